Source: an optimization exercise on an open RTL-to-GDS flow (aim: a short achievable clock period and few clock cycles). Production flows keep margins and buffers that such runs may drop. Function was checked by simulation only, so behaviour that the tests miss may differ from the original. The runs stand in the order in which they began. Some may have run side by side, so a run need not build on the results above it, and the first need not be the original design. Some runs may be left out. An edit can pass the tests and still lose a function that they never use.

$ cat flow/config.mk
export PLATFORM = sky130hd
export DESIGN_NAME = vm16_core
export DESIGN_NICKNAME = vm16_core
export VERILOG_FILES = /design/flow/design.v
export SDC_FILE = /design/flow/constraint.sdc
export NUM_CORES = 4
export LEC_CHECK = 0
export CAP_MARGIN = 20
export CORE_MARGIN = 2
export CORE_UTILIZATION = 40
export SLEW_MARGIN = 20
$ cat flow/constraint.sdc
create_clock -name core_clock -period 8.0 [get_ports {clk}]
set_input_delay 1.6000 -clock core_clock [delete_from_list [all_inputs] [get_ports {clk}]]
set_output_delay 1.6000 -clock core_clock [all_outputs]
set_load 0.01 [all_outputs]
$ cat flow/design.v
module vm16_core (
    input  wire        clk,
    input  wire        rst,         
    output reg         mem_req,
    output reg         mem_we,
    output reg  [15:0] mem_addr,
    output reg  [15:0] mem_wdata,
    input  wire [15:0] mem_rdata,
    input  wire        mem_ready,
    input  wire        in_valid,
    input  wire [7:0]  in_data,
    output reg         in_ready,
    output reg         out_valid,
    output reg  [7:0]  out_data,
    input  wire        out_ready,
    output wire        halted
);
    localparam [15:0] RESET_PC = 16'h3000;
    localparam [2:0] F_POS = 3'b001, F_ZRO = 3'b010, F_NEG = 3'b100;
    localparam [3:0] OP_BR   = 4'h0, OP_ADD = 4'h1, OP_LD  = 4'h2, OP_ST   = 4'h3,
                     OP_JSR  = 4'h4, OP_AND = 4'h5, OP_LDR = 4'h6, OP_STR  = 4'h7,
                     OP_RTI  = 4'h8, OP_NOT = 4'h9, OP_LDI = 4'hA, OP_STI  = 4'hB,
                     OP_JMP  = 4'hC, OP_RES = 4'hD, OP_LEA = 4'hE, OP_TRAP = 4'hF;
    localparam [3:0] S_FETCH     = 4'd0,
                     S_EXEC      = 4'd1,
                     S_IND       = 4'd2,   
                     S_LOAD      = 4'd3,   
                     S_STORE     = 4'd4,   
                     S_GETC      = 4'd5,   
                     S_OUT       = 4'd6,   
                     S_STR_RD    = 4'd7,   
                     S_STR_LO    = 4'd8,   
                     S_STR_HI    = 4'd9,   
                     S_IN_PROMPT = 4'd10,  
                     S_IN_WAIT   = 4'd11,  
                     S_IN_ECHO   = 4'd12,  
                     S_HALT_MSG  = 4'd13,  
                     S_HALTED    = 4'd14;
    localparam [2:0] PROMPT_LEN = 3'd2;
    localparam [2:0] NOTICE_LEN = 3'd5;
    function [7:0] prompt_byte(input [2:0] i);
        case (i)
            3'd0:    prompt_byte = 8'h3E;  
            default: prompt_byte = 8'h20;  
        endcase
    endfunction
    function [7:0] notice_byte(input [2:0] i);
        case (i)
            3'd0:    notice_byte = 8'h48;  
            3'd1:    notice_byte = 8'h41;  
            3'd2:    notice_byte = 8'h4C;  
            3'd3:    notice_byte = 8'h54;  
            default: notice_byte = 8'h0A;  
        endcase
    endfunction
    reg [15:0] regs [0:7];
    reg [15:0] pc;
    reg [2:0]  cond;
    reg [3:0]  state;
    reg [15:0] ir;
    reg [15:0] addr;      
    reg [15:0] word;      
    reg [7:0]  ibyte;     
    reg [2:0]  msg_idx;   
    wire [3:0]  opcode = ir[15:12];
    wire [2:0]  dr     = ir[11:9];
    wire [2:0]  sr1    = ir[8:6];
    wire [2:0]  sr2    = ir[2:0];
    wire [15:0] imm5   = {{11{ir[4]}},  ir[4:0]};
    wire [15:0] off6   = {{10{ir[5]}},  ir[5:0]};
    wire [15:0] off9   = {{7{ir[8]}},   ir[8:0]};
    wire [15:0] off11  = {{5{ir[10]}},  ir[10:0]};
    wire [7:0]  vector = ir[7:0];
    wire [15:0] sr1_val = regs[sr1];
    wire [15:0] sr2_val = regs[sr2];
    wire [15:0] dr_val  = regs[dr];    
    wire [15:0] r0_val  = regs[0];
    wire [15:0] pc_rel9 = pc + off9;
    wire [15:0] base6   = sr1_val + off6;
    wire [15:0] opnd2   = ir[5] ? imm5 : sr2_val;
    function [2:0] flags_of(input [15:0] v);
        if (v == 16'h0000)  flags_of = F_ZRO;
        else if (v[15])     flags_of = F_NEG;
        else                flags_of = F_POS;
    endfunction
    assign halted = (state == S_HALTED);
    always @(*) begin
        mem_req   = 1'b0;
        mem_we    = 1'b0;
        mem_addr  = pc;
        mem_wdata = dr_val;
        in_ready  = 1'b0;
        out_valid = 1'b0;
        out_data  = r0_val[7:0];
        case (state)
            S_FETCH:  begin mem_req = 1'b1; mem_addr = pc; end
            S_IND:    begin mem_req = 1'b1; mem_addr = addr; end
            S_LOAD:   begin mem_req = 1'b1; mem_addr = addr; end
            S_STORE:  begin mem_req = 1'b1; mem_we = 1'b1; mem_addr = addr; end
            S_STR_RD: begin mem_req = 1'b1; mem_addr = addr; end
            S_GETC:   in_ready = 1'b1;
            S_IN_WAIT: in_ready = 1'b1;
            S_OUT:    begin out_valid = 1'b1; out_data = r0_val[7:0]; end
            S_STR_LO: begin out_valid = 1'b1; out_data = word[7:0]; end
            S_STR_HI: begin out_valid = 1'b1; out_data = word[15:8]; end
            S_IN_PROMPT: begin out_valid = 1'b1; out_data = prompt_byte(msg_idx); end
            S_IN_ECHO:   begin out_valid = 1'b1; out_data = ibyte; end
            S_HALT_MSG:  begin out_valid = 1'b1; out_data = notice_byte(msg_idx); end
            default: ;
        endcase
    end
    wire mem_done = mem_req & mem_ready;
    wire out_done = out_valid & out_ready;
    wire in_done  = in_ready & in_valid;
    integer i;
    always @(posedge clk) begin
        if (rst) begin
            for (i = 0; i < 8; i = i + 1)
                regs[i] <= 16'h0000;
            pc      <= RESET_PC;
            cond    <= 3'b000;
            state   <= S_FETCH;
            ir      <= 16'h0000;
            addr    <= 16'h0000;
            word    <= 16'h0000;
            ibyte   <= 8'h00;
            msg_idx <= 3'd0;
        end else begin
            case (state)
                S_FETCH: if (mem_done) begin
                    ir    <= mem_rdata;
                    pc    <= pc + 16'd1;
                    state <= S_EXEC;
                end
                S_EXEC: begin
                    state <= S_FETCH;
                    case (opcode)
                        OP_BR:
                            if ((dr & cond) != 3'b000)
                                pc <= pc_rel9;
                        OP_ADD: begin
                            regs[dr] <= sr1_val + opnd2;
                            cond     <= flags_of(sr1_val + opnd2);
                        end
                        OP_AND: begin
                            regs[dr] <= sr1_val & opnd2;
                            cond     <= flags_of(sr1_val & opnd2);
                        end
                        OP_NOT: begin
                            regs[dr] <= ~sr1_val;
                            cond     <= flags_of(~sr1_val);
                        end
                        OP_LEA: begin
                            regs[dr] <= pc_rel9;
                            cond     <= flags_of(pc_rel9);
                        end
                        OP_JMP:
                            pc <= sr1_val;
                        OP_JSR: begin
                            regs[7] <= pc;
                            if (ir[11]) pc <= pc + off11;
                            else        pc <= sr1_val;
                        end
                        OP_LD:  begin addr <= pc_rel9; state <= S_LOAD;  end
                        OP_LDR: begin addr <= base6;   state <= S_LOAD;  end
                        OP_LDI: begin addr <= pc_rel9; state <= S_IND;   end
                        OP_ST:  begin addr <= pc_rel9; state <= S_STORE; end
                        OP_STR: begin addr <= base6;   state <= S_STORE; end
                        OP_STI: begin addr <= pc_rel9; state <= S_IND;   end
                        OP_TRAP: begin
                            msg_idx <= 3'd0;
                            addr    <= r0_val;
                            case (vector)
                                8'h20: state <= S_GETC;
                                8'h21: state <= S_OUT;
                                8'h22: state <= S_STR_RD;
                                8'h23: state <= S_IN_PROMPT;
                                8'h24: state <= S_STR_RD;
                                8'h25: state <= S_HALT_MSG;
                                default: state <= S_FETCH;
                            endcase
                        end
                        default: ;  
                    endcase
                end
                S_IND: if (mem_done) begin
                    addr  <= mem_rdata;
                    state <= (opcode == OP_STI) ? S_STORE : S_LOAD;
                end
                S_LOAD: if (mem_done) begin
                    regs[dr] <= mem_rdata;
                    cond     <= flags_of(mem_rdata);
                    state    <= S_FETCH;
                end
                S_STORE: if (mem_done)
                    state <= S_FETCH;
                S_GETC: if (in_done) begin
                    regs[0] <= {8'h00, in_data};
                    state   <= S_FETCH;
                end
                S_OUT: if (out_done)
                    state <= S_FETCH;
                S_STR_RD: if (mem_done) begin
                    word <= mem_rdata;
                    if (mem_rdata == 16'h0000) state <= S_FETCH;
                    else                       state <= S_STR_LO;
                end
                S_STR_LO: if (out_done) begin
                    if (vector == 8'h24 && word[15:8] != 8'h00) begin
                        state <= S_STR_HI;
                    end else begin
                        addr  <= addr + 16'd1;
                        state <= S_STR_RD;
                    end
                end
                S_STR_HI: if (out_done) begin
                    addr  <= addr + 16'd1;
                    state <= S_STR_RD;
                end
                S_IN_PROMPT: if (out_done) begin
                    if (msg_idx == PROMPT_LEN - 3'd1) begin
                        msg_idx <= 3'd0;
                        state   <= S_IN_WAIT;
                    end else begin
                        msg_idx <= msg_idx + 3'd1;
                    end
                end
                S_IN_WAIT: if (in_done) begin
                    ibyte   <= in_data;
                    regs[0] <= {8'h00, in_data};
                    state   <= S_IN_ECHO;
                end
                S_IN_ECHO: if (out_done)
                    state <= S_FETCH;
                S_HALT_MSG: if (out_done) begin
                    if (msg_idx == NOTICE_LEN - 3'd1) state <= S_HALTED;
                    else                           msg_idx <= msg_idx + 3'd1;
                end
                S_HALTED: ;
                default: state <= S_FETCH;
            endcase
        end
    end
endmodule
$ cat flow/run.sh
#!/bin/bash
# synth_recipe.tcl (not shown) runs the flow's synth.tcl, then flattens the netlist and writes it again
# the make line also repeats each setting of config.mk as NAME=value (left out here)
make -C /OpenROAD-flow-scripts/flow DESIGN_CONFIG=/design/flow/config.mk WORK_HOME=/design/flow/orfs CLKGATE_MAP_FILE= SYNTH_SCRIPT=/design/flow/synth_recipe.tcl finish
==> results.yml, run 1 <==
run_status:
  outcome: "complete, no violations"
global_routing:
  grtUsageMet2: 0.4565
  gr-max-usage-layer: "met2"
  gr-total-overflow: 0
  grt_usage: 0.3003
  use_met3: 0.06436
  grt_pass1_vias: 14723
  grt_max_degree: 54
  grt_use_met1: 0.4267
  antenna_found_initial: 4
  grt_first_pass_wirelength_mm: 95.08
timing:
  setup_viol: 0
  slew_headroom: 0.2534
  grt_setup_unrepaired: "no"
  fin_setup_tns_ns: 0
  finalCritPeriodShare: 0.6525
  final-max-slew-violation-count: 0
  hold_violations: 0
  tightest_slew_ns: 1.120
  finClkSkew_ns: 0.01170
  fmax_mhz: 191.6
  period_needed_ns: 5.220
critical_path:
  cp.required_ns: 8.30
  crit_fanout: 31
  worstPathArrival_ns: 5.52
  endpoint_kind: "flop"
  start_kind: "flop"
  critPathKind: "flop to flop"
layout:
  synthToLayoutAreaGrowth_pct: 13.75
  layout_common_cells: "245 x nor2_1, 214 x nand2_1, 128 x edfxtp_1, 116 x a21oi_1, 98 x o21ai_0"
  final_nets: 1903
  final_common_cell: "nor2_1"
  drive_gt1_frac: 0.1381
  antenna_cells: 0
floorplan:
  fp.dieArea_mm2: 0.04283
  die_x_um: 207.0
  rows: 74
  start_util: 0.4045
  ios: 74
  die-height_um: 207.0
  core_area_mm2: 0.04074
drt:
  antenna_left: 0
  drt-wirelength-per-cell_um: 27.35
  drc: 0
  drt_iter0_markers: 2227
  routed_wl_mm: 64.66
  vias: 15475
  drt-pass1-iter-count: 9
  via_per_inst: 6.546
placement:
  gp_congestion: 0.9672
  dpl.hpwl_mm: 46.87
  numPortBuffers: 73
logic_synthesis:
  synth_area_per_cell_um2: 9.278
  yosysUniqueCellTypes: 82
  ys_seq_area_frac: 0.3438
  syn_inst: 1776
  synth_ff_type: "edfxtp_1"
  synth-edff-count: 128
  syn-cell-area_mm2: 0.01648
  yosysWarnings: 1
  synth_fp_nets: 1867
  synth-seq-cells: 219
  async_reset_ff_frac: 0
cts:
  path_clk_slew_ns: 0.06
  cts_resized: 0
  cts_tree: "built"
  cts.sinks: 219
  cts_hold_buf: 0
  cts_root_buf: "clkbuf_16"
  clockBufferDepth: 3
  ctsHtreeMaxLevel: 1
  clock_latency_ns: 0.58
  numCtsBuffers: 26
  cts_setup_buffers: 0
run:
  cap_violations: 0
min_path:
  hp-class: "flop to flop"
[worst max-delay path, stage by stage (launching register included)]
cell       delay [ns]
dfxtp_2          0.34
buf_4            0.52
mux4_2           0.58
mux2i_1          0.53
inv_1            0.21
ha_1             0.38
o21ai_0          0.36
o21bai_1         0.17
a31o_2           0.26
a21oi_1          0.17
xor2_1           0.25
o211ai_1         0.12
o2bb2ai_1        0.17
mux2i_1          0.70
o21ai_0          0.14
[through the flow]
step           worst slack (ns)  cell area [um2]  instances    util  hold WS [ns]
2_1_floorplan             3.515            16480       1776       -        0.4357
3_3_place_gp              2.821            17800       2315  0.4370        0.4450
3_5_place_dp              2.746            17800       2315  0.4370        0.4541
4_1_cts                   2.773            18740       2363  0.4600        0.4624
5_1_grt                   2.441            18740       2364  0.4601        0.4783
6_report                  2.780            18740       2364  0.4601        0.4612
[area by class of cell]
cell class / instances / area (um2)
fill: 3906 / 21990
multi-input combinational: 1413 / 10290
sequential: 219 / 5670
timing repair buffer: 117 / 1056
clock buffer: 29 / 683.2
tap: 532 / 665.6
clock inverter: 19 / 250.2
inverter: 35 / 131.4
[metal layers]
metal | wire length (um) | vias to the layer above | share of wire
li1 | - | 6803 | -
met1 | 26890 | 7572 | 0.42
met2 | 28420 | 948 | 0.44
met3 | 7116 | 148 | 0.11
met4 | 2208 | 4 | 0.034
met5 | 23 | - | 0.00036
[registers in the layout, summed over array words and instances, names as in the netlist, named ones only]
register	flops
regs	128
addr	16
ir	16
pc	16
word	16
ibyte	8
state	4
cond	3
msg_idx	3
[kinds of logic after synthesis]
logic type / Yosys count / synth area share
DFF: 219 / 0.3438
buffers and inverters: 144 / 0.03371
adders and majority gates: 62 / 0.04844
AOI/OAI and AO/OA: 463 / 0.1862
and+or+nand+nor: 668 / 0.1820
muxes: 170 / 0.1793
xor gates and xnor gates: 50 / 0.02658
[cell usage after synthesis, drive strengths merged, types with 4 or more instances]
master | instances | area (um2)
nor4 | 12 | 75.07
xnor2 | 30 | 262.8
nand3b | 4 | 30.03
o21ai | 112 | 575.6
inv | 35 | 131.4
nor2 | 246 | 923.4
nand4 | 17 | 106.4
dfxtp | 91 | 1822
nor3b | 6 | 45.04
edfxtp | 128 | 3844
mux4 | 96 | 2162
clkbuf | 89 | 334.1
and2 | 4 | 25.03
o211ai | 21 | 171.4
o31ai | 5 | 37.54
a221oi | 24 | 222.7
or3 | 8 | 55.05
nand2 | 214 | 803.3
ha | 59 | 738.2
and3 | 16 | 100.1
a21o | 14 | 105.1
or4b | 4 | 43.79
xor2 | 20 | 175.2
a32oi | 4 | 35.03
o21a | 13 | 105.1
buf | 20 | 90.09
nor2b | 29 | 181.4
mux2 | 41 | 461.7
a2111oi | 8 | 82.58
nand3 | 38 | 190.2
nand2b | 21 | 131.4
a211oi | 39 | 292.8
a21oi | 116 | 580.6
nor3 | 35 | 180.2
o22ai | 9 | 56.30
a31oi | 23 | 143.9
a211o | 5 | 43.79
o221ai | 4 | 35.03
or2 | 5 | 31.28
a31o | 4 | 35.03
mux2i | 33 | 330.3
a22oi | 23 | 172.7
[worst paths after layout]
path | cells after the start | to | start | slack, ns
max | 14 | regs[7][9] | flop | 2.78
min | 2 | word[4] | word[4] | 0.46
max reg2reg | 14 | regs[7][9] | flop | 2.78
min reg2reg | 2 | word[4] | word[4] | 0.46
Testbench counts, summed over its fixed seeds: cycles 274,361.
Power of run 1 is not shown: the default activity estimate is doubtful for this run.
==> run 2, diff against run 1 <==
==> flow/design.v (replaced) <==
module vm16_core (
    input  wire        clk,
    input  wire        rst,         
    output wire        mem_req,
    output wire        mem_we,
    output wire [15:0] mem_addr,
    output wire [15:0] mem_wdata,
    input  wire [15:0] mem_rdata,
    input  wire        mem_ready,
    input  wire        in_valid,
    input  wire [7:0]  in_data,
    output wire        in_ready,
    output wire        out_valid,
    output wire [7:0]  out_data,
    input  wire        out_ready,
    output wire        halted
);
    localparam [15:0] RESET_PC = 16'h3000;
    localparam EX   = 0,    
               LD   = 1,    
               ST   = 2,    
               IND  = 3,    
               GETC = 4,    
               OUT  = 5,    
               SRD  = 6,    
               SLO  = 7,    
               SHI  = 8,    
               INP  = 9,    
               INW  = 10,   
               INE  = 11,   
               HMSG = 12,   
               HLT  = 13;   
    localparam NS = 14;
    reg [NS-1:0] st;
    reg [15:0] regs [0:7];
    reg [2:0]  cond;
    reg        iv;           
    reg [15:0] ir;
    reg [15:0] ipc;          
    reg [15:0] ipc1;         
    reg [15:0] tgt;          
    reg [15:0] fa;           
    reg [15:0] mar;          
    reg d_br, d_jsr, d_jsrr, d_jmp, d_add, d_and, d_not, d_lea;
    reg d_ld, d_ldr, d_ldi, d_st, d_str, d_sti;
    reg t_getc, t_out, t_puts, t_in, t_putsp, t_halt;
    reg [2:0]  ldr;          
    reg        is_sti;
    reg        putsp;
    reg [15:0] wdata;
    reg [15:0] word;
    reg [7:0]  obyte;
    reg [2:0]  msg_idx;
    wire        xv   = st[EX] & iv;
    wire [2:0]  dr   = ir[11:9];
    wire [2:0]  sr1  = ir[8:6];
    wire [2:0]  sr2  = ir[2:0];
    wire [15:0] imm5 = {{11{ir[4]}}, ir[4:0]};
    wire [15:0] off6 = {{10{ir[5]}}, ir[5:0]};
    wire [15:0] sr1_val = regs[sr1];
    wire [15:0] sr2_val = regs[sr2];
    wire [15:0] dr_val  = regs[dr];
    wire [15:0] r0_val  = regs[0];
    wire [15:0] opnd2   = ir[5] ? imm5 : sr2_val;
    wire take_rel = xv & ((d_br & ((dr & cond) != 3'b000)) | d_jsr);
    wire take_jmp = xv & (d_jmp | d_jsrr);
    assign mem_addr = take_rel ? tgt : (take_jmp ? sr1_val : mar);
    assign mem_req  = st[EX] | st[LD] | st[ST] | st[IND] | st[SRD];
    assign mem_we   = st[ST];
    assign mem_wdata = wdata;
    assign in_ready  = st[GETC] | st[INW];
    assign out_valid = st[OUT] | st[SLO] | st[SHI] | st[INP] | st[INE] | st[HMSG];
    assign out_data  = obyte;
    assign halted    = st[HLT];
    wire mem_done = mem_req & mem_ready;
    wire fetch_done = st[EX] & mem_ready;
    wire in_done  = in_ready & in_valid;
    wire out_done = out_valid & out_ready;
    wire [15:0] alu_res = d_add ? sr1_val + opnd2 :
                          d_and ? sr1_val & opnd2 :
                          d_not ? ~sr1_val : tgt;
    wire        alu_wr  = d_add | d_and | d_not | d_lea;
    wire [15:0] ea      = (d_ldr | d_str) ? sr1_val + off6 : tgt;
    wire        memop   = d_ld | d_ldr | d_ldi | d_st | d_str | d_sti;
    function [2:0] flags_of(input [15:0] v);
        if (v == 16'h0000)  flags_of = 3'b010;
        else if (v[15])     flags_of = 3'b100;
        else                flags_of = 3'b001;
    endfunction
    wire [15:0] fpc   = mem_addr;
    wire [15:0] fpc1  = mem_addr + 16'd1;
    wire [15:0] rd    = mem_rdata;
    wire [3:0]  fop   = rd[15:12];
    wire [15:0] foff  = (fop == 4'h4) ? {{5{rd[10]}}, rd[10:0]} : {{7{rd[8]}}, rd[8:0]};
    wire [15:0] ftgt  = fpc1 + foff;
    wire        ftrap = (fop == 4'hF);
    integer i;
    always @(posedge clk) begin
        if (rst) begin
            for (i = 0; i < 8; i = i + 1)
                regs[i] <= 16'h0000;
            cond    <= 3'b000;
            st      <= {{(NS-1){1'b0}}, 1'b1};
            iv      <= 1'b0;
            fa      <= RESET_PC;
            mar     <= RESET_PC;
        end else begin
            if (st[EX]) begin
                iv <= mem_ready;
                fa <= mem_ready ? fpc1 : fpc;
                mar <= mem_ready ? fpc1 : fpc;
                if (mem_ready) begin
                    ir     <= rd;
                    ipc    <= fpc;
                    ipc1   <= fpc1;
                    tgt    <= ftgt;
                    d_br   <= fop == 4'h0;
                    d_add  <= fop == 4'h1;
                    d_ld   <= fop == 4'h2;
                    d_st   <= fop == 4'h3;
                    d_jsr  <= fop == 4'h4 &  rd[11];
                    d_jsrr <= fop == 4'h4 & ~rd[11];
                    d_and  <= fop == 4'h5;
                    d_ldr  <= fop == 4'h6;
                    d_str  <= fop == 4'h7;
                    d_not  <= fop == 4'h9;
                    d_ldi  <= fop == 4'hA;
                    d_sti  <= fop == 4'hB;
                    d_jmp  <= fop == 4'hC;
                    d_lea  <= fop == 4'hE;
                    t_getc  <= ftrap & (rd[7:0] == 8'h20);
                    t_out   <= ftrap & (rd[7:0] == 8'h21);
                    t_puts  <= ftrap & ((rd[7:0] == 8'h22) | (rd[7:0] == 8'h24));
                    t_putsp <= rd[7:0] == 8'h24;
                    t_in    <= ftrap & (rd[7:0] == 8'h23);
                    t_halt  <= ftrap & (rd[7:0] == 8'h25);
                end
                if (iv) begin
                    if (alu_wr) begin
                        regs[dr] <= alu_res;
                        cond     <= flags_of(alu_res);
                    end
                    if (d_jsr | d_jsrr)
                        regs[7] <= ipc1;
                    ldr    <= dr;
                    is_sti <= d_sti;
                    wdata  <= dr_val;
                    putsp  <= t_putsp;
                    msg_idx <= 3'd0;
                    if (memop) begin
                        mar <= ea;
                        st  <= (d_ldi | d_sti) ? (1 << IND) :
                               (d_st | d_str)  ? (1 << ST)  : (1 << LD);
                    end
                    if (t_getc)
                        st <= 1 << GETC;
                    if (t_out) begin
                        st    <= 1 << OUT;
                        obyte <= r0_val[7:0];
                    end
                    if (t_puts) begin
                        st  <= 1 << SRD;
                        mar <= r0_val;
                    end
                    if (t_in) begin
                        st    <= 1 << INP;
                        obyte <= 8'h3E;
                    end
                    if (t_halt) begin
                        st    <= 1 << HMSG;
                        obyte <= 8'h48;
                    end
                end
            end
            if (st[LD] & mem_ready) begin
                regs[ldr] <= rd;
                cond      <= flags_of(rd);
                st        <= 1 << EX;
                mar       <= fa;
            end
            if (st[ST] & mem_ready) begin
                st <= 1 << EX;
                if (iv && mar == ipc) begin
                    iv  <= 1'b0;
                    fa  <= ipc;
                    mar <= ipc;
                end else begin
                    mar <= fa;
                end
            end
            if (st[IND] & mem_ready) begin
                mar <= rd;
                st  <= is_sti ? (1 << ST) : (1 << LD);
            end
            if (st[GETC] & in_valid) begin
                regs[0] <= {8'h00, in_data};
                st      <= 1 << EX;
                mar     <= fa;
            end
            if (st[OUT] & out_ready) begin
                st  <= 1 << EX;
                mar <= fa;
            end
            if (st[SRD] & mem_ready) begin
                word <= rd;
                if (rd == 16'h0000) begin
                    st  <= 1 << EX;
                    mar <= fa;
                end else begin
                    st    <= 1 << SLO;
                    obyte <= rd[7:0];
                    mar   <= mar + 16'd1;
                end
            end
            if (st[SLO] & out_ready) begin
                if (putsp && word[15:8] != 8'h00) begin
                    st    <= 1 << SHI;
                    obyte <= word[15:8];
                end else begin
                    st    <= 1 << SRD;
                end
            end
            if (st[SHI] & out_ready)
                st <= 1 << SRD;
            if (st[INP] & out_ready) begin
                if (msg_idx == 3'd0) begin
                    msg_idx <= 3'd1;
                    obyte   <= 8'h20;
                end else begin
                    st <= 1 << INW;
                end
            end
            if (st[INW] & in_valid) begin
                regs[0] <= {8'h00, in_data};
                obyte   <= in_data;
                st      <= 1 << INE;
            end
            if (st[INE] & out_ready) begin
                st  <= 1 << EX;
                mar <= fa;
            end
            if (st[HMSG] & out_ready) begin
                msg_idx <= msg_idx + 3'd1;
                case (msg_idx)
                    3'd0: obyte <= 8'h41;
                    3'd1: obyte <= 8'h4C;
                    3'd2: obyte <= 8'h54;
                    3'd3: obyte <= 8'h0A;
                    default: st <= 1 << HLT;
                endcase
            end
        end
    end
endmodule
==> results.yml, run 2 <==
drt:
  routed_wl_mm: 83.78
  drt-pass1-iter-count: 6
  vias: 19430
  antenna_left: 0
  drt_iter0_markers: 2793
  drc: 0
  via_per_inst: 6.684
  drt-wirelength-per-cell_um: 28.82
logic_synthesis:
  yosysUniqueCellTypes: 92
  synth_fp_nets: 2261
  synth_most_common_cell: "nand2_1"
  syn_inst: 2176
  async_reset_ff_frac: 0
  syn-cell-area_mm2: 0.02081
  synth_largest_area_cell: "edfxtp_1"
  synth-seq-cells: 304
  synth_area_per_cell_um2: 9.564
  synthTopCellsByArea: "edfxtp_1 36%, dfxtp_1 5.4%, nand2_1 5.2%"
  yosys-top-cells-count: "290 x nand2_1, 248 x edfxtp_1, 208 x o21ai_0"
  synth-edff-count: 248
  synth_top_area_share: 0.3578
  ys_seq_area_frac: 0.4117
  yosysWarnings: 1
  synth_ff_type: "edfxtp_1"
timing:
  period_needed_ns: 6.476
  finClkSkew_ns: 0.02173
  final-max-slew-violation-count: 0
  finalCritPeriodShare: 0.8094
  fmax_mhz: 154.4
  setup_viol: 0
  fin_setup_tns_ns: 0
  hold_violations: 0
  tightest_slew_ns: 1.285
  grt_setup_unrepaired: "no"
  slew_headroom: 0.1422
min_path:
  hp-class: "flop to flop"
placement:
  gp_congestion: 0.9805
  dpl.hpwl_mm: 59.14
  numPortBuffers: 73
critical_path:
  crit_buf_inv: 3
  crit_family: "compound AO/OA/AOI/OAI gates"
  worstPathArrival_ns: 6.75
  critPathKind: "flop to flop"
  crit_fanout: 34
  worstPathCellList: "buf_4, nand2_1, a211oi_4, buf_4, nor2_1, a221oi_4, inv_1, ha_1, o21ai_0, a211oi_1, a21oi_2, nor3_1, nand2_1, xnor2_1, ha_1, and3_1, a21oi_1, o21ai_0, o41ai_1, o311ai_0"
  start_kind: "flop"
  cp.required_ns: 8.27
  endpoint_kind: "flop"
  cp_slowest_cell: "a211oi_4"
  max_stage_delay_ns: 0.70
  reg2reg_slack_ns: 1.52
global_routing:
  grt_max_degree: 46
  antenna_found_initial: 1
  gr-total-overflow: 0
  grt_first_pass_wirelength_mm: 122.9
  grt_pass1_vias: 18596
  grt_usage: 0.3087
layout:
  final_nets: 2284
  largest-register: "regs"
  largest_reg_flops: 128
  layout_common_cells: "290 x nand2_1, 248 x edfxtp_1, 208 x o21ai_0, 167 x nor2_1, 110 x a21oi_1"
  antenna_cells: 0
  synthToLayoutAreaGrowth_pct: 12.96
  final_common_cell: "nand2_1"
  drive_gt1_frac: 0.1033
floorplan:
  die-height_um: 232.1
  rows: 83
  start_util: 0.4048
  core_area_mm2: 0.05141
  fp.dieArea_mm2: 0.05387
  die_x_um: 232.1
  ios: 74
run_status:
  outcome: "complete, no violations"
cts:
  cts_hold_buf: 0
  cts_resized: 0
  clockBufferDepth: 3
  cts.sinks: 304
  ctsHtreeMaxLevel: 2
  path_clk_slew_ns: 0.06
  cts_tree: "built"
  cts_root_buf: "clkbuf_16"
  numCtsBuffers: 36
  clock_latency_ns: 0.57
  cts_setup_buffers: 0
run:
  cap_violations: 0
## run 2: worst reg2reg max path: stages (launching register included)
cell	delay, ns
dfxtp_1	0.31
buf_4	0.31
nand2_1	0.53
a211oi_4	0.70
buf_4	0.45
nor2_1	0.22
a221oi_4	0.49
inv_1	0.17
ha_1	0.28
o21ai_0	0.09
a211oi_1	0.09
a21oi_2	0.36
nor3_1	0.25
nand2_1	0.15
xnor2_1	0.15
ha_1	0.33
and3_1	0.19
a21oi_1	0.11
o21ai_0	0.15
o41ai_1	0.66
o311ai_0	0.22
## run 2: per-layer routing
layer  track usage  vias up  share of wire
met5             0        -              0
met4        0.1571        0          0.056
met3       0.05268      274           0.11
met2        0.4888     1331           0.45
met1        0.4070     9463           0.38
li1              -     8362              -
## run 2: final timing paths
check / startpoint / end / cells after the start
max: st[0] / tgt[14] / 20
min: t_putsp / putsp / 0
max reg2reg: st[0] / tgt[14] / 20
min reg2reg: t_putsp / putsp / 0
## run 2: cell families (layout without fill, tap and decap cells)
logic type | Yosys count | in the layout | share of synthesized area
buffers and inverters | 214 | 265 | 0.04245
AND/OR/NAND/NOR | 741 | 741 | 0.1667
adder cells (fa/ha/maj) | 56 | 56 | 0.03475
AO/OA/AOI/OAI | 662 | 662 | 0.2111
XOR/XNOR | 84 | 84 | 0.03535
flip-flops | 304 | 304 | 0.4117
multiplexers | 115 | 115 | 0.09788
## run 2: stage by stage
step	util	worst slack [ns]	area [um2]	hold WS (ns)	instances
after CTS	0.4573	1.728	23510	0.4367	2907
after global placement	0.4347	1.829	22350	0.4073	2841
after floorplan	-	3.122	20810	0.4003	2176
final	0.4573	1.524	23510	0.4418	2907
after detailed placement	0.4347	1.735	22350	0.4221	2841
after global routing	0.4573	1.146	23510	0.4426	2907
## run 2: area by class of cell
class                   instances  area (um2)
flip-flops and latches        304        8571
repair buffers                140        1229
clock inverters                15       152.6
inverters                      59       222.7
well taps                     680       850.8
clock buffers                  51        1008
fillers                      4853       27900
multi-input cells            1658       11470
Testbench counts for the RTL of run 2, summed over its fixed seeds: cycles 153,159.
Power of run 2 is not shown: the default activity estimate is doubtful for this run.
==> run 3, diff against run 2 <==
==> flow/design.v (replaced) <==
module vm16_core (
    input  wire        clk,
    input  wire        rst,         
    output reg         mem_req,
    output reg         mem_we,
    output reg  [15:0] mem_addr,
    output reg  [15:0] mem_wdata,
    input  wire [15:0] mem_rdata,
    input  wire        mem_ready,
    input  wire        in_valid,
    input  wire [7:0]  in_data,
    output reg         in_ready,
    output reg         out_valid,
    output reg  [7:0]  out_data,
    input  wire        out_ready,
    output reg         halted
);
    localparam [15:0] RESET_PC = 16'h3000;
    localparam CB = 5;               
    localparam NE = 1 << CB;         
    localparam TW = 16 - CB;         
    localparam DW = 14;              
    localparam P_BR = 0, P_ADD = 1, P_LD = 2, P_ST = 3, P_JSR = 4, P_JSRR = 5,
               P_AND = 6, P_LDR = 7, P_STR = 8, P_NOT = 9, P_LDI = 10,
               P_STI = 11, P_JMP = 12, P_LEA = 13;
    localparam M_EX   = 0,    
               M_IND  = 1,    
               M_GETC = 2,    
               M_OUT  = 3,    
               M_SRD  = 4,    
               M_SLO  = 5,    
               M_SHI  = 6,    
               M_INP  = 7,    
               M_INW  = 8,    
               M_INE  = 9,    
               M_HMSG = 10,   
               M_HLT  = 11;   
    localparam NM = 12;
    localparam [NM-1:0] OUTMASK = (1 << M_OUT) | (1 << M_SLO) | (1 << M_SHI) |
                                  (1 << M_INP) | (1 << M_INE) | (1 << M_HMSG);
    localparam [NM-1:0] INMASK  = (1 << M_GETC) | (1 << M_INW);
    function [DW-1:0] predecode(input [15:0] w);
        begin
            predecode         = {DW{1'b0}};
            predecode[P_BR]   = w[15:12] == 4'h0;
            predecode[P_ADD]  = w[15:12] == 4'h1;
            predecode[P_LD]   = w[15:12] == 4'h2;
            predecode[P_ST]   = w[15:12] == 4'h3;
            predecode[P_JSR]  = w[15:12] == 4'h4 &  w[11];
            predecode[P_JSRR] = w[15:12] == 4'h4 & ~w[11];
            predecode[P_AND]  = w[15:12] == 4'h5;
            predecode[P_LDR]  = w[15:12] == 4'h6;
            predecode[P_STR]  = w[15:12] == 4'h7;
            predecode[P_NOT]  = w[15:12] == 4'h9;
            predecode[P_LDI]  = w[15:12] == 4'hA;
            predecode[P_STI]  = w[15:12] == 4'hB;
            predecode[P_JMP]  = w[15:12] == 4'hC;
            predecode[P_LEA]  = w[15:12] == 4'hE;
        end
    endfunction
    function [15:0] reltgt(input [15:0] a1, input [15:0] w);
        if (w[15:12] == 4'h4) reltgt = a1 + {{5{w[10]}}, w[10:0]};
        else                  reltgt = a1 + {{7{w[8]}}, w[8:0]};
    endfunction
    function [2:0] flags_of(input [15:0] v);
        if (v == 16'h0000)  flags_of = 3'b010;
        else if (v[15])     flags_of = 3'b100;
        else                flags_of = 3'b001;
    endfunction
    reg [15:0] regs [0:7];
    reg [2:0]  cond;
    reg [NM-1:0] mode;
    reg        iv;           
    reg [15:0] ir;
    reg [DW-1:0] dec;        
    reg [15:0] ipc;          
    reg [15:0] ipc1;         
    reg [15:0] tgt;          
    reg [15:0] fa;           
    reg        fillp;        
    reg        k_fetch, k_load, k_ind, k_srd;
    reg [2:0]  ldr;          
    reg        is_sti;
    reg        putsp;
    reg [15:0] word;
    reg [2:0]  msg_idx;
    reg [NE-1:0] cv;
    reg [TW-1:0] ctag [0:NE-1];
    reg [15:0]   cir  [0:NE-1];
    reg [15:0]   ctgt [0:NE-1];
    reg [DW-1:0] cdec [0:NE-1];
    wire [2:0]  dr   = ir[11:9];
    wire [2:0]  sr1  = ir[8:6];
    wire [2:0]  sr2  = ir[2:0];
    wire [15:0] imm5 = {{11{ir[4]}}, ir[4:0]};
    wire [15:0] off6 = {{10{ir[5]}}, ir[5:0]};
    wire [15:0] sr1_val = regs[sr1];
    wire [15:0] sr2_val = regs[sr2];
    wire [15:0] dr_val  = regs[dr];
    wire [15:0] r0_val  = regs[0];
    wire [15:0] opnd2   = ir[5] ? imm5 : sr2_val;
    wire d_br   = dec[P_BR],   d_add = dec[P_ADD], d_ld  = dec[P_LD],  d_st  = dec[P_ST];
    wire d_jsr  = dec[P_JSR],  d_jsrr = dec[P_JSRR], d_and = dec[P_AND], d_ldr = dec[P_LDR];
    wire d_str  = dec[P_STR],  d_not = dec[P_NOT], d_ldi = dec[P_LDI], d_sti = dec[P_STI];
    wire d_jmp  = dec[P_JMP],  d_lea = dec[P_LEA];
    wire d_trap = ir[15:12] == 4'hF;
    wire d_ctrl = d_br | d_jsr | d_jsrr | d_jmp;
    wire d_mem  = d_ld | d_ldr | d_st | d_str | d_ldi | d_sti;
    wire t_getc  = ir[7:0] == 8'h20;
    wire t_out   = ir[7:0] == 8'h21;
    wire t_puts  = ir[7:0] == 8'h22 || ir[7:0] == 8'h24;
    wire t_in    = ir[7:0] == 8'h23;
    wire t_halt  = ir[7:0] == 8'h25;
    wire done     = mem_req & mem_ready;
    wire portfree = ~mem_req | mem_ready;           
    wire ld_fly   = mem_req & k_load;               
    wire use_sr1 = d_add | d_and | d_not | d_ldr | d_str | d_jmp | d_jsrr;
    wire use_sr2 = (d_add | d_and) & ~ir[5];
    wire use_dr  = d_st | d_str | d_sti;
    wire h_ld = ld_fly & ((use_sr1 & sr1 == ldr) | (use_sr2 & sr2 == ldr) |
                          (use_dr & dr == ldr) | d_br | ((d_jsr | d_jsrr) & ldr == 3'd7));
    wire kill = iv & mem_we & (mem_addr == ipc);
    wire xv   = mode[M_EX] & iv;
    wire xgo  = xv & ~h_ld & ~kill & ~(d_trap & mem_req);    
    wire adv  = xgo & (d_ctrl | ~(ld_fly & ~mem_ready)) & ~(d_mem & ~portfree);
    wire take_rel = xgo & ((d_br & ((dr & cond) != 3'b000)) | d_jsr);
    wire take_jmp = xgo & (d_jmp | d_jsrr);
    wire [15:0] alu_res = d_add ? sr1_val + opnd2 :
                          d_and ? sr1_val & opnd2 :
                          d_not ? ~sr1_val : tgt;
    wire        alu_wr  = d_add | d_and | d_not | d_lea;
    wire [15:0] ea      = (d_ldr | d_str) ? sr1_val + off6 : tgt;
    wire [CB-1:0] it = tgt[CB-1:0];
    wire [CB-1:0] ifa = fa[CB-1:0];
    wire hit_t = cv[it]  & (ctag[it]  == tgt[15:CB]) & ~(mem_we & (tgt == mem_addr));
    wire hit_f = cv[ifa] & (ctag[ifa] == fa[15:CB])  & ~(mem_we & (fa == mem_addr));
    wire        need_f = mode[M_EX] & ~k_fetch & (~iv | adv);
    wire [15:0] fpc    = take_rel ? tgt : (take_jmp ? sr1_val : fa);
    wire [15:0] fpc1   = take_rel ? tgt + 16'd1 : fa + 16'd1;
    wire        hit    = take_rel ? hit_t : (take_jmp ? 1'b0 : hit_f);
    wire [15:0] c_ir   = take_rel ? cir[it]  : cir[ifa];
    wire [15:0] c_tgt  = take_rel ? ctgt[it] : ctgt[ifa];
    wire [DW-1:0] c_dec = take_rel ? cdec[it] : cdec[ifa];
    wire [15:0] rd    = mem_rdata;
    wire [15:0] mar1  = mem_addr + 16'd1;
    wire x_mem = adv & d_mem;
    wire x_srd = adv & d_trap & t_puts;
    integer i;
    always @(posedge clk) begin
        if (rst) begin
            for (i = 0; i < 8; i = i + 1)
                regs[i] <= 16'h0000;
            cond      <= 3'b000;
            mode      <= 1 << M_EX;
            iv        <= 1'b0;
            fa        <= RESET_PC;
            fillp     <= 1'b0;
            cv        <= {NE{1'b0}};
            mem_req   <= 1'b0;
            mem_we    <= 1'b0;
            k_fetch   <= 1'b0;
            k_load    <= 1'b0;
            k_ind     <= 1'b0;
            k_srd     <= 1'b0;
            in_ready  <= 1'b0;
            out_valid <= 1'b0;
            halted    <= 1'b0;
        end else begin
            fillp <= 1'b0;
            if (mem_we && ctag[mem_addr[CB-1:0]] == mem_addr[15:CB])
                cv[mem_addr[CB-1:0]] <= 1'b0;
            if (fillp & ~kill) begin
                cv[ipc[CB-1:0]]   <= 1'b1;
                ctag[ipc[CB-1:0]] <= ipc[15:CB];
                cir[ipc[CB-1:0]]  <= ir;
                ctgt[ipc[CB-1:0]] <= tgt;
                cdec[ipc[CB-1:0]] <= dec;
            end
            if (done) begin
                mem_req <= 1'b0;
                mem_we  <= 1'b0;
                k_fetch <= 1'b0;
                k_load  <= 1'b0;
                k_ind   <= 1'b0;
                k_srd   <= 1'b0;
            end
            if (done & k_load) begin
                regs[ldr] <= rd;
                cond      <= flags_of(rd);
            end
            if (done & k_fetch) begin
                iv    <= 1'b1;
                ir    <= rd;
                dec   <= predecode(rd);
                tgt   <= reltgt(mar1, rd);
                ipc   <= mem_addr;
                ipc1  <= mar1;
                fa    <= mar1;
                fillp <= 1'b1;
            end
            if (need_f) begin
                if (hit) begin
                    iv   <= 1'b1;
                    ir   <= c_ir;
                    dec  <= c_dec;
                    tgt  <= c_tgt;
                    ipc  <= fpc;
                    ipc1 <= fpc1;
                    fa   <= fpc1;
                end else begin
                    iv <= 1'b0;
                    fa <= fpc;
                    if (portfree & ~x_mem & ~x_srd) begin
                        mem_req  <= 1'b1;
                        mem_we   <= 1'b0;
                        mem_addr <= fpc;
                        k_fetch  <= 1'b1;
                    end
                end
            end
            if (kill & mode[M_EX]) begin
                iv <= 1'b0;
                fa <= ipc;
            end
            if (adv) begin
                if (alu_wr) begin
                    regs[dr] <= alu_res;
                    cond     <= flags_of(alu_res);
                end
                if (d_jsr | d_jsrr)
                    regs[7] <= ipc1;
                if (d_mem) begin
                    ldr       <= dr;
                    is_sti    <= d_sti;
                    mem_wdata <= dr_val;
                    mem_req   <= 1'b1;
                    mem_addr  <= ea;
                    mem_we    <= d_st | d_str;
                    k_load    <= d_ld | d_ldr;
                    k_ind     <= d_ldi | d_sti;
                    if (d_ldi | d_sti)
                        mode <= 1 << M_IND;
                end
                if (d_trap) begin
                    msg_idx <= 3'd0;
                    putsp   <= ir[2];
                    if (t_getc) begin
                        mode     <= 1 << M_GETC;
                        in_ready <= 1'b1;
                    end
                    if (t_out) begin
                        mode      <= 1 << M_OUT;
                        out_valid <= 1'b1;
                        out_data  <= r0_val[7:0];
                    end
                    if (t_puts) begin
                        mode     <= 1 << M_SRD;
                        mem_req  <= 1'b1;
                        mem_we   <= 1'b0;
                        mem_addr <= r0_val;
                        k_srd    <= 1'b1;
                    end
                    if (t_in) begin
                        mode      <= 1 << M_INP;
                        out_valid <= 1'b1;
                        out_data  <= 8'h3E;
                    end
                    if (t_halt) begin
                        mode      <= 1 << M_HMSG;
                        out_valid <= 1'b1;
                        out_data  <= 8'h48;
                    end
                end
            end
            if (mode[M_IND] & done) begin
                mode     <= 1 << M_EX;
                mem_req  <= 1'b1;
                mem_addr <= rd;
                mem_we   <= is_sti;
                k_load   <= ~is_sti;
            end
            if (mode[M_GETC] & in_valid) begin
                regs[0]  <= {8'h00, in_data};
                mode     <= 1 << M_EX;
                in_ready <= 1'b0;
            end
            if (mode[M_OUT] & out_ready) begin
                mode      <= 1 << M_EX;
                out_valid <= 1'b0;
            end
            if (mode[M_SRD] & done) begin
                word <= rd;
                if (rd == 16'h0000) begin
                    mode <= 1 << M_EX;
                end else begin
                    mode      <= 1 << M_SLO;
                    out_valid <= 1'b1;
                    out_data  <= rd[7:0];
                end
            end
            if (mode[M_SLO] & out_ready) begin
                if (putsp && word[15:8] != 8'h00) begin
                    mode     <= 1 << M_SHI;
                    out_data <= word[15:8];
                end else begin
                    mode      <= 1 << M_SRD;
                    out_valid <= 1'b0;
                    mem_req   <= 1'b1;
                    mem_addr  <= mar1;
                    k_srd     <= 1'b1;
                end
            end
            if (mode[M_SHI] & out_ready) begin
                mode      <= 1 << M_SRD;
                out_valid <= 1'b0;
                mem_req   <= 1'b1;
                mem_addr  <= mar1;
                k_srd     <= 1'b1;
            end
            if (mode[M_INP] & out_ready) begin
                if (msg_idx == 3'd0) begin
                    msg_idx  <= 3'd1;
                    out_data <= 8'h20;
                end else begin
                    mode      <= 1 << M_INW;
                    out_valid <= 1'b0;
                    in_ready  <= 1'b1;
                end
            end
            if (mode[M_INW] & in_valid) begin
                regs[0]   <= {8'h00, in_data};
                out_data  <= in_data;
                mode      <= 1 << M_INE;
                in_ready  <= 1'b0;
                out_valid <= 1'b1;
            end
            if (mode[M_INE] & out_ready) begin
                mode      <= 1 << M_EX;
                out_valid <= 1'b0;
            end
            if (mode[M_HMSG] & out_ready) begin
                msg_idx <= msg_idx + 3'd1;
                case (msg_idx)
                    3'd0: out_data <= 8'h41;
                    3'd1: out_data <= 8'h4C;
                    3'd2: out_data <= 8'h54;
                    3'd3: out_data <= 8'h0A;
                    default: begin
                        mode      <= 1 << M_HLT;
                        out_valid <= 1'b0;
                        halted    <= 1'b1;
                    end
                endcase
            end
        end
    end
endmodule
--- a/flow/config.mk
+++ b/flow/config.mk
@@ -7,2 +7,3 @@
 export LEC_CHECK = 0
+export ABC_CLOCK_PERIOD_IN_PS = 2500
 export CAP_MARGIN = 20
@@ -10,2 +11,3 @@
 export CORE_UTILIZATION = 40
+export SETUP_SLACK_MARGIN = 5
 export SLEW_MARGIN = 20
==> results.yml, run 3 <==
run_status:
  outcome: "failed layout checks"
  so_faults: "max-capacitance violations, max-slew violations"
cts:
  path_clk_slew_ns: 0.07
  cts_hold_buf: 0
  clock_latency_ns: 0.95
  ctsHtreeMaxLevel: 4
  clockBufferDepth: 4
  cts_tree: "built"
  numCtsBuffers: 234
  cts_root_buf: "clkbuf_16"
  cts.sinks: 2178
logic_synthesis:
  yosysWarnings: 1
  synth-seq-cells: 2178
  synth-edff-count: 2086
  async_reset_ff_frac: 0
  synth_ff_type: "edfxtp_1"
  yosysUniqueCellTypes: 87
  yosys-top-cells-count: "2086 x edfxtp_1, 1243 x mux4_2, 349 x o21ai_0"
  synthTopCellsByArea: "edfxtp_1 55%, mux4_2 25%, mux2i_1 2.6%"
  synth_area_per_cell_um2: 16.61
  synth_top_area_share: 0.5550
  ys_seq_area_frac: 0.5713
  syn_inst: 6794
  syn-cell-area_mm2: 0.1129
  synth_most_common_cell: "edfxtp_1"
  synth_largest_area_cell: "edfxtp_1"
  synth_fp_nets: 6887
placement:
  placed_cells: 10283
  dpl.hpwl_mm: 233.0
  place_ws_ns: 2.024
  gp_congestion: 0.9869
  numPortBuffers: 73
drt:
  antenna_left: 0
  via_per_inst: 7.226
  drt_iter0_markers: 16173
  drt-pass1-iter-count: 10
  vias: 84745
  drc: 0
  routed_wl_mm: 524.5
  drt-wirelength-per-cell_um: 44.72
floorplan:
  die-height_um: 535.2
  fp.dieArea_mm2: 0.2865
  core_area_mm2: 0.2816
  ios: 74
  die_x_um: 535.2
  rows: 195
  start_util: 0.4009
layout:
  layout_common_cells: "2086 x edfxtp_1, 1243 x mux4_2, 399 x buf_4, 353 x clkbuf_16, 273 x nand2_1"
  synthToLayoutAreaGrowth_pct: 30.79
  final_common_cell: "edfxtp_1"
  final_nets: 7859
  drive_gt1_frac: 0.4485
  utilization: 0.5243
  post_layout_nonfiller_instances: 11728
timing:
  fin_setup_tns_ns: 0
  period_needed_ns: 4.442
  fin_ws_ns: 3.558
  setup_viol: 0
  finalCritPeriodShare: 0.5553
  tightest_slew_ns: 1.553
  slew_headroom: -0.06526
  finClkSkew_ns: 0.06886
  grt_setup_unrepaired: "yes"
  hold_violations: 0
  fmax_mhz: 225.1
  final-max-slew-violation-count: 10
critical_path:
  crit_fanout: 18
  critPathKind: "flop to flop"
  cp.required_ns: 8.69
  reg2reg_slack_ns: 3.56
  start_kind: "flop"
  worstPathArrival_ns: 5.13
  endpoint_kind: "flop"
global_routing:
  gr-total-overflow: 0
  grt_pass1_vias: 78535
  grt_usage: 0.3287
  grt_first_pass_wirelength_mm: 650.9
  antenna_found_initial: 37
  grt_max_degree: 111
min_path:
  hp-class: "flop to flop"
run:
  cap_violations: 1
## run 3: path summary, 6_finish.rpt
check	from	end	cells after the start
worst min register to register	cv[24]	cv[24]	2
worst min-delay path	cv[24]	cv[24]	2
worst max-delay path	flop	mem_addr[2]	16
worst max register to register	flop	mem_addr[2]	16
## run 3: what timing repair did
action | in CTS | in global routing
pin swaps | 265 | 169
setup buffers | 526 | 155
setup endpoints to repair | 2381 | 2238
cloned | 160 | 149
resized for setup | 1490 | 554
## run 3: layer usage
metal,GRT usage,vias up,part of all wire
li1,-,30585,-
met4,0.2158,22,0.099
met5,0,-,0.00074
met1,0.4077,43279,0.32
met2,0.4760,8437,0.41
met3,0.1310,2422,0.17
## run 3: layout make-up
class | instances | area, um2
antenna | 36 | 90.09
clock buffer | 287 | 6147
clock inverter | 132 | 1399
fill | 21838 | 133900
inverter | 54 | 245.2
multi-input combinational | 4012 | 50170
sequential | 2178 | 64560
tap | 3743 | 4683
timing repair buffer | 1286 | 20330
## run 3: kinds of logic (layout without fill, tap and decap cells)
family          count (synthesis)  after routing  synth area share
fa+ha+maj                      66             66          0.007471
xor+xnor                      167            167           0.01308
simple gates                 1172           1184           0.04964
compound gates                987            988           0.05458
other cells                     0             36                 0
flops                        2178           2178            0.5713
buf+inv                       617           1759           0.02285
mux                          1607           1607            0.2811
## run 3: critical path, stage by stage (launching register included)
cell	delay [ns]
dfxtp_4	0.36
buf_12	0.17
buf_4	0.15
buf_6	0.26
mux4_2	0.36
mux2i_1	0.34
o22ai_1	0.21
a21oi_4	0.18
xnor2_2	0.15
or4_1	0.51
or3_4	0.44
buf_12	0.14
nand3_4	0.22
buf_12	0.15
nor2_4	0.06
a221oi_2	0.34
o22ai_1	0.12
## run 3: stage by stage
stage                     cell area (um2)  hold slack (ns)
after floorplan                    113800           0.4413
after global routing               147500           0.5081
final                              147600           0.4724
after CTS                          140600           0.4883
after detailed placement           118900           0.4727
after global placement             118900           0.4592
Testbench counts for the RTL of run 3, summed over its fixed seeds: cycles 140,300.
Power of run 3 is not shown: the default activity estimate is doubtful for this run.
==> run 4, diff against run 3 <==
--- a/flow/design.v
+++ b/flow/design.v
@@ -64,2 +64,13 @@
     endfunction
+    function [7:0] oh3(input [2:0] v);
+        oh3 = 8'd1 << v;
+    endfunction
+    function [15:0] rsel(input [7:0] oh, input [127:0] r);
+        integer q;
+        begin
+            rsel = 16'h0000;
+            for (q = 0; q < 8; q = q + 1)
+                rsel = rsel | (r[q*16 +: 16] & {16{oh[q]}});
+        end
+    endfunction
     function [2:0] flags_of(input [15:0] v);
@@ -82,2 +93,3 @@
     reg [2:0]  ldr;          
+    reg [7:0]  s1_oh, s2_oh, sd_oh;   
     reg        is_sti;
@@ -90,3 +102,9 @@
     reg [15:0]   ctgt [0:NE-1];
-    reg [DW-1:0] cdec [0:NE-1];
+    localparam NJ = 4;
+    reg [NJ-1:0] jv;
+    reg [15:0]   jpc  [0:NJ-1];
+    reg [15:0]   jir  [0:NJ-1];
+    reg [15:0]   jtgt [0:NJ-1];
+    reg [1:0]    jrr;
+    reg          k_jf;         
     wire [2:0]  dr   = ir[11:9];
@@ -96,5 +114,11 @@
     wire [15:0] off6 = {{10{ir[5]}}, ir[5:0]};
-    wire [15:0] sr1_val = regs[sr1];
-    wire [15:0] sr2_val = regs[sr2];
-    wire [15:0] dr_val  = regs[dr];
+    wire [15:0] rd    = mem_rdata;
+    wire [15:0] mar1  = mem_addr + 16'd1;
+    wire done     = mem_req & mem_ready;
+    wire portfree = ~mem_req | mem_ready;           
+    wire ld_fly   = mem_req & k_load;               
+    wire [127:0] rfv = {regs[7], regs[6], regs[5], regs[4], regs[3], regs[2], regs[1], regs[0]};
+    wire [15:0] sr1_val = rsel(s1_oh, rfv);
+    wire [15:0] sr2_val = rsel(s2_oh, rfv);
+    wire [15:0] dr_val  = rsel(sd_oh, rfv);
     wire [15:0] r0_val  = regs[0];
@@ -106,3 +130,2 @@
     wire d_trap = ir[15:12] == 4'hF;
-    wire d_ctrl = d_br | d_jsr | d_jsrr | d_jmp;
     wire d_mem  = d_ld | d_ldr | d_st | d_str | d_ldi | d_sti;
@@ -113,5 +136,4 @@
     wire t_halt  = ir[7:0] == 8'h25;
-    wire done     = mem_req & mem_ready;
-    wire portfree = ~mem_req | mem_ready;           
-    wire ld_fly   = mem_req & k_load;               
+    wire kill = iv & mem_we & (mem_addr == ipc);
+    wire d_ctrl  = d_br | d_jsr | d_jsrr | d_jmp;
     wire use_sr1 = d_add | d_and | d_not | d_ldr | d_str | d_jmp | d_jsrr;
@@ -121,5 +143,4 @@
                           (use_dr & dr == ldr) | d_br | ((d_jsr | d_jsrr) & ldr == 3'd7));
-    wire kill = iv & mem_we & (mem_addr == ipc);
     wire xv   = mode[M_EX] & iv;
-    wire xgo  = xv & ~h_ld & ~kill & ~(d_trap & mem_req);    
+    wire xgo  = xv & ~h_ld & ~kill & ~(d_trap & mem_req);
     wire adv  = xgo & (d_ctrl | ~(ld_fly & ~mem_ready)) & ~(d_mem & ~portfree);
@@ -127,5 +148,12 @@
     wire take_jmp = xgo & (d_jmp | d_jsrr);
-    wire [15:0] alu_res = d_add ? sr1_val + opnd2 :
-                          d_and ? sr1_val & opnd2 :
-                          d_not ? ~sr1_val : tgt;
+    wire [15:0] add_res = sr1_val + opnd2;
+    wire        add_z   = ((sr1_val ^ opnd2) == {sr1_val[14:0] | opnd2[14:0], 1'b0});
+    wire [15:0] and_res = sr1_val & opnd2;
+    wire [15:0] oth_res = d_and ? and_res : d_not ? ~sr1_val : tgt;
+    wire [15:0] alu_res = d_add ? add_res : oth_res;
+    wire [2:0]  fl_add  = add_z ? 3'b010 : {add_res[15], 1'b0, ~add_res[15]};
+    wire [2:0]  fl_and  = (and_res == 16'h0000) ? 3'b010 : {and_res[15], 1'b0, ~and_res[15]};
+    wire [2:0]  fl_not  = (sr1_val == 16'hFFFF) ? 3'b010 : {~sr1_val[15], 1'b0, sr1_val[15]};
+    wire [2:0]  fl_lea  = flags_of(tgt);
+    wire [2:0]  alu_fl  = d_add ? fl_add : d_and ? fl_and : d_not ? fl_not : fl_lea;
     wire        alu_wr  = d_add | d_and | d_not | d_lea;
@@ -134,13 +162,37 @@
     wire [CB-1:0] ifa = fa[CB-1:0];
-    wire hit_t = cv[it]  & (ctag[it]  == tgt[15:CB]) & ~(mem_we & (tgt == mem_addr));
-    wire hit_f = cv[ifa] & (ctag[ifa] == fa[15:CB])  & ~(mem_we & (fa == mem_addr));
-    wire        need_f = mode[M_EX] & ~k_fetch & (~iv | adv);
+    reg [NE-1:0] mt, mf;
+    integer e;
+    always @(*)
+        for (e = 0; e < NE; e = e + 1) begin
+            mt[e] = cv[e] & (ctag[e] == tgt[15:CB]) & (it  == e);
+            mf[e] = cv[e] & (ctag[e] == fa[15:CB])  & (ifa == e);
+        end
+    wire hit_t = (|mt) & ~(mem_we & (tgt == mem_addr));
+    wire hit_f = (|mf) & ~(mem_we & (fa == mem_addr));
+    wire pf_t  = k_fetch & (mem_addr == tgt);
+    wire pf_f  = k_fetch & (mem_addr == fa);
+    reg          jhit;
+    reg [15:0]   j_ir, j_tgt;
+    integer k;
+    always @(*) begin
+        jhit  = 1'b0;
+        j_ir  = 16'h0000;
+        j_tgt = 16'h0000;
+        for (k = 0; k < NJ; k = k + 1)
+            if (jv[k] && jpc[k] == sr1_val) begin
+                jhit  = 1'b1;
+                j_ir  = j_ir  | jir[k];
+                j_tgt = j_tgt | jtgt[k];
+            end
+        if (mem_we)
+            jhit = 1'b0;
+    end
+    wire        need_f = mode[M_EX] & (~iv | adv);
     wire [15:0] fpc    = take_rel ? tgt : (take_jmp ? sr1_val : fa);
-    wire [15:0] fpc1   = take_rel ? tgt + 16'd1 : fa + 16'd1;
-    wire        hit    = take_rel ? hit_t : (take_jmp ? 1'b0 : hit_f);
-    wire [15:0] c_ir   = take_rel ? cir[it]  : cir[ifa];
-    wire [15:0] c_tgt  = take_rel ? ctgt[it] : ctgt[ifa];
-    wire [DW-1:0] c_dec = take_rel ? cdec[it] : cdec[ifa];
-    wire [15:0] rd    = mem_rdata;
-    wire [15:0] mar1  = mem_addr + 16'd1;
+    wire [15:0] fpc1   = take_rel ? tgt + 16'd1 : (take_jmp ? sr1_val + 16'd1 : fa + 16'd1);
+    wire        hit    = take_rel ? hit_t : (take_jmp ? jhit : hit_f);
+    wire        pf     = take_rel ? pf_t  : (take_jmp ? 1'b0 : pf_f);
+    wire [15:0] c_ir   = take_rel ? cir[it]  : (take_jmp ? j_ir  : cir[ifa]);
+    wire [15:0] c_tgt  = take_rel ? ctgt[it] : (take_jmp ? j_tgt : ctgt[ifa]);
+    wire [DW-1:0] c_dec = predecode(c_ir);
     wire x_mem = adv & d_mem;
@@ -164,2 +216,5 @@
             k_srd     <= 1'b0;
+            k_jf      <= 1'b0;
+            jv        <= {NJ{1'b0}};
+            jrr       <= 2'd0;
             in_ready  <= 1'b0;
@@ -171,2 +226,5 @@
                 cv[mem_addr[CB-1:0]] <= 1'b0;
+            for (i = 0; i < NJ; i = i + 1)
+                if (mem_we && jpc[i] == mem_addr)
+                    jv[i] <= 1'b0;
             if (fillp & ~kill) begin
@@ -176,3 +234,2 @@
                 ctgt[ipc[CB-1:0]] <= tgt;
-                cdec[ipc[CB-1:0]] <= dec;
             end
@@ -185,2 +242,3 @@
                 k_srd   <= 1'b0;
+                k_jf    <= 1'b0;
             end
@@ -190,11 +248,8 @@
             end
-            if (done & k_fetch) begin
-                iv    <= 1'b1;
-                ir    <= rd;
-                dec   <= predecode(rd);
-                tgt   <= reltgt(mar1, rd);
-                ipc   <= mem_addr;
-                ipc1  <= mar1;
-                fa    <= mar1;
-                fillp <= 1'b1;
+            if (done & k_jf) begin
+                jv[jrr]   <= 1'b1;
+                jpc[jrr]  <= mem_addr;
+                jir[jrr]  <= rd;
+                jtgt[jrr] <= reltgt(mar1, rd);
+                jrr       <= jrr + 2'd1;
             end
@@ -204,2 +259,5 @@
                     ir   <= c_ir;
+                    s1_oh <= oh3(c_ir[8:6]);
+                    s2_oh <= oh3(c_ir[2:0]);
+                    sd_oh <= oh3(c_ir[11:9]);
                     dec  <= c_dec;
@@ -209,2 +267,20 @@
                     fa   <= fpc1;
+                end else if (pf & mem_ready) begin
+                    iv    <= 1'b1;
+                    ir    <= rd;
+                    s1_oh <= oh3(rd[8:6]);
+                    s2_oh <= oh3(rd[2:0]);
+                    sd_oh <= oh3(rd[11:9]);
+                    dec   <= predecode(rd);
+                    tgt   <= reltgt(mar1, rd);
+                    ipc   <= mem_addr;
+                    ipc1  <= mar1;
+                    fa    <= mar1;
+                    fillp <= 1'b1;
+                    if (~x_mem & ~x_srd) begin
+                        mem_req  <= 1'b1;
+                        mem_we   <= 1'b0;
+                        mem_addr <= mar1;
+                        k_fetch  <= 1'b1;
+                    end
                 end else begin
@@ -212,3 +288,3 @@
                     fa <= fpc;
-                    if (portfree & ~x_mem & ~x_srd) begin
+                    if (~pf & portfree & ~x_mem & ~x_srd) begin
                         mem_req  <= 1'b1;
@@ -217,2 +293,3 @@
                         k_fetch  <= 1'b1;
+                        k_jf     <= take_jmp;
                     end
@@ -225,6 +302,2 @@
             if (adv) begin
-                if (alu_wr) begin
-                    regs[dr] <= alu_res;
-                    cond     <= flags_of(alu_res);
-                end
                 if (d_jsr | d_jsrr)
@@ -354,2 +427,6 @@
             end
+            if (adv & alu_wr) begin
+                regs[dr] <= alu_res;
+                cond     <= alu_fl;
+            end
         end
--- a/flow/config.mk
+++ b/flow/config.mk
@@ -10,3 +10,4 @@
 export CORE_MARGIN = 2
-export CORE_UTILIZATION = 40
+export CORE_UTILIZATION = 25
+export PLACE_DENSITY = 0.5
 export SETUP_SLACK_MARGIN = 5
==> results.yml, run 4 <==
drt:
  drt-pass1-iter-count: 7
  drt_iter0_markers: 12379
  wl_met3_mm: 60.98
  dr_wl_met2_mm: 216.2
  drc: 0
  via_per_inst: 5.763
  top_layer: "met5"
  drt-wirelength-per-cell_um: 36.49
  vias: 78662
  routed_wl_mm: 498.0
  wl_met1_mm: 184.8
  antenna_left: 0
logic_synthesis:
  async_reset_ff_frac: 0
  yosysWarnings: 1
  synth_top_area_share: 0.5427
  yosys-top-cells-count: "1854 x edfxtp_1, 750 x mux4_2, 557 x xnor2_1"
  synth-edff-count: 1854
  syn-cell-area_mm2: 0.1026
  synth_largest_area_cell: "edfxtp_1"
  yosysUniqueCellTypes: 94
  synth_most_common_cell: "edfxtp_1"
  synth_area_per_cell_um2: 14.72
  synth-seq-cells: 1947
  synth_fp_nets: 7081
  synth_ff_type: "edfxtp_1"
  ys_seq_area_frac: 0.5608
  synthTopCellsByArea: "edfxtp_1 54%, mux4_2 16%, xnor2_1 4.8%"
  syn_inst: 6969
placement:
  dpl.hpwl_mm: 262.2
  numPortBuffers: 73
  gp_congestion: 0.9640
  placed_cells: 12211
  place_area_mm2: 0.1113
floorplan:
  start_util: 0.2508
  core_area_mm2: 0.4090
  ios: 74
  rows: 235
  die_x_um: 644.6
  die-height_um: 644.6
  fp.dieArea_mm2: 0.4155
critical_path:
  reg2reg_slack_ns: 3.64
  critPathLaunch: "tgt[0]"
  crit_fanout: 37
  cp_slowest_cell: "nor4_2"
  start_kind: "flop"
  r2r_end: "ipc1[14]"
  worstPathCellList: "buf_12, buf_4, xnor2_1, nand4_1, nor4_2, nand2_1, nand2_2, a31oi_4, or3b_4, buf_8, buf_12, buf_16, buf_6, buf_12, buf_4, buf_6, buf_6, nor2_1, a21oi_1"
  crit_buf_inv: 10
  crit_family: "simple AND/OR/NAND/NOR gates"
  endpoint_kind: "flop"
  cp-endpoint: "ipc1[14]"
  cp.depth: 19
  critPathKind: "flop to flop"
  worstRegToRegCells: 19
  reg2reg_from: "tgt[0]"
  max_stage_delay_ns: 0.72
  cp.required_ns: 8.64
  worstPathArrival_ns: 5.00
timing:
  fin_setup_tns_ns: 0
  slew_headroom: 0.1595
  fmax_mhz: 229.3
  grt_setup_unrepaired: "yes"
  setup_viol: 0
  finalCritPeriodShare: 0.5450
  tightest_slew_ns: 1.261
  hold_violations: 0
  final-max-slew-violation-count: 0
  finClkSkew_ns: 0.1308
  period_needed_ns: 4.360
layout:
  final_nets: 8126
  post_layout_nonfiller_instances: 13649
  design_area_mm2: 0.1388
  final_common_cell: "edfxtp_1"
  drive_gt1_frac: 0.4075
  synthToLayoutAreaGrowth_pct: 35.29
  layout_common_cells: "1854 x edfxtp_1, 750 x mux4_2, 530 x xnor2_1, 524 x buf_4, 395 x xor2_1"
run_status:
  outcome: "complete, no violations"
cts:
  cts_tree: "built"
  cts.sinks: 1947
  clock_latency_ns: 0.94
  path_clk_slew_ns: 0.06
  cts_root_buf: "clkbuf_16"
  numCtsBuffers: 224
  ctsHtreeMaxLevel: 4
  cts_hold_buf: 0
  clockBufferDepth: 4
global_routing:
  grt_usage: 0.2154
  antenna_found_initial: 26
  grt_pass1_vias: 74371
  grt_max_degree: 119
  grt_first_pass_wirelength_mm: 630.0
  gr-total-overflow: 0
run:
  cap_violations: 0
min_path:
  hp-class: "flop to flop"
==> run 4: worst min path at each step <==
stage,slack (ns),depth (start not counted),to,startpoint
2_1_floorplan,0.43,2,mode[3],mode[3]
3_3_place_gp,0.45,2,mode[2],mode[2]
3_5_place_dp,0.45,2,mode[2],mode[2]
4_1_cts,0.46,2,mode[2],mode[2]
5_1_grt,0.48,2,mode[3],mode[3]
6_report,0.46,2,mode[3],mode[3]
==> run 4: worst reg2reg max path, stage by stage (launching register included) <==
cell and delay (ns):
edfxtp_1 0.38, buf_12 0.15, buf_4 0.47, xnor2_1 0.20, nand4_1 0.12, nor4_2 0.72
nand2_1 0.15, nand2_2 0.19, a31oi_4 0.09, or3b_4 0.47, buf_8 0.14, buf_12 0.13
buf_16 0.14, buf_6 0.12, buf_12 0.12, buf_4 0.13, buf_6 0.11, buf_6 0.11
nor2_1 0.11, a21oi_1 0.05
==> run 4: cell families after synthesis <==
| logic type | after synthesis | synth area share |
|---|---|---|
| muxes | 899 | 0.1797 |
| DFF | 1947 | 0.5608 |
| and+or+nand+nor | 1391 | 0.07097 |
| adders and majority gates | 83 | 0.01034 |
| xor gates and xnor gates | 991 | 0.08475 |
| AOI/OAI and AO/OA | 1038 | 0.06658 |
| buffers and inverters | 620 | 0.02680 |
==> run 4: layout make-up <==
class	instances	area, um2
diodes	6	15.01
inverters	85	335.3
clock inverters	139	1185
repair buffers	1317	18120
fillers	38776	270200
well taps	5451	6820
clock buffers	265	5853
multi-input cells	4439	48810
flip-flops and latches	1947	57640
==> run 4: through the flow <==
stage	worst slack (ns)	hold WS, ns	util
after floorplan	2.121	0.4319	-
after global placement	1.824	0.4489	0.2720
after detailed placement	1.651	0.4504	0.2720
after CTS	3.758	0.4596	0.3170
after global routing	3.689	0.4800	0.3393
final	3.640	0.4646	0.3393
==> run 4: layer usage <==
layer  vias up  track usage
met3      1474      0.04896
met1     41108       0.2860
met4        10       0.1027
li1      30075            -
met2      5995       0.3322
met5         -            0
==> run 4: what timing repair did <==
action | in CTS | in global routing
pin swaps | 313 | 256
setup endpoints to repair | 2271 | 1562
resized for setup | 1370 | 753
setup buffers | 500 | 325
gates cloned | 85 | 118
Testbench counts for the RTL of run 4, summed over its fixed seeds: cycles 136,270.
Power of run 4 is not shown: the default activity estimate is doubtful for this run.
==> run 5, diff against run 4 <==
==> flow/design.v: back to that of run 2 <==
--- a/flow/config.mk
+++ b/flow/config.mk
@@ -10,4 +10,3 @@
 export CORE_MARGIN = 2
-export CORE_UTILIZATION = 25
-export PLACE_DENSITY = 0.5
+export CORE_UTILIZATION = 40
 export SETUP_SLACK_MARGIN = 5
==> results.yml, run 5 <==
logic_synthesis:
  async_reset_ff_frac: 0
  syn-cell-area_mm2: 0.02081
  yosys-top-cells-count: "290 x nand2_1, 248 x edfxtp_1, 208 x o21ai_0"
  ys_seq_area_frac: 0.4117
  synth_area_per_cell_um2: 9.564
  synth_compound_area_frac: 0.2111
  synth_largest_area_cell: "edfxtp_1"
  synthAdderAreaFrac: 0.03475
  synthMuxAreaShare: 0.09788
  syn_inst: 2176
  synth_top_area_share: 0.3578
  synth_comb_area_leader: "compound AO/OA/AOI/OAI gates"
  synth_most_common_cell: "nand2_1"
  synthSimpleGateAreaFrac: 0.1667
  synth_xor_xnor_area_share: 0.03535
  yosysUniqueCellTypes: 92
  yosysWarnings: 1
  synth_ff_type: "edfxtp_1"
  synth_fp_nets: 2261
  synthTopCellsByArea: "edfxtp_1 36%, dfxtp_1 5.4%, nand2_1 5.2%"
  synth-edff-count: 248
  synth-seq-cells: 304
min_path:
  hp-class: "flop to flop"
  hp-start: "t_putsp"
critical_path:
  start_kind: "flop"
  worstPathCellList: "buf_12, buf_12, mux4_2, mux2_4, mux2_4, mux2_4, buf_6"
  endpoint_kind: "primary output"
  crit_top_cell: "mux2_4"
  max_stage_delay_ns: 0.50
  worstPathArrival_ns: 2.85
  cp.required_ns: 6.40
  crit_fanout: 6
  cp_slowest_cell: "mux4_2"
  critPathKind: "flop to primary output"
drt:
  drc: 0
  drt-wirelength-per-cell_um: 32.30
  drt_iter0_markers: 3329
  routed_wl_mm: 105.4
  via_per_inst: 6.894
  vias: 22501
  drt-pass1-iter-count: 9
  antenna_left: 0
global_routing:
  grtUsageMet2: 0.5505
  use_met3: 0.1246
  grt_usage: 0.3710
  grt_max_degree: 88
  gr-max-usage-layer: "met2"
  antenna_found_initial: 4
  gr-total-overflow: 0
  grt_pass1_vias: 20724
  grt_use_met1: 0.4643
  grt_first_pass_wirelength_mm: 144.5
layout:
  final.fill_count: 4025
  multi_input_area_mm2: 0.01474
  utilization: 0.6015
  final_nets: 2638
  final_common_cell: "nand2_1"
  design_area_mm2: 0.03092
  layout_common_cells: "265 x nand2_1, 248 x edfxtp_1, 220 x buf_4, 141 x nor2_1, 115 x buf_6"
  largest-register: "regs"
  synthToLayoutAreaGrowth_pct: 48.57
  drive_gt1_frac: 0.4181
  largest_reg_flops: 128
  register_area_mm2: 0.008602
placement:
  place_area_mm2: 0.02297
  gp_congestion: 0.9642
  dpl.hpwl_mm: 60.72
  numPortBuffers: 73
timing:
  setup_viol: 0
  final-max-slew-violation-count: 0
  tightest_slew_ns: 1.318
  grt_setup_unrepaired: "yes"
  hold_violations: 0
  period_needed_ns: 4.454
  slew_headroom: 0.1143
  finalCritPeriodShare: 0.5568
  fin_setup_tns_ns: 0
  finClkSkew_ns: 0.02204
  fmax_mhz: 224.5
run:
  cap_violations: 0
floorplan:
  core_area_mm2: 0.05141
  start_util: 0.4048
  fp.dieArea_mm2: 0.05387
  die_x_um: 232.1
  die-height_um: 232.1
  ios: 74
  rows: 83
cts:
  numCtsBuffers: 38
  cts_root_buf: "clkbuf_16"
  cts_tree: "built"
  clockBufferDepth: 3
  path_clk_slew_ns: 0.06
  cts.sinks: 304
  clock_latency_ns: 0.59
  cts_hold_buf: 0
  ctsHtreeMaxLevel: 2
run_status:
  outcome: "complete, no violations"
==> run 5: metrics by stage <==
stage	std cells	worst slack [ns]	hold slack (ns)
6_report	3264	3.546	0.4286
5_1_grt	3263	3.455	0.4499
4_1_cts	3147	3.587	0.4310
3_5_place_dp	2832	2.681	0.4181
3_3_place_gp	2832	2.685	0.4049
2_1_floorplan	2176	3.823	0.4003
==> run 5: repair_timing <==
item                       4_1_cts  5_1_grt
resized for setup              645      335
setup buffers                  226      110
setup endpoints to repair      484      295
pin swaps                      238      191
cloned                          19        4
==> run 5: logic make-up after synthesis <==
logic type / after synthesis
AOI/OAI and AO/OA: 662
xor gates and xnor gates: 84
adders and majority gates: 56
buffers and inverters: 214
DFF: 304
muxes: 115
and+or+nand+nor: 741
==> run 5: final timing paths <==
| kind | endpoint | slack [ns] | depth (start not counted) |
|---|---|---|---|
| max | mem_addr[7] | 3.55 | 7 |
| min | putsp | 0.43 | 0 |
| max reg2reg | cond[1] | 3.56 | 20 |
| min reg2reg | putsp | 0.43 | 0 |
==> run 5: area by class of cell <==
cell class                 instances  share of cell area
timing repair buffer             482              0.1700
tap                              680             0.02752
clock inverter                    21            0.006434
sequential                       304              0.2782
clock buffer                      49             0.03310
multi-input combinational       1668              0.4768
antenna                            1          0.00008093
inverter                          59            0.007931
==> run 5: critical path, delay by kind of cell, from the launching register on <==
| kind | cells | cell delay [ns] |
|---|---|---|
| buffers and inverters | 3 | 0.38 |
| multiplexers | 4 | 1.47 |
| flip-flops | 1 | 0.40 |
==> run 5: per-layer routing <==
metal	vias to the layer above	wire (um)
met4	6	8272
li1	9103	-
met5	-	42
met3	496	15740
met2	2036	45050
met1	10860	36330
Testbench counts for the RTL of run 5, summed over its fixed seeds: cycles 153,159.
Power of run 5 is not shown: the default activity estimate is doubtful for this run.
==> run 6, diff against run 5 <==
==> flow/design.v (replaced) <==
module vm16_core (
    input  wire        clk,
    input  wire        rst,         
    output reg         mem_req,
    output reg         mem_we,
    output reg  [15:0] mem_addr,
    output reg  [15:0] mem_wdata,
    input  wire [15:0] mem_rdata,
    input  wire        mem_ready,
    input  wire        in_valid,
    input  wire [7:0]  in_data,
    output reg         in_ready,
    output reg         out_valid,
    output reg  [7:0]  out_data,
    input  wire        out_ready,
    output reg         halted
);
    localparam [15:0] RESET_PC = 16'h3000;
    localparam CB = 5;               
    localparam NE = 1 << CB;         
    localparam TW = 16 - CB;         
    localparam DW = 14;              
    localparam P_BR = 0, P_ADD = 1, P_LD = 2, P_ST = 3, P_JSR = 4, P_JSRR = 5,
               P_AND = 6, P_LDR = 7, P_STR = 8, P_NOT = 9, P_LDI = 10,
               P_STI = 11, P_JMP = 12, P_LEA = 13;
    localparam M_EX   = 0,    
               M_IND  = 1,    
               M_GETC = 2,    
               M_OUT  = 3,    
               M_SRD  = 4,    
               M_SLO  = 5,    
               M_SHI  = 6,    
               M_INP  = 7,    
               M_INW  = 8,    
               M_INE  = 9,    
               M_HMSG = 10,   
               M_HLT  = 11;   
    localparam NM = 12;
    localparam [NM-1:0] OUTMASK = (1 << M_OUT) | (1 << M_SLO) | (1 << M_SHI) |
                                  (1 << M_INP) | (1 << M_INE) | (1 << M_HMSG);
    localparam [NM-1:0] INMASK  = (1 << M_GETC) | (1 << M_INW);
    function [DW-1:0] predecode(input [15:0] w);
        begin
            predecode         = {DW{1'b0}};
            predecode[P_BR]   = w[15:12] == 4'h0;
            predecode[P_ADD]  = w[15:12] == 4'h1;
            predecode[P_LD]   = w[15:12] == 4'h2;
            predecode[P_ST]   = w[15:12] == 4'h3;
            predecode[P_JSR]  = w[15:12] == 4'h4 &  w[11];
            predecode[P_JSRR] = w[15:12] == 4'h4 & ~w[11];
            predecode[P_AND]  = w[15:12] == 4'h5;
            predecode[P_LDR]  = w[15:12] == 4'h6;
            predecode[P_STR]  = w[15:12] == 4'h7;
            predecode[P_NOT]  = w[15:12] == 4'h9;
            predecode[P_LDI]  = w[15:12] == 4'hA;
            predecode[P_STI]  = w[15:12] == 4'hB;
            predecode[P_JMP]  = w[15:12] == 4'hC;
            predecode[P_LEA]  = w[15:12] == 4'hE;
        end
    endfunction
    function [15:0] reltgt(input [15:0] a, input [15:0] w);
        reg [16:0] s;
        begin
            if (w[15:12] == 4'h4) s = {a, 1'b1} + {{5{w[10]}}, w[10:0], 1'b1};
            else                  s = {a, 1'b1} + {{7{w[8]}},  w[8:0],  1'b1};
            reltgt = s[16:1];
        end
    endfunction
    function [7:0] oh3(input [2:0] v);
        oh3 = 8'd1 << v;
    endfunction
    function [15:0] rsel(input [7:0] oh, input [127:0] r);
        integer q;
        begin
            rsel = 16'h0000;
            for (q = 0; q < 8; q = q + 1)
                rsel = rsel | (r[q*16 +: 16] & {16{oh[q]}});
        end
    endfunction
    function [2:0] flags_of(input [15:0] v);
        if (v == 16'h0000)  flags_of = 3'b010;
        else if (v[15])     flags_of = 3'b100;
        else                flags_of = 3'b001;
    endfunction
    reg [15:0] regs [0:7];
    reg [2:0]  cond;
    reg [NM-1:0] mode;
    reg        iv;           
    reg [15:0] ir;
    reg [DW-1:0] dec;        
    reg [15:0] ipc;          
    reg [15:0] ipc1;         
    reg [15:0] tgt;          
    reg [15:0] fa;           
    reg        fillp;        
    reg        k_fetch, k_load, k_ind, k_srd;
    reg [2:0]  ldr;          
    reg [7:0]  s1_oh, s2_oh, sd_oh;   
    reg        is_sti;
    reg        putsp;
    reg [15:0] word;
    reg [2:0]  msg_idx;
    reg [NE-1:0] cv;
    reg [TW-1:0] ctag [0:NE-1];
    reg [15:0]   cir  [0:NE-1];
    reg [15:0]   ctgt [0:NE-1];
    localparam NJ = 4;
    reg [NJ-1:0] jv;
    reg [15:0]   jpc  [0:NJ-1];
    reg [15:0]   jir  [0:NJ-1];
    reg [15:0]   jtgt [0:NJ-1];
    reg [1:0]    jrr;
    reg          k_jf;         
    wire [2:0]  dr   = ir[11:9];
    wire [2:0]  sr1  = ir[8:6];
    wire [2:0]  sr2  = ir[2:0];
    wire [15:0] imm5 = {{11{ir[4]}}, ir[4:0]};
    wire [15:0] off6 = {{10{ir[5]}}, ir[5:0]};
    wire [15:0] rd    = mem_rdata;
    wire [15:0] maddr_c = mem_addr;
    wire [15:0] mar1  = mem_addr + 16'd1;
    wire done     = mem_req & mem_ready;
    wire portfree = ~mem_req | mem_ready;           
    wire ld_fly   = mem_req & k_load;               
    wire [127:0] rfv = {regs[7], regs[6], regs[5], regs[4], regs[3], regs[2], regs[1], regs[0]};
    wire [15:0] sr1_val = rsel(s1_oh, rfv);
    wire [15:0] sr2_val = rsel(s2_oh, rfv);
    wire [15:0] dr_val  = rsel(sd_oh, rfv);
    wire [15:0] r0_val  = regs[0];
    wire [15:0] opnd2   = ir[5] ? imm5 : sr2_val;
    wire d_br   = dec[P_BR],   d_add = dec[P_ADD], d_ld  = dec[P_LD],  d_st  = dec[P_ST];
    wire d_jsr  = dec[P_JSR],  d_jsrr = dec[P_JSRR], d_and = dec[P_AND], d_ldr = dec[P_LDR];
    wire d_str  = dec[P_STR],  d_not = dec[P_NOT], d_ldi = dec[P_LDI], d_sti = dec[P_STI];
    wire d_jmp  = dec[P_JMP],  d_lea = dec[P_LEA];
    wire d_trap = ir[15:12] == 4'hF;
    wire d_mem  = d_ld | d_ldr | d_st | d_str | d_ldi | d_sti;
    wire t_getc  = ir[7:0] == 8'h20;
    wire t_out   = ir[7:0] == 8'h21;
    wire t_puts  = ir[7:0] == 8'h22 || ir[7:0] == 8'h24;
    wire t_in    = ir[7:0] == 8'h23;
    wire t_halt  = ir[7:0] == 8'h25;
    wire kill = iv & mem_we & (mem_addr == ipc);
    wire d_ctrl  = d_br | d_jsr | d_jsrr | d_jmp;
    wire use_sr1 = d_add | d_and | d_not | d_ldr | d_str | d_jmp | d_jsrr;
    wire use_sr2 = (d_add | d_and) & ~ir[5];
    wire use_dr  = d_st | d_str | d_sti;
    wire h_ld = ld_fly & ((use_sr1 & sr1 == ldr) | (use_sr2 & sr2 == ldr) |
                          (use_dr & dr == ldr) | d_br | ((d_jsr | d_jsrr) & ldr == 3'd7));
    wire xv   = mode[M_EX] & iv;
    wire xgo  = xv & ~h_ld & ~kill & ~(d_trap & mem_req);
    wire adv  = xgo & (d_ctrl | ~(ld_fly & ~mem_ready)) & ~(d_mem & ~portfree);
    wire take_rel = xgo & ((d_br & ((dr & cond) != 3'b000)) | d_jsr);
    wire take_jmp = xgo & (d_jmp | d_jsrr);
    wire [15:0] add_res = sr1_val + opnd2;
    wire        add_z   = ((sr1_val ^ opnd2) == {sr1_val[14:0] | opnd2[14:0], 1'b0});
    wire [15:0] and_res = sr1_val & opnd2;
    wire [15:0] oth_res = d_and ? and_res : d_not ? ~sr1_val : tgt;
    wire [15:0] alu_res = d_add ? add_res : oth_res;
    wire [2:0]  fl_add  = add_z ? 3'b010 : {add_res[15], 1'b0, ~add_res[15]};
    wire [2:0]  fl_and  = (and_res == 16'h0000) ? 3'b010 : {and_res[15], 1'b0, ~and_res[15]};
    wire [2:0]  fl_not  = (sr1_val == 16'hFFFF) ? 3'b010 : {~sr1_val[15], 1'b0, sr1_val[15]};
    wire [2:0]  fl_lea  = flags_of(tgt);
    wire [2:0]  alu_fl  = d_add ? fl_add : d_and ? fl_and : d_not ? fl_not : fl_lea;
    wire        alu_wr  = d_add | d_and | d_not | d_lea;
    wire [15:0] ea      = (d_ldr | d_str) ? sr1_val + off6 : tgt;
    wire [CB-1:0] it = tgt[CB-1:0];
    wire [CB-1:0] ifa = fa[CB-1:0];
    reg [NE-1:0] mt, mf;
    integer e;
    always @(*)
        for (e = 0; e < NE; e = e + 1) begin
            mt[e] = cv[e] & (ctag[e] == tgt[15:CB]) & (it  == e);
            mf[e] = cv[e] & (ctag[e] == fa[15:CB])  & (ifa == e);
        end
    wire hit_t = (|mt) & ~(mem_we & (tgt == mem_addr));
    wire hit_f = (|mf) & ~(mem_we & (fa == mem_addr));
    wire pf_t  = k_fetch & (mem_addr == tgt);
    wire pf_f  = k_fetch & (mem_addr == fa);
    reg          jhit;
    reg [15:0]   j_ir, j_tgt;
    integer k;
    reg [7:0] jmr;
    integer r;
    always @(*) begin
        jhit  = 1'b0;
        j_ir  = 16'h0000;
        j_tgt = 16'h0000;
        for (k = 0; k < NJ; k = k + 1) begin
            for (r = 0; r < 8; r = r + 1)
                jmr[r] = (jpc[k] == regs[r]);
            if (jv[k] && (jmr & s1_oh) != 8'h00) begin
                jhit  = 1'b1;
                j_ir  = j_ir  | jir[k];
                j_tgt = j_tgt | jtgt[k];
            end
        end
        if (mem_we)
            jhit = 1'b0;
    end
    wire        need_f = mode[M_EX] & (~iv | adv);
    wire [15:0] fpc    = take_rel ? tgt : (take_jmp ? sr1_val : fa);
    wire [15:0] fpc1   = take_rel ? tgt + 16'd1 : (take_jmp ? sr1_val + 16'd1 : fa + 16'd1);
    wire        hit    = take_rel ? hit_t : (take_jmp ? jhit : hit_f);
    wire        pf     = take_rel ? pf_t  : (take_jmp ? 1'b0 : pf_f);
    wire [15:0] c_ir   = take_rel ? cir[it]  : (take_jmp ? j_ir  : cir[ifa]);
    wire [15:0] c_tgt  = take_rel ? ctgt[it] : (take_jmp ? j_tgt : ctgt[ifa]);
    wire [DW-1:0] c_dec = predecode(c_ir);
    wire x_mem = adv & d_mem;
    wire x_srd = adv & d_trap & t_puts;
    integer i;
    always @(posedge clk) begin
        if (rst) begin
            for (i = 0; i < 8; i = i + 1)
                regs[i] <= 16'h0000;
            cond      <= 3'b000;
            mode      <= 1 << M_EX;
            iv        <= 1'b0;
            fa        <= RESET_PC;
            fillp     <= 1'b0;
            cv        <= {NE{1'b0}};
            mem_req   <= 1'b0;
            mem_we    <= 1'b0;
            k_fetch   <= 1'b0;
            k_load    <= 1'b0;
            k_ind     <= 1'b0;
            k_srd     <= 1'b0;
            k_jf      <= 1'b0;
            jv        <= {NJ{1'b0}};
            jrr       <= 2'd0;
            in_ready  <= 1'b0;
            out_valid <= 1'b0;
            halted    <= 1'b0;
        end else begin
            fillp <= 1'b0;
            if (mem_we && ctag[mem_addr[CB-1:0]] == mem_addr[15:CB])
                cv[mem_addr[CB-1:0]] <= 1'b0;
            for (i = 0; i < NJ; i = i + 1)
                if (mem_we && jpc[i] == mem_addr)
                    jv[i] <= 1'b0;
            if (fillp & ~kill) begin
                cv[ipc[CB-1:0]]   <= 1'b1;
                ctag[ipc[CB-1:0]] <= ipc[15:CB];
                cir[ipc[CB-1:0]]  <= ir;
                ctgt[ipc[CB-1:0]] <= tgt;
            end
            if (done) begin
                mem_req <= 1'b0;
                mem_we  <= 1'b0;
                k_fetch <= 1'b0;
                k_load  <= 1'b0;
                k_ind   <= 1'b0;
                k_srd   <= 1'b0;
                k_jf    <= 1'b0;
            end
            if (done & k_load) begin
                regs[ldr] <= rd;
                cond      <= flags_of(rd);
            end
            if (done & k_jf) begin
                jv[jrr]   <= 1'b1;
                jpc[jrr]  <= mem_addr;
                jir[jrr]  <= rd;
                jtgt[jrr] <= reltgt(maddr_c, rd);
                jrr       <= jrr + 2'd1;
            end
            if (need_f) begin
                if (hit) begin
                    iv   <= 1'b1;
                    ir   <= c_ir;
                    s1_oh <= oh3(c_ir[8:6]);
                    s2_oh <= oh3(c_ir[2:0]);
                    sd_oh <= oh3(c_ir[11:9]);
                    dec  <= c_dec;
                    tgt  <= c_tgt;
                    ipc  <= fpc;
                    ipc1 <= fpc1;
                    fa   <= fpc1;
                end else if (pf & mem_ready) begin
                    iv    <= 1'b1;
                    ir    <= rd;
                    s1_oh <= oh3(rd[8:6]);
                    s2_oh <= oh3(rd[2:0]);
                    sd_oh <= oh3(rd[11:9]);
                    dec   <= predecode(rd);
                    tgt   <= reltgt(maddr_c, rd);
                    ipc   <= mem_addr;
                    ipc1  <= mar1;
                    fa    <= mar1;
                    fillp <= 1'b1;
                    if (~x_mem & ~x_srd) begin
                        mem_req  <= 1'b1;
                        mem_we   <= 1'b0;
                        mem_addr <= mar1;
                        k_fetch  <= 1'b1;
                    end
                end else begin
                    iv <= 1'b0;
                    fa <= fpc;
                    if (~pf & portfree & ~x_mem & ~x_srd) begin
                        mem_req  <= 1'b1;
                        mem_we   <= 1'b0;
                        mem_addr <= fpc;
                        k_fetch  <= 1'b1;
                        k_jf     <= take_jmp;
                    end
                end
            end
            if (kill & mode[M_EX]) begin
                iv <= 1'b0;
                fa <= ipc;
            end
            if (adv) begin
                if (d_jsr | d_jsrr)
                    regs[7] <= ipc1;
                if (d_mem) begin
                    ldr       <= dr;
                    is_sti    <= d_sti;
                    mem_wdata <= dr_val;
                    mem_req   <= 1'b1;
                    mem_addr  <= ea;
                    mem_we    <= d_st | d_str;
                    k_load    <= d_ld | d_ldr;
                    k_ind     <= d_ldi | d_sti;
                    if (d_ldi | d_sti)
                        mode <= 1 << M_IND;
                end
                if (d_trap) begin
                    msg_idx <= 3'd0;
                    putsp   <= ir[2];
                    if (t_getc) begin
                        mode     <= 1 << M_GETC;
                        in_ready <= 1'b1;
                    end
                    if (t_out) begin
                        mode      <= 1 << M_OUT;
                        out_valid <= 1'b1;
                        out_data  <= r0_val[7:0];
                    end
                    if (t_puts) begin
                        mode     <= 1 << M_SRD;
                        mem_req  <= 1'b1;
                        mem_we   <= 1'b0;
                        mem_addr <= r0_val;
                        k_srd    <= 1'b1;
                    end
                    if (t_in) begin
                        mode      <= 1 << M_INP;
                        out_valid <= 1'b1;
                        out_data  <= 8'h3E;
                    end
                    if (t_halt) begin
                        mode      <= 1 << M_HMSG;
                        out_valid <= 1'b1;
                        out_data  <= 8'h48;
                    end
                end
            end
            if (mode[M_IND] & done) begin
                mode     <= 1 << M_EX;
                mem_req  <= 1'b1;
                mem_addr <= rd;
                mem_we   <= is_sti;
                k_load   <= ~is_sti;
            end
            if (mode[M_GETC] & in_valid) begin
                regs[0]  <= {8'h00, in_data};
                mode     <= 1 << M_EX;
                in_ready <= 1'b0;
            end
            if (mode[M_OUT] & out_ready) begin
                mode      <= 1 << M_EX;
                out_valid <= 1'b0;
            end
            if (mode[M_SRD] & done) begin
                word <= rd;
                if (rd == 16'h0000) begin
                    mode <= 1 << M_EX;
                end else begin
                    mode      <= 1 << M_SLO;
                    out_valid <= 1'b1;
                    out_data  <= rd[7:0];
                end
            end
            if (mode[M_SLO] & out_ready) begin
                if (putsp && word[15:8] != 8'h00) begin
                    mode     <= 1 << M_SHI;
                    out_data <= word[15:8];
                end else begin
                    mode      <= 1 << M_SRD;
                    out_valid <= 1'b0;
                    mem_req   <= 1'b1;
                    mem_addr  <= mar1;
                    k_srd     <= 1'b1;
                end
            end
            if (mode[M_SHI] & out_ready) begin
                mode      <= 1 << M_SRD;
                out_valid <= 1'b0;
                mem_req   <= 1'b1;
                mem_addr  <= mar1;
                k_srd     <= 1'b1;
            end
            if (mode[M_INP] & out_ready) begin
                if (msg_idx == 3'd0) begin
                    msg_idx  <= 3'd1;
                    out_data <= 8'h20;
                end else begin
                    mode      <= 1 << M_INW;
                    out_valid <= 1'b0;
                    in_ready  <= 1'b1;
                end
            end
            if (mode[M_INW] & in_valid) begin
                regs[0]   <= {8'h00, in_data};
                out_data  <= in_data;
                mode      <= 1 << M_INE;
                in_ready  <= 1'b0;
                out_valid <= 1'b1;
            end
            if (mode[M_INE] & out_ready) begin
                mode      <= 1 << M_EX;
                out_valid <= 1'b0;
            end
            if (mode[M_HMSG] & out_ready) begin
                msg_idx <= msg_idx + 3'd1;
                case (msg_idx)
                    3'd0: out_data <= 8'h41;
                    3'd1: out_data <= 8'h4C;
                    3'd2: out_data <= 8'h54;
                    3'd3: out_data <= 8'h0A;
                    default: begin
                        mode      <= 1 << M_HLT;
                        out_valid <= 1'b0;
                        halted    <= 1'b1;
                    end
                endcase
            end
            if (adv & alu_wr) begin
                regs[dr] <= alu_res;
                cond     <= alu_fl;
            end
        end
    end
endmodule
--- a/flow/config.mk
+++ b/flow/config.mk
@@ -8,6 +8,9 @@
 export ABC_CLOCK_PERIOD_IN_PS = 2500
-export CAP_MARGIN = 20
+export CAP_MARGIN = 40
+export CELL_PAD_IN_SITES_DETAIL_PLACEMENT = 1
+export CELL_PAD_IN_SITES_GLOBAL_PLACEMENT = 2
 export CORE_MARGIN = 2
-export CORE_UTILIZATION = 40
+export CORE_UTILIZATION = 25
+export PLACE_DENSITY = 0.5
 export SETUP_SLACK_MARGIN = 5
-export SLEW_MARGIN = 20
+export SLEW_MARGIN = 40
==> results.yml, run 6 <==
critical_path:
  cp_slowest_cell: "edfxtp_1"
  max_stage_delay_ns: 0.83
  endpoint_kind: "flop"
  reg2reg_slack_ns: 3.67
  worstPathArrival_ns: 5.01
  worstPathCellList: "xor2_1, nor3_1, nand4_1, o22ai_2, o41a_4, o41ai_2, buf_4, mux2_4, a21oi_4, buf_6, or3_4, buf_4, a221oi_2, a211oi_1, o21ai_1, o21ai_1"
  crit_buf_inv: 3
  critPathKind: "flop to flop"
  crit_fanout: 7
  start_kind: "flop"
  cp.required_ns: 8.68
  crit_family: "compound AO/OA/AOI/OAI gates"
global_routing:
  antenna_found_initial: 34
  gr-total-overflow: 0
  grt_usage: 0.2498
  grt_pass1_vias: 83380
  grt_first_pass_wirelength_mm: 758.7
  grt_max_degree: 99
drt:
  antenna_left: 0
  drt-wirelength-per-cell_um: 40.33
  drc: 0
  via_per_inst: 5.608
  vias: 83760
  routed_wl_mm: 602.5
  drt_iter0_markers: 10923
  drt-pass1-iter-count: 9
logic_synthesis:
  yosysWarnings: 1
  synthSimpleGateAreaFrac: 0.07307
  synthTopCellsByArea: "edfxtp_1 51%, mux4_2 16%, xor2_1 6.3%"
  synth_fp_nets: 7929
  synth-edff-count: 1854
  synthMuxAreaShare: 0.1697
  synthAdderAreaFrac: 0.01048
  syn-cell-area_mm2: 0.1084
  synth_comb_area_leader: "multiplexers"
  synth_top_area_share: 0.5134
  syn_inst: 7811
  synth_ff_type: "edfxtp_1"
  synth-seq-cells: 1947
  synth_most_common_cell: "edfxtp_1"
  yosys-top-cells-count: "1854 x edfxtp_1, 782 x xor2_1, 750 x mux4_2"
  synth_compound_area_frac: 0.06606
  synth_xor_xnor_area_share: 0.1165
  ys_seq_area_frac: 0.5305
  synth_area_per_cell_um2: 13.88
  yosysUniqueCellTypes: 94
  synth_largest_area_cell: "edfxtp_1"
  async_reset_ff_frac: 0
timing:
  fmax_mhz: 231.0
  finalCritPeriodShare: 0.5411
  tightest_slew_ns: 1.298
  final-max-slew-violation-count: 0
  holdWs_ns: 0.4872
  fin_setup_tns_ns: 0
  period_needed_ns: 4.329
  hold_violations: 0
  grt_setup_unrepaired: "yes"
  setup_viol: 0
  finClkSkew_ns: 0.1050
  slew_headroom: 0.1309
floorplan:
  start_util: 0.2513
  die_x_um: 662.6
  ios: 74
  die-height_um: 662.6
  fp.dieArea_mm2: 0.4391
  rows: 241
  core_area_mm2: 0.4315
layout:
  final_common_cell: "edfxtp_1"
  design_area_mm2: 0.1474
  final_nets: 9148
  layout_common_cells: "1854 x edfxtp_1, 797 x buf_4, 764 x xor2_1, 750 x mux4_2, 645 x xnor2_1"
  synthToLayoutAreaGrowth_pct: 35.89
  drive_gt1_frac: 0.3914
  multi_input_area_mm2: 0.05286
  register_area_mm2: 0.05765
  final.fill_count: 44367
min_path:
  hp-class: "flop to flop"
run:
  cap_violations: 0
cts:
  ctsHtreeMaxLevel: 4
  cts_root_buf: "clkbuf_16"
  cts.sinks: 1947
  clock_latency_ns: 1.00
  cts_hold_buf: 0
  clockBufferDepth: 4
  path_clk_slew_ns: 0.06
  cts_tree: "built"
  numCtsBuffers: 238
placement:
  numPortBuffers: 73
  dpl.hpwl_mm: 344.0
  place_area_mm2: 0.1182
  gp_congestion: 0.9211
run_status:
  outcome: "complete, no violations"
[run 6: metal layers]
layer / track usage / part of all wire
met5: 0 / 0.000053
met3: 0.03786 / 0.075
met4: 0.1029 / 0.057
met1: 0.3355 / 0.41
met2: 0.4021 / 0.46
[run 6: logic make-up after synthesis]
kind of cell | count (synthesis)
buffers and inverters | 804
and+or+nand+nor | 1544
adders and majority gates | 89
DFF | 1947
xor gates and xnor gates | 1443
muxes | 891
AOI/OAI and AO/OA | 1093
[run 6: final timing paths]
path,start,end,cells after the start
worst max-delay path,regs[7][15],mem_addr[5],16
worst min-delay path,halted,halted,2
worst max register to register,regs[7][15],mem_addr[5],16
worst min register to register,halted,halted,2
[run 6: area by class of cell]
class                           count  share of cell area
Inverter                           86            0.002428
Clock buffer                      291             0.04253
Multi-Input combinational cell   5096              0.3587
Antenna cell                        9           0.0001528
Sequential cell                  1947              0.3912
Timing Repair Buffer             1661              0.1489
Tap cell                         5710             0.04848
Clock inverter                    137            0.007667
[run 6: stage by stage]
step | cells | util | worst slack [ns]
global route | 14930 | 0.3415 | 3.660
floorplan | 7811 | - | 3.714
CTS | 14505 | 0.3232 | 3.739
global placement | 13184 | 0.2722 | 2.017
finish | 14937 | 0.3415 | 3.671
detailed placement | 13222 | 0.2740 | 2.174
[run 6: tightest hold or removal path, cell delays in order (launching register included)]
cell	delay, ns
dfxtp_2	0.33
nor2_1	0.04
nor2_1	0.08
[run 6: what timing repair did]
item / CTS / global route
setup buffers: 761 / 305
resized for setup: 1165 / 562
endpoints found under the setup margin: 2199 / 2032
gates cloned: 94 / 111
pin swaps: 258 / 178
Testbench counts for the RTL of run 6, summed over its fixed seeds: cycles 136,270.
Power of run 6 is not shown: the default activity estimate is doubtful for this run.
==> run 7, diff against run 6 <==
--- a/flow/config.mk
+++ b/flow/config.mk
@@ -9,7 +9,5 @@
 export CAP_MARGIN = 40
-export CELL_PAD_IN_SITES_DETAIL_PLACEMENT = 1
-export CELL_PAD_IN_SITES_GLOBAL_PLACEMENT = 2
 export CORE_MARGIN = 2
-export CORE_UTILIZATION = 25
-export PLACE_DENSITY = 0.5
+export CORE_UTILIZATION = 30
+export PLACE_DENSITY = 0.6
 export SETUP_SLACK_MARGIN = 5
==> results.yml, run 7 <==
logic_synthesis:
  yosys-top-cells-count: "1854 x edfxtp_1, 782 x xor2_1, 750 x mux4_2"
  synth_ff_type: "edfxtp_1"
  ys_seq_area_frac: 0.5305
  yosysUniqueCellTypes: 94
  synth_fp_nets: 7929
  synth_area_per_cell_um2: 13.88
  synth_most_common_cell: "edfxtp_1"
  syn_inst: 7811
  yosysWarnings: 1
  synth-seq-cells: 1947
  synth_top_area_share: 0.5134
  synth-edff-count: 1854
  synth_largest_area_cell: "edfxtp_1"
  synthTopCellsByArea: "edfxtp_1 51%, mux4_2 16%, xor2_1 6.3%"
  syn-cell-area_mm2: 0.1084
  async_reset_ff_frac: 0
floorplan:
  start_util: 0.3017
  die_x_um: 605.2
  rows: 220
  core_area_mm2: 0.3595
  fp.dieArea_mm2: 0.3663
  die-height_um: 605.2
  ios: 74
drt:
  drt-wirelength-per-cell_um: 38.06
  wl_met3_mm: 70.67
  drt_iter0_markers: 15335
  routed_wl_mm: 532.8
  top_layer: "met5"
  drt-pass1-iter-count: 14
  antenna_left: 0
  wl_met1_mm: 183.8
  via_per_inst: 6.202
  drc: 0
  vias: 86810
  dr_wl_met2_mm: 228.8
critical_path:
  cp_slowest_cell: "or4_4"
  start_kind: "flop"
  max_stage_delay_ns: 0.53
  worstPathArrival_ns: 5.25
  crit_fanout: 10
  worstPathCellList: "buf_4, buf_4, xnor2_1, nand4_1, o32ai_1, or4_4, o41ai_4, mux2_4, a21oi_4, buf_12, buf_16, or3_4, a222oi_1, a21o_1, a21oi_2, o21a_1"
  critPathKind: "flop to flop"
  crit_top_cell: "buf_4"
  endpoint_kind: "flop"
  cp.required_ns: 8.64
timing:
  grt_setup_unrepaired: "yes"
  tightest_slew_ns: 1.008
  hold_violations: 0
  period_needed_ns: 4.609
  finClkSkew_ns: 0.1183
  slew_headroom: 0.3277
  finalCritPeriodShare: 0.5761
  fmax_mhz: 217.0
  final-max-slew-violation-count: 0
  setup_viol: 0
  fin_setup_tns_ns: 0
placement:
  place_area_mm2: 0.1169
  gp_congestion: 1.028
  numPortBuffers: 73
  dpl.hpwl_mm: 295.5
min_path:
  hp-class: "flop to flop"
layout:
  final.fill_count: 32291
  drive_gt1_frac: 0.3963
  final_common_cell: "edfxtp_1"
  final_nets: 9153
  design_area_mm2: 0.1465
  layout_common_cells: "1854 x edfxtp_1, 794 x buf_4, 764 x xor2_1, 750 x mux4_2, 638 x xnor2_1"
  synthToLayoutAreaGrowth_pct: 35.10
global_routing:
  grt_first_pass_wirelength_mm: 686.9
  grt_pass1_vias: 82507
  grt_usage: 0.2687
  gr-total-overflow: 0
  antenna_found_initial: 30
  grt_max_degree: 113
cts:
  cts_tree: "built"
  clock_latency_ns: 0.98
  numCtsBuffers: 210
  clockBufferDepth: 4
  cts_root_buf: "clkbuf_16"
  cts.sinks: 1947
  cts_hold_buf: 0
  path_clk_slew_ns: 0.07
  ctsHtreeMaxLevel: 4
run_status:
  outcome: "complete, no violations"
run:
  cap_violations: 0
[run 7: cell counts after synthesis]
Identical to the previous run, type by type.
[run 7: worst max-delay path: cells and delay by family (launching register included)]
kind	cells	cell delay (ns)
AND/OR/NAND/NOR	3	1.19
XOR/XNOR	1	0.10
AO/OA/AOI/OAI	7	1.43
buffers and inverters	4	0.85
multiplexers	1	0.28
flip-flops	1	0.46
[run 7: metal layers]
layer	vias up	track usage
met5	-	0.001568
met4	26	0.1682
met3	2133	0.08185
met2	7526	0.4098
met1	44005	0.3322
li1	33120	-
[run 7: metrics by stage]
stage | worst slack (ns) | cells | util | hold slack, ns
after floorplan | 3.714 | 7811 | - | 0.4505
after global placement | 2.051 | 12210 | 0.3224 | 0.4501
after detailed placement | 2.495 | 12268 | 0.3253 | 0.4725
after CTS | 3.665 | 13666 | 0.3898 | 0.4815
after global routing | 3.468 | 13988 | 0.4075 | 0.5206
final | 3.391 | 13996 | 0.4076 | 0.4736
[run 7: path summary, 6_finish.rpt]
kind	from	cells after the start	end	slack (ns)
worst max-delay path	fa[14]	16	mem_addr[6]	3.39
worst min-delay path	halted	2	halted	0.47
worst max register to register	fa[14]	16	mem_addr[6]	3.39
worst min register to register	halted	2	halted	0.47
[run 7: logic make-up after synthesis]
group / share of synthesized area
xor+xnor: 0.1165
mux: 0.1697
fa+ha+maj: 0.01048
buf+inv: 0.03363
simple gates: 0.07307
compound gates: 0.06606
flops: 0.5305
[run 7: final cells by class]
cell class	instances	area, um2	area share
Multi-Input combinational cell	5096	53130	0.3626
Timing Repair Buffer	1694	22290	0.1521
Inverter	86	354.1	0.002417
Clock inverter	131	1530	0.01044
Tap cell	4773	5972	0.04076
Sequential cell	1947	57650	0.3935
Clock buffer	259	5565	0.03799
Antenna cell	10	25.02	0.0001708
[run 7: repair_timing]
item                        CTS  global route
resized for setup          1302           539
gates cloned                121            70
setup endpoints to repair  2234          2000
hold endpoints to repair      0             0
pin swaps                   278           200
setup buffers               887           246
Power of run 7 is not shown: the default activity estimate is doubtful for this run.
==> run 8, diff against run 7 <==
--- a/flow/config.mk
+++ b/flow/config.mk
@@ -7,7 +7,9 @@
 export LEC_CHECK = 0
-export ABC_CLOCK_PERIOD_IN_PS = 2500
+export ABC_CLOCK_PERIOD_IN_PS = 1500
 export CAP_MARGIN = 40
+export CELL_PAD_IN_SITES_DETAIL_PLACEMENT = 1
+export CELL_PAD_IN_SITES_GLOBAL_PLACEMENT = 2
 export CORE_MARGIN = 2
-export CORE_UTILIZATION = 30
-export PLACE_DENSITY = 0.6
+export CORE_UTILIZATION = 25
+export PLACE_DENSITY = 0.5
 export SETUP_SLACK_MARGIN = 5
==> results.yml, run 8 <==
run_status:
  outcome: "complete, no violations"
critical_path:
  worstPathArrival_ns: 5.01
  max_stage_delay_ns: 0.83
  critPathKind: "flop to flop"
  start_kind: "flop"
  worstPathCellList: "xor2_1, nor3_1, nand4_1, o22ai_2, o41a_4, o41ai_2, buf_4, mux2_4, a21oi_4, buf_6, or3_4, buf_4, a221oi_2, a211oi_1, o21ai_1, o21ai_1"
  crit_fanout: 7
  cp_slowest_cell: "edfxtp_1"
  cp.required_ns: 8.68
  worstRegToRegCells: 16
  endpoint_kind: "flop"
global_routing:
  grt_usage: 0.2498
  grt_max_degree: 99
  grt_first_pass_wirelength_mm: 758.7
  antenna_found_initial: 34
  gr-total-overflow: 0
  grt_pass1_vias: 83380
placement:
  numPortBuffers: 73
  dpl.hpwl_mm: 344.0
  gp_congestion: 0.9211
  place_area_mm2: 0.1182
layout:
  synthToLayoutAreaGrowth_pct: 35.89
  final_nets: 9148
  design_area_mm2: 0.1474
  final_common_cell: "edfxtp_1"
  drive_gt1_frac: 0.3914
  layout_common_cells: "1854 x edfxtp_1, 797 x buf_4, 764 x xor2_1, 750 x mux4_2, 645 x xnor2_1"
timing:
  grt_setup_unrepaired: "yes"
  finClkSkew_ns: 0.1050
  fmax_mhz: 231.0
  tightest_slew_ns: 1.298
  hold_violations: 0
  finalCritPeriodShare: 0.5411
  period_needed_ns: 4.329
  final-max-slew-violation-count: 0
  slew_headroom: 0.1309
  fin_setup_tns_ns: 0
  setup_viol: 0
logic_synthesis:
  synthTopCellsByArea: "edfxtp_1 51%, mux4_2 16%, xor2_1 6.3%"
  synth_largest_area_cell: "edfxtp_1"
  yosys-top-cells-count: "1854 x edfxtp_1, 782 x xor2_1, 750 x mux4_2"
  yosysWarnings: 1
  synth-seq-cells: 1947
  syn-cell-area_mm2: 0.1084
  synth_fp_nets: 7929
  yosysUniqueCellTypes: 94
  syn_inst: 7811
  synth_top_area_share: 0.5134
  synth_area_per_cell_um2: 13.88
  synth_ff_type: "edfxtp_1"
  async_reset_ff_frac: 0
  synth-edff-count: 1854
  synth_most_common_cell: "edfxtp_1"
  ys_seq_area_frac: 0.5305
cts:
  clock_latency_ns: 1.00
  numCtsBuffers: 238
  cts.sinks: 1947
  clockBufferDepth: 4
  path_clk_slew_ns: 0.06
  ctsHtreeMaxLevel: 4
  cts_root_buf: "clkbuf_16"
  cts_tree: "built"
drt:
  antenna_left: 0
  drt-pass1-iter-count: 9
  via_per_inst: 5.608
  vias: 83760
  drt_iter0_markers: 10923
  drc: 0
  routed_wl_mm: 602.5
  drt-wirelength-per-cell_um: 40.33
floorplan:
  ios: 74
  rows: 241
  die_x_um: 662.6
  fp.dieArea_mm2: 0.4391
  core_area_mm2: 0.4315
  die-height_um: 662.6
  start_util: 0.2513
run:
  cap_violations: 0
min_path:
  hold_path_depth: 2
  hp-class: "flop to flop"
==> run 8: cell types whose count changed in the layout (fill, tap and decap cells not counted), moves of 10 or more <==
cell / before / now
nand2_4: 28 / 15
buf_6: 243 / 211
nor4_1: 184 / 174
o21ai_2: 104 / 91
clkinv_2: 43 / 53
nor2_1: 184 / 209
nor2_4: 76 / 65
nand2_1: 219 / 233
bufinv_16: 29 / 14
buf_8: 72 / 57
clkinv_1: 32 / 43
clkbuf_16: 274 / 323
nor2_2: 31 / 19
==> run 8: area by class of cell <==
class | count | area (um2)
Clock inverter | 137 | 1130
Inverter | 86 | 357.8
Tap cell | 5710 | 7144
Clock buffer | 291 | 6267
Antenna cell | 9 | 22.52
Sequential cell | 1947 | 57650
Multi-Input combinational cell | 5096 | 52860
Timing Repair Buffer | 1661 | 21940
Fill cell | 44367 | 284100
==> run 8: final timing paths <==
check | slack [ns] | from | endpoint
worst max-delay path | 3.67 | regs[7][15] | mem_addr[5]
worst min-delay path | 0.49 | halted | halted
worst max register to register | 3.67 | regs[7][15] | mem_addr[5]
worst min register to register | 0.49 | halted | halted
==> run 8: logic make-up (layout without fill, tap and decap cells) <==
group,count (synthesis),count (layout),synth area share
adder cells (fa/ha/maj),89,89,0.01048
multiplexers,891,892,0.1697
buffers and inverters,804,2175,0.03363
flip-flops,1947,1947,0.5305
other,0,9,0
AO/OA/AOI/OAI,1093,1099,0.06606
AND/OR/NAND/NOR,1544,1573,0.07307
XOR/XNOR,1443,1443,0.1165
==> run 8: metrics by stage <==
stage | utilization | hold slack (ns) | worst slack (ns) | std cells
6_report | 0.3415 | 0.4872 | 3.671 | 14937
5_1_grt | 0.3415 | 0.5135 | 3.660 | 14930
4_1_cts | 0.3232 | 0.4950 | 3.739 | 14505
3_5_place_dp | 0.2740 | 0.4811 | 2.174 | 13222
3_3_place_gp | 0.2722 | 0.4750 | 2.017 | 13184
2_1_floorplan | - | 0.4505 | 3.714 | 7811
==> run 8: what timing repair did <==
item | CTS | global route
pin swaps | 258 | 178
setup buffers | 761 | 305
endpoints found under the setup margin | 2199 | 2032
cloned | 94 | 111
hold buffers | 0 | 0
gates resized for setup | 1165 | 562
==> run 8: metal layers <==
layer | track usage | share of wire | vias to the layer above
li1 | - | - | 33115
met1 | 0.3355 | 0.41 | 45272
met2 | 0.4021 | 0.46 | 4201
met3 | 0.03786 | 0.075 | 1166
met4 | 0.1029 | 0.057 | 6
met5 | 0 | 0.000053 | -
==> run 8: worst max-delay path: cells and delay by family, from the launching register on <==
| family | cells | cell delay, ns |
|---|---|---|
| AND/OR/NAND/NOR | 3 | 0.61 |
| XOR/XNOR | 1 | 0.23 |
| flip-flops | 1 | 0.83 |
| AO/OA/AOI/OAI | 8 | 1.66 |
| multiplexers | 1 | 0.17 |
| buffers and inverters | 3 | 0.52 |
Power of run 8 is not shown: the default activity estimate is doubtful for this run.

static timing again, ports no longer ideal:
How much do the figures lean on ideal ports? The routed layouts below were timed once more, with nothing changed but the port constraints. Step 1 sets driving cells, clkbuf_16 on the clock port and buf_2 on the other inputs (assumed; they add their load-dependent delay and slew). Step 2, shift: input delay + t, output delay - t, t = (earliest + latest rising clock arrival at the registers) / 2. This alone moves slack from input paths to output paths. Three values: ideal, step 1, step 2; two values: the first two.
run	t (ns)	setup slack, ns	worst hold slack (ns)	latest minus earliest clock arrival (ns)
run 1	0.627	2.780 / 2.780 / 2.780	0.461 / 0.461 / 0.461	0.012 / 0.011
run 2	0.618	1.524 / 1.524 / 1.524	0.442 / 0.442 / 0.442	0.021 / 0.022
run 3	1.031	3.558 / 3.558 / 2.912	0.472 / 0.472 / 0.472	0.071 / 0.071
run 4	1.005	3.640 / 3.640 / 2.913	0.465 / 0.465 / 0.465	0.151 / 0.151
run 5	0.637	3.546 / 3.485 / 3.564	0.429 / 0.429 / 0.429	0.023 / 0.023
run 6	1.059	3.671 / 3.671 / 3.088	0.487 / 0.487 / 0.487	0.116 / 0.116
run 7	1.028	3.391 / 3.391 / 3.049	0.474 / 0.474 / 0.474	0.126 / 0.126
run 8	1.059	3.671 / 3.671 / 3.088	0.487 / 0.487 / 0.487	0.116 / 0.116
The setup slack of run 4, which loses most, moves by 0.000 ns with the drivers and by -0.727 ns with both steps.
